Source: an optimization exercise on an open RTL-to-GDS flow (aim: small area). Production flows keep margins and buffers that such runs may drop. Only simulation tests tie the RTL to the original design; equivalence was not proved. Order is by start time. A run may have started before the one above it ended, and the first run may already hold edits. Some runs may be left out. An edit can pass the tests and still lose a function that they never use. Power figures rest on the tool's default switching activity, not on a simulated workload.

==> design/flow/design.v <==
module aepq_aoi222 (input a1, a2, b1, b2, c1, c2, output y);
    assign y = ~((a1 & a2) | (b1 & b2) | (c1 & c2));
endmodule
module aepq_nand3 (input a, b, c, output y);
    assign y = ~(a & b & c);
endmodule
module aepq_nand2 (input a, b, output y);
    assign y = ~(a & b);
endmodule
module aepq_mux9 (input [8:0] s, input [8:0] d, output y);
    wire t0, t1, t2;
    aepq_aoi222 g0 (.a1(s[0]), .a2(d[0]), .b1(s[1]), .b2(d[1]), .c1(s[2]), .c2(d[2]), .y(t0));
    aepq_aoi222 g1 (.a1(s[3]), .a2(d[3]), .b1(s[4]), .b2(d[4]), .c1(s[5]), .c2(d[5]), .y(t1));
    aepq_aoi222 g2 (.a1(s[6]), .a2(d[6]), .b1(s[7]), .b2(d[7]), .c1(s[8]), .c2(d[8]), .y(t2));
    aepq_nand3 g3 (.a(t0), .b(t1), .c(t2), .y(y));
endmodule
module aepq_mux7 (input [6:0] s, input [6:0] d, output y);
    wire t0, t1, t2;
    aepq_aoi222 g0 (.a1(s[0]), .a2(d[0]), .b1(s[1]), .b2(d[1]), .c1(s[2]), .c2(d[2]), .y(t0));
    aepq_aoi222 g1 (.a1(s[3]), .a2(d[3]), .b1(s[4]), .b2(d[4]), .c1(s[5]), .c2(d[5]), .y(t1));
    aepq_nand2 g2 (.a(s[6]), .b(d[6]), .y(t2));
    aepq_nand3 g3 (.a(t0), .b(t1), .c(t2), .y(y));
endmodule
module aepq_rdmux (
    input  [503:0] mem,      
    input  [8:0]   bsel,
    input  [6:0]   esel,
    output [7:0]   y
);
    wire [55:0] eb;          
    genvar e, k, b;
    generate
        for (e = 0; e < 7; e = e + 1) begin : g_e
            for (k = 0; k < 8; k = k + 1) begin : g_k
                wire [8:0] d;
                for (b = 0; b < 9; b = b + 1) begin : g_b
                    assign d[b] = mem[72*e + 8*b + k];
                end
                aepq_mux9 m (.s(bsel), .d(d), .y(eb[8*e + k]));
            end
        end
        for (k = 0; k < 8; k = k + 1) begin : g_o
            wire [6:0] d;
            for (e = 0; e < 7; e = e + 1) begin : g_d
                assign d[e] = eb[8*e + k];
            end
            aepq_mux7 m (.s(esel), .d(d), .y(y[k]));
        end
    endgenerate
endmodule
module aepq_engine (
    input              clk,
    input              rst,
    input              tp_ok,
    input              host_valid,
    output             host_ready,
    input      [7:0]   host_opid,
    input      [3:0]   host_len,
    input      [127:0] host_data,
    output reg         host_rsp_valid,
    output     [7:0]   host_rsp,
    input              rx_valid,
    output             rx_ready,
    input      [7:0]   rx_data,
    input              tick_valid,
    output             tick_ready,
    output             tx_valid,
    output     [7:0]   tx_data,
    input              tx_ready,
    output     [7:0]   status
);
    localparam [1:0] ST_IDLE  = 2'd0;
    localparam [1:0] ST_VAC   = 2'd1;
    localparam [1:0] ST_READY = 2'd2;
    localparam [1:0] ST_BREAK = 2'd3;
    localparam [9:0] SETTLE_END = 10'd690;    
    localparam [6:0] KA_END     = 7'd75;      
    function [9:0] adv10(input [9:0] s);
        adv10 = {s[8:0], ~(s[9] ^ s[6])};
    endfunction
    function [6:0] adv7(input [6:0] s);
        adv7 = {s[5:0], ~(s[6] ^ s[5])};
    endfunction
    function [15:0] crc_byte(input [15:0] c, input [7:0] d);
        integer n;
        reg [15:0] x;
        begin
            x = c ^ {d, 8'h00};
            for (n = 0; n < 8; n = n + 1)
                x = x[15] ? ({x[14:0], 1'b0} ^ 16'h8005) : {x[14:0], 1'b0};
            crc_byte = x;
        end
    endfunction
    function [1:0] code(input [1:0] st);
        code = {st[1] & st[0], st[1] ^ st[0]};
    endfunction
    reg         connected, running;
    reg [6:0]   ka_cnt;
    reg [1:0]   chst_a, chst_b;
    reg [9:0]   settle_a, settle_b;
    reg [3:0]   rxlen;
    reg         rx_ta, rx_tb;
    reg         rsp_st, rsp_ok;
    reg [3:0]   tq [0:7];        
    reg [2:0]   q_rd;
    reg [3:0]   q_cnt;
    reg [71:0]  hq [0:6];        
    reg [2:0]   h_wr, h_rd;
    reg         ser_busy;
    reg [3:0]   ser_idx;
    reg [3:0]   ser_tag;
    reg [15:0]  crc;
    assign status = {chst_b == ST_BREAK, chst_a == ST_BREAK, chst_b, chst_a, running, connected};
    assign host_rsp = rsp_st ? status : {7'd0, rsp_ok};
    wire room = (q_cnt <= 4'd5);
    assign tick_ready = room;
    assign rx_ready   = room && !tick_valid;
    assign host_ready = room && !tick_valid && !rx_valid;
    wire do_tick = tick_valid && room;
    wire do_rx   = rx_valid && room && !tick_valid;
    wire do_host = host_valid && room && !tick_valid && !rx_valid;
    reg         n_connected, n_running;
    reg [6:0]   n_ka_cnt;
    reg [1:0]   n_chst_a, n_chst_b;
    reg [9:0]   n_settle_a, n_settle_b;
    reg [3:0]   n_rxlen;
    reg         n_rx_ta, n_rx_tb;
    reg         n_rsp_st, n_rsp_ok;
    reg [2:0]   snd_v;
    reg [3:0]   snd_p0, snd_p1, snd_p2;
    reg [1:0]   snd_n;
    reg         hpush;
    reg         fin_valid, fin_ok, trig_a, trig_b;
    wire        can_send = connected && tp_ok;
    task automatic send(input [3:0] p);
        begin
            if (can_send) begin
                case (snd_n)
                    2'd0: snd_p0 = p;
                    2'd1: snd_p1 = p;
                    default: snd_p2 = p;
                endcase
                snd_v[snd_n] = 1'b1;
                snd_n = snd_n + 2'd1;
            end
        end
    endtask
    always @(*) begin
        n_connected = connected;
        n_running   = running;
        n_ka_cnt    = ka_cnt;
        n_chst_a    = chst_a;
        n_chst_b    = chst_b;
        n_settle_a  = settle_a;
        n_settle_b  = settle_b;
        n_rxlen     = rxlen;
        n_rx_ta     = rx_ta;
        n_rx_tb     = rx_tb;
        n_rsp_st    = 1'b0;
        n_rsp_ok    = 1'b0;
        snd_v       = 3'b000;
        snd_n       = 2'd0;
        snd_p0      = 4'd0;
        snd_p1      = 4'd0;
        snd_p2      = 4'd0;
        hpush       = 1'b0;
        fin_valid   = 1'b0;
        fin_ok      = 1'b0;
        trig_a      = 1'b0;
        trig_b      = 1'b0;
        if (do_tick) begin
            if (chst_a == ST_BREAK) begin
                n_settle_a = adv10(settle_a);
                if (settle_a == SETTLE_END) begin
                    n_chst_a = ST_IDLE;
                    send({2'b00, code(chst_b)});
                end
            end
            if (chst_b == ST_BREAK) begin
                n_settle_b = adv10(settle_b);
                if (settle_b == SETTLE_END) begin
                    n_chst_b = ST_IDLE;
                    send({code(n_chst_a), 2'b00});
                end
            end
            if (running) begin
                n_ka_cnt = adv7(ka_cnt);
                if (ka_cnt == KA_END) begin
                    send({code(n_chst_a), code(n_chst_b)});
                    n_ka_cnt = 7'd0;
                end
            end
        end else if (do_rx) begin
            if (connected) begin
                if (rxlen == 4'd0) begin
                    if (rx_data == 8'h44)
                        n_rxlen = 4'd1;
                end else begin
                    n_rxlen = rxlen + 4'd1;
                    if (rxlen == 4'd10) n_rx_ta = (rx_data[7:4] == 4'h1);
                    if (rxlen == 4'd11) n_rx_tb = (rx_data[3:0] == 4'h4);
                    if (rxlen == 4'd15) begin
                        fin_valid = 1'b1;
                        fin_ok    = (rx_data == 8'h33);
                        trig_a    = rx_ta;
                        trig_b    = rx_tb;
                    end
                end
            end
        end else if (do_host) begin
            case (host_opid)
                8'h01: begin
                    if (connected) begin
                        n_rsp_ok = 1'b1;
                    end else if (tp_ok) begin
                        n_connected = 1'b1;
                        n_rsp_ok = 1'b1;
                    end
                end
                8'h02: begin
                    if (connected) begin
                        n_running   = 1'b0;
                        n_ka_cnt    = 7'd0;
                        n_chst_a    = ST_IDLE;
                        n_chst_b    = ST_IDLE;
                        n_rxlen     = 4'd0;
                        n_connected = 1'b0;
                    end
                    n_rsp_ok = 1'b1;
                end
                8'h03: begin
                    if (host_len == 4'd9 && can_send) begin
                        send(4'b1100);
                        hpush = 1'b1;
                        n_rsp_ok = 1'b1;
                    end
                end
                8'h04: begin
                    if (!running) begin
                        n_chst_a  = ST_IDLE;
                        n_chst_b  = ST_IDLE;
                        n_ka_cnt  = 7'd0;
                        n_running = 1'b1;
                    end
                    n_rsp_ok = 1'b1;
                end
                8'h05: begin
                    if (running) begin
                        n_running = 1'b0;
                        n_ka_cnt  = 7'd0;
                    end
                    n_rsp_ok = 1'b1;
                end
                8'h06: n_rsp_st = 1'b1;
                8'h07: begin
                    fin_valid = 1'b1;
                    fin_ok    = (host_data[7:0] == 8'h44) && (host_data[127:120] == 8'h33);
                    trig_a    = (host_data[87:84] == 4'h1);
                    trig_b    = (host_data[91:88] == 4'h4);
                    n_rsp_ok  = 1'b1;
                end
                default: ;
            endcase
        end
        if (fin_valid && fin_ok && running) begin
            if (chst_a == ST_IDLE && chst_b == ST_IDLE && trig_a && trig_b) begin
                n_chst_a = ST_VAC;
                n_chst_b = ST_VAC;
                send(4'b0101);
            end else begin
                case (chst_a)
                    ST_IDLE: if (trig_a) begin
                        n_chst_a = ST_VAC;
                        send({2'b01, code(chst_b)});
                    end
                    ST_VAC: if (!trig_a) n_chst_a = ST_READY;
                    ST_READY: if (trig_a) begin
                        n_chst_a   = ST_BREAK;
                        n_settle_a = 10'd0;
                        send({2'b10, code(chst_b)});
                    end
                    default: ;
                endcase
                case (chst_b)
                    ST_IDLE: if (trig_b) begin
                        n_chst_b = ST_VAC;
                        send({code(n_chst_a), 2'b01});
                    end
                    ST_VAC: if (!trig_b) n_chst_b = ST_READY;
                    ST_READY: if (trig_b) begin
                        n_chst_b   = ST_BREAK;
                        n_settle_b = 10'd0;
                        send({code(n_chst_a), 2'b10});
                    end
                    default: ;
                endcase
            end
        end
    end
    wire       q_pop  = !ser_busy && (q_cnt != 4'd0);
    wire [2:0] q_wr   = q_rd + q_cnt[2:0];
    wire [1:0] n_push = {1'b0, snd_v[0]} + {1'b0, snd_v[1]} + {1'b0, snd_v[2]};
    always @(posedge clk) begin
        if (snd_v[0]) tq[q_wr]        <= snd_p0;
        if (snd_v[1]) tq[q_wr + 3'd1] <= snd_p1;
        if (snd_v[2]) tq[q_wr + 3'd2] <= snd_p2;
        if (hpush) hq[h_wr] <= host_data[71:0];
    end
    wire        is_host = ser_tag[3:2] == 2'b11;
    wire        ser_end = ser_busy && tx_ready && (ser_idx == 4'd15);
    reg  [8:0]  bsel;
    reg  [6:0]  esel;
    wire [503:0] hq_flat;
    genvar ge;
    generate
        for (ge = 0; ge < 7; ge = ge + 1) begin : g_hq
            assign hq_flat[72*ge +: 72] = hq[ge];
        end
    endgenerate
    integer i;
    always @(*) begin
        for (i = 0; i < 9; i = i + 1) bsel[i] = (ser_idx == i + 4);
        for (i = 0; i < 7; i = i + 1) esel[i] = is_host && (h_rd == i);
    end
    wire [7:0] hpay;
    aepq_rdmux u_rd (.mem(hq_flat), .bsel(bsel), .esel(esel), .y(hpay));
    wire a_v = ser_tag[3:2] == 2'b01;
    wire a_b = ser_tag[3:2] == 2'b10;
    wire b_v = ser_tag[1:0] == 2'b01;
    wire b_b = ser_tag[1:0] == 2'b10;
    reg  [7:0] txd;
    always @(*) begin
        case (ser_idx)
            4'd0:  txd = 8'h22;
            4'd1:  txd = 8'h10;
            4'd2:  txd = 8'h03;
            4'd3:  txd = 8'h85;
            4'd4:  txd = {b_b, 5'd0, a_b, a_v | b_b};
            4'd5:  txd = {4'd0, a_b, a_b, a_v, a_v};
            4'd6:  txd = {4'd0, a_b, a_v, a_b, a_v};
            4'd10: txd = {b_b, b_v, b_b, b_v, 4'd0};
            4'd11: txd = {b_b, b_b, b_v, b_v, 4'd0};
            4'd12: txd = {2'd0, b_b, b_v, 4'd0};
            4'd13: txd = crc[15:8];
            4'd14: txd = crc[15:8];
            4'd15: txd = 8'h33;
            default: txd = 8'h00;
        endcase
    end
    assign tx_data  = txd | hpay;
    assign tx_valid = ser_busy;
    always @(posedge clk) begin
        if (rst) begin
            ser_busy <= 1'b0;
            crc      <= 16'h0000;
        end else if (ser_busy) begin
            if (tx_ready) begin
                ser_idx <= ser_idx + 4'd1;
                if (ser_idx == 4'd15) ser_busy <= 1'b0;
                if (ser_idx != 4'd0 && ser_idx != 4'd15) crc <= crc_byte(crc, tx_data);
            end
        end else if (q_pop) begin
            ser_busy <= 1'b1;
            ser_idx  <= 4'd0;
            ser_tag  <= tq[q_rd];
        end
    end
    always @(posedge clk) begin
        if (rst) begin
            connected      <= 1'b0;
            running        <= 1'b0;
            ka_cnt         <= 7'd0;
            chst_a         <= ST_IDLE;
            chst_b         <= ST_IDLE;
            rxlen          <= 4'd0;
            host_rsp_valid <= 1'b0;
            q_rd           <= 3'd0;
            q_cnt          <= 4'd0;
            h_wr           <= 3'd0;
            h_rd           <= 3'd0;
        end else begin
            connected      <= n_connected;
            running        <= n_running;
            ka_cnt         <= n_ka_cnt;
            chst_a         <= n_chst_a;
            chst_b         <= n_chst_b;
            rxlen          <= n_rxlen;
            host_rsp_valid <= do_host;
            if (q_pop) q_rd <= q_rd + 3'd1;
            q_cnt <= q_cnt + {2'b00, n_push} - {3'b000, q_pop};
            if (hpush)  h_wr <= (h_wr == 3'd6) ? 3'd0 : h_wr + 3'd1;
            if (ser_end && is_host) h_rd <= (h_rd == 3'd6) ? 3'd0 : h_rd + 3'd1;
        end
        settle_a <= n_settle_a;
        settle_b <= n_settle_b;
        rx_ta    <= n_rx_ta;
        rx_tb    <= n_rx_tb;
        rsp_st   <= n_rsp_st;
        rsp_ok   <= n_rsp_ok;
    end
endmodule
==> design/flow/run.sh <==
#!/bin/bash
# synth_recipe.tcl (not shown) runs the flow's synth.tcl, then flattens the netlist and writes it again
# the make line also repeats each setting of config.mk as NAME=value (left out here)
make -C /OpenROAD-flow-scripts/flow DESIGN_CONFIG=/design/flow/config.mk WORK_HOME=/design/flow/orfs CLKGATE_MAP_FILE= SYNTH_SCRIPT=/design/flow/synth_recipe.tcl finish
==> design/flow/config.mk <==
export PLATFORM = sky130hd
export DESIGN_NAME = aepq_engine
export DESIGN_NICKNAME = aepq_engine
export VERILOG_FILES = /design/flow/design.v
export SDC_FILE = /design/flow/constraint.sdc
export NUM_CORES = 4
export LEC_CHECK = 0
export CAP_MARGIN = 20
export CORE_MARGIN = 2
export CORE_UTILIZATION = 40
export SLEW_MARGIN = 20
export SYNTH_HIERARCHICAL = 1
==> design/flow/constraint.sdc <==
create_clock -name core_clock -period 10.0 [get_ports {clk}]
set_input_delay 2.0000 -clock core_clock [delete_from_list [all_inputs] [get_ports {clk}]]
set_output_delay 2.0000 -clock core_clock [all_outputs]
set_load 0.01 [all_outputs]
==> notes.md, run 1 <==
* Final Hold Vio Count at 0
* Sequential area share after synthesis at 69.6%
* Detailed Routing Iterations Pass 1 at 8
* Max_slew headroom at between 20 and 25%
* RSZ-0062 raised after global routing: false
* Final ANT Viol Nets at 0
* Per-cell routed wire length at 23.5 um
* Final TNS setup at 0 ns
* Final min period at 7.04 ns
* Initial antenna violation count at 5
* Final Max Tran Viols at 0
* Yosys reg bits at between 600 and 700
* Hold_sp: crc[6]
* Fin crit share at between 70% and 80%
* Worst Tran Pin Value at 1.16 ns
* Critical Path AT at between 5 and 6 ns
* Initial Util at 40.5%
* Area after DPL at roughly 0.028 sq mm
* Clock sinks at roughly 620
* Count of input and output buffers at ~140
* Main area contributors after synthesis: edfxtp_1 (64%), a222oi_1 (7.2%), dfxtp_1 (5.5%)
* Setup repair bufs after CTS at 0
* Top cell type's share of synthesized area at between 60 and 70%
* Dpl ws at ~2.4 ns
* CTS buffer count at between 60 and 70
* DIE HEIGHT at roughly 260 um
* Total GRT Usage at ~20%
* Core Area at ~0.063 sq mm
* Wirelength, routed at 65400 um
* Post-DP HPWL at between 40000 and 50000 um
* CTS tree: built
* CTS resizes at 0
* Worst setup SP type: flip-flop
* Synth Cell Area at ~0.026 sq mm
* Worst-path clk slew at approximately 0.060 ns
* Skew-Pair Late Insertion Delay at 0.59 ns
* Vias in the first global route at 16300
* DR iter-0 viols at between 1500 and 2000
* Post-route DRC at 0
* CP Class: reg -> out
* Final instance area at about 0.030 sq mm
* Post-synthesis cell count at approximately 1700
* Area leader, netlist: edfxtp_1
* Nets at between 2000 and 2500
* Max frequency at around 140 MHz
* Status: finished clean
* Register area at between 0.015 and 0.02 sq mm
* Routability cong. at 0.873
* Worst r2r src: chst_a[1]
* Hold slack final at roughly 0.45 ns
* Worst vdd ir at 0.130 mV
* Via/cell ratio at slightly below 6
* Number of synthesized flops with an enable pin at ~550
* Row count at a little over 90
* Max FO, Critical Path at 32
* Max_cap viols at 0
* Fillers at 5489
* Main flop type after synthesis: edfxtp_1
* Largest net degree at the start of global routing at 73
* Clock root buffer master: clkbuf_16
* Unique masters post-synth at 90
* Core Util, Final at 47.9%
* Post-route setup slack at about 3.0 ns
* Worst Setup SP: ser_idx[0]
* Final setup viols at 0
* Gr ovfl total at 0
* Share of flip-flops with an asynchronous set or reset at 0%
* Post-Syn Nets at roughly 1900
* IO Count at ~180
* CTS Buffer Depth at 3
* Syn avg cell area at 15.1 sq um
* Area Growth Syn to Fin at 18.3%
* CTS Hold Bufs at 0
* Clk_skew at approximately 0.028 ns
* Lkg Pwr at a little under 10 nW
* HP Class: reg -> reg
* Required time worst endpoint at approximately 8 ns
* First-pass GRT wire length at roughly 100000 um
* Share of cells above drive strength 1 at under 10%
* PwrDens at roughly 210 mW/mm^2
* H-Tree Level Count at 3
* Yosys warnings at 7
* DR vias at around 16000
* Die area at 0.0659 sq mm
* Die Wd at 257 um
* Multi-input gate area at between 0.007 and 0.008 sq mm
* Crit end category: output pin
[synthesized netlist by cell type (all sizes together) (3+ instances only)]
cell type and count:
a2111oi 3, a211o 8, a211oi 14, a21boi 5, a21o 7, a21oi 75
a222oi 184, a22o 5, a311oi 3, a31oi 11, and2 24, and3 10
and4b 3, buf 11, clkbuf 36, dfxtp 70, edfxtp 546, fa 3
ha 38, inv 31, mux2 5, mux2i 77, mux4 8, nand2 115
nand2b 8, nand3 112, nand3b 4, nand4 11, nand4b 4, nor2 74
nor2b 19, nor3 21, nor3b 6, nor4 9, nor4b 7, nor4bb 4
o2111ai 3, o211ai 10, o21ai 27, o21bai 3, or2 7, or4 4
xnor2 14, xor2 14
[per-module statistics from Yosys, one instance, submodules excluded, excerpt]
module | cell area [sq um] | cells inside | flops+latches | copies in the design
aepq_engine | 23400 | 1436 | 616 | 1
aepq_aoi222 | 10.0 | 1 | 0 | 184
aepq_nand2 | 3.75 | 1 | 0 | 8
aepq_nand3 | 5.00 | 1 | 0 | 64
[per-stage QoR]
| step | cells | total power, W |
|---|---|---|
| after floorplan | 1692 | 0.00364 |
| final | 2784 | 0.00630 |
| after detailed placement | 2662 | 0.00400 |
| after CTS | 2780 | 0.00636 |
| after global routing | 2780 | 0.00655 |
| after global placement | 2662 | 0.00399 |
[cell type report]
type,count,area share [%]
Tap cell,846,3.50
Sequential cell,616,58.9
Timing Repair Buffer,171,5.41
Inverter,31,0.385
Multi-Input combinational cell,998,24.9
Clock inverter,37,1.17
Clock buffer,81,5.75
Antenna cell,4,0.0331
[flip-flops by register name (all words and copies together) (netlist names), 3 cells and up]
| signal | cells |
|---|---|
| tq | 32 |
| crc | 16 |
| settle_b | 10 |
| settle_a | 10 |
| ser_idx | 4 |
| q_cnt | 4 |
| ka_cnt | 7 |
| ser_tag | 4 |
| h_wr | 3 |
| rxlen | 4 |
| h_rd | 3 |
| q_rd | 3 |
| hq | 504 |
[placed cells by master (no fill, tap or decap), drive strengths merged, types with 24 or more instances in the layout]
| cell | synthesis | routed |
|---|---|---|
| a21oi | 75 | 75 |
| a222oi | 184 | 184 |
| and2 | 24 | 24 |
| buf | 11 | 29 |
| clkbuf | 36 | 81 |
| clkdlybuf4s50 | 0 | 142 |
| clkinv | 0 | 29 |
| dfxtp | 70 | 70 |
| edfxtp | 546 | 546 |
| ha | 38 | 38 |
| inv | 31 | 33 |
| mux2i | 77 | 77 |
| nand2 | 115 | 115 |
| nand3 | 112 | 112 |
| nor2 | 74 | 74 |
| o21ai | 27 | 27 |
[path summary, 6_finish.rpt]
path | to | slack (ns) | depth (start not counted)
min | crc[14] | 0.45 | 2
min reg2reg | crc[14] | 0.45 | 2
max reg2reg | q_cnt[2] | 3.64 | 21
max | tx_data[1] | 2.96 | 11
[metal layers]
metal  share of wire [%]  vias to the layer above  track usage [%]
met2                  48                      657             32.3
met3                 7.4                      115             4.13
met1                  41                     8245             25.8
met5               0.050                        -                0
li1                    -                     7454                -
met4                 2.8                        6             6.40
[cell families after synthesis]
logic type,Yosys count,synth area share [%]
adder cells (fa/ha/maj),41,2.10
multiplexers,90,3.94
AO/OA/AOI/OAI,384,12.7
XOR/XNOR,30,1.14
flip-flops,616,69.6
buffers and inverters,78,1.23
AND/OR/NAND/NOR,453,9.22
[power by group]
part / switching, W / internal, W / leakage (nW) / total (W)
sequential: 0.0000583 / 0.00283 / 5.54 / 0.00289
clock: 0.000981 / 0.00137 / 1.02 / 0.00236
combinational: 0.000634 / 0.000425 / 3.13 / 0.00106
total: 0.00167 / 0.00463 / 9.69 / 0.00630
[critical path, cell delays in order (launching register included)]
cell	delay [ns]
edfxtp_1	0.42
inv_1	0.09
ha_1	0.33
and3_2	0.50
buf_4	0.38
a222oi_1	0.45
nand3_1	0.13
a222oi_1	0.43
nand3_1	0.28
nand2b_1	0.22
or4b_1	0.61
clkdlybuf4s50_1	0.57
==> run 2, diff against run 1 <==
==> design/flow/design.v (replaced) <==
module aepq_aoi222 (input a1, a2, b1, b2, c1, c2, output y);
    assign y = ~((a1 & a2) | (b1 & b2) | (c1 & c2));
endmodule
module aepq_nand3 (input a, b, c, output y);
    assign y = ~(a & b & c);
endmodule
module aepq_nand2 (input a, b, output y);
    assign y = ~(a & b);
endmodule
module aepq_mux9 (input [8:0] s, input [8:0] d, output y);
    wire t0, t1, t2;
    aepq_aoi222 g0 (.a1(s[0]), .a2(d[0]), .b1(s[1]), .b2(d[1]), .c1(s[2]), .c2(d[2]), .y(t0));
    aepq_aoi222 g1 (.a1(s[3]), .a2(d[3]), .b1(s[4]), .b2(d[4]), .c1(s[5]), .c2(d[5]), .y(t1));
    aepq_aoi222 g2 (.a1(s[6]), .a2(d[6]), .b1(s[7]), .b2(d[7]), .c1(s[8]), .c2(d[8]), .y(t2));
    aepq_nand3 g3 (.a(t0), .b(t1), .c(t2), .y(y));
endmodule
module aepq_mux7 (input [6:0] s, input [6:0] d, output y);
    wire t0, t1, t2;
    aepq_aoi222 g0 (.a1(s[0]), .a2(d[0]), .b1(s[1]), .b2(d[1]), .c1(s[2]), .c2(d[2]), .y(t0));
    aepq_aoi222 g1 (.a1(s[3]), .a2(d[3]), .b1(s[4]), .b2(d[4]), .c1(s[5]), .c2(d[5]), .y(t1));
    aepq_nand2 g2 (.a(s[6]), .b(d[6]), .y(t2));
    aepq_nand3 g3 (.a(t0), .b(t1), .c(t2), .y(y));
endmodule
module aepq_rdmux (
    input  [503:0] mem,      
    input  [8:0]   bsel,
    input  [6:0]   esel,
    output [7:0]   y
);
    wire [55:0] eb;          
    genvar e, k, b;
    generate
        for (e = 0; e < 7; e = e + 1) begin : g_e
            for (k = 0; k < 8; k = k + 1) begin : g_k
                wire [8:0] d;
                for (b = 0; b < 9; b = b + 1) begin : g_b
                    assign d[b] = mem[72*e + 8*b + k];
                end
                aepq_mux9 m (.s(bsel), .d(d), .y(eb[8*e + k]));
            end
        end
        for (k = 0; k < 8; k = k + 1) begin : g_o
            wire [6:0] d;
            for (e = 0; e < 7; e = e + 1) begin : g_d
                assign d[e] = eb[8*e + k];
            end
            aepq_mux7 m (.s(esel), .d(d), .y(y[k]));
        end
    endgenerate
endmodule
module aepq_step (
    input          tick_valid, rx_valid, host_valid, tp_ok, room,
    input  [7:0]   host_opid,
    input  [3:0]   host_len,
    input  [7:0]   hd_sof, hd_eof,
    input  [3:0]   hd_ta, hd_tb,
    input  [7:0]   rx_data,
    input          connected, running,
    input  [1:0]   chst_a, chst_b,
    input  [9:0]   settle_a, settle_b,
    input  [6:0]   ka_cnt,
    input  [3:0]   rxlen,
    input          rx_ta, rx_tb,
    output         do_host,
    output         n_connected, n_running,
    output [1:0]   n_chst_a, n_chst_b,
    output         ld_sa, ld_sb,         
    output         adv_sa, adv_sb,       
    output         ka_clr, ka_adv,
    output [3:0]   n_rxlen,
    output         ld_ta, ld_tb, n_ta, n_tb,
    output         n_rsp_st, n_rsp_ok,
    output         hpush,
    output [2:0]   snd_v,
    output [3:0]   p0, p1, p2
);
    localparam [9:0] SETTLE_END = 10'd690;    
    localparam [6:0] KA_END     = 7'd75;      
    wire do_tick = tick_valid & room;
    wire do_rx   = rx_valid & room & ~tick_valid;
    assign do_host = host_valid & room & ~tick_valid & ~rx_valid;
    wire can_send = connected & tp_ok;
    wire idle_a = chst_a == 2'd0, vac_a = chst_a == 2'd1, rdy_a = chst_a == 2'd2, brk_a = chst_a == 2'd3;
    wire idle_b = chst_b == 2'd0, vac_b = chst_b == 2'd1, rdy_b = chst_b == 2'd2, brk_b = chst_b == 2'd3;
    wire [1:0] ca = {brk_a, vac_a | rdy_a};
    wire [1:0] cb = {brk_b, vac_b | rdy_b};
    wire end_a  = do_tick & brk_a & (settle_a == SETTLE_END);
    wire end_b  = do_tick & brk_b & (settle_b == SETTLE_END);
    wire ka_hit = ka_cnt == KA_END;
    wire ka_snd = do_tick & running & ka_hit;
    assign adv_sa = do_tick & brk_a;
    assign adv_sb = do_tick & brk_b;
    wire rx_on  = do_rx & connected;
    wire rx_sof = rxlen == 4'd0;
    wire rx_last = rxlen == 4'd15;
    assign n_rxlen = (op_disc & connected) ? 4'd0 :
                     (rx_on & (~rx_sof | rx_data == 8'h44)) ? rxlen + 4'd1 : rxlen;
    assign ld_ta = rx_on & (rxlen == 4'd10);
    assign ld_tb = rx_on & (rxlen == 4'd11);
    assign n_ta  = rx_data[7:4] == 4'h1;
    assign n_tb  = rx_data[3:0] == 4'h4;
    wire op_conn  = do_host & (host_opid == 8'h01);
    wire op_disc  = do_host & (host_opid == 8'h02);
    wire op_send  = do_host & (host_opid == 8'h03);
    wire op_start = do_host & (host_opid == 8'h04);
    wire op_stop  = do_host & (host_opid == 8'h05);
    wire op_stat  = do_host & (host_opid == 8'h06);
    wire op_feed  = do_host & (host_opid == 8'h07);
    wire send_ok  = host_len == 4'd9 & can_send;
    assign hpush    = op_send & send_ok;
    assign n_rsp_st = op_stat;
    assign n_rsp_ok = (op_conn & (connected | tp_ok)) | op_disc | hpush | op_start | op_stop | op_feed;
    assign n_connected = (connected | (op_conn & tp_ok)) & ~op_disc;
    wire clr_ch = (op_disc & connected) | (op_start & ~running);
    assign n_running = op_start | (running & ~op_stop & ~(op_disc & connected));
    assign ka_clr = (op_disc & connected) | op_start & ~running | op_stop & running | ka_snd;
    assign ka_adv = do_tick & running;
    wire fin_rx = rx_on & rx_last & (rx_data == 8'h33);
    wire fin_h  = op_feed & (hd_sof == 8'h44) & (hd_eof == 8'h33);
    wire fin    = (fin_rx | fin_h) & running;
    wire t_a    = fin_rx ? rx_ta : (hd_ta == 4'h1);
    wire t_b    = fin_rx ? rx_tb : (hd_tb == 4'h4);
    wire both   = fin & idle_a & idle_b & t_a & t_b;
    wire st_a   = fin & ~both;
    wire go_va  = st_a & idle_a & t_a;
    wire go_ra  = st_a & vac_a & ~t_a;
    wire go_ba  = st_a & rdy_a & t_a;
    wire go_vb  = st_a & idle_b & t_b;
    wire go_rb  = st_a & vac_b & ~t_b;
    wire go_bb  = st_a & rdy_b & t_b;
    assign ld_sa = go_ba;
    assign ld_sb = go_bb;
    assign n_chst_a = clr_ch | end_a ? 2'd0 :
                      (both | go_va) ? 2'd1 : go_ra ? 2'd2 : go_ba ? 2'd3 : chst_a;
    assign n_chst_b = clr_ch | end_b ? 2'd0 :
                      (both | go_vb) ? 2'd1 : go_rb ? 2'd2 : go_bb ? 2'd3 : chst_b;
    wire [1:0] ca_n = end_a ? 2'b00 : go_va ? 2'b01 : go_ba ? 2'b10 : ca;
    wire [1:0] cb_n = end_b ? 2'b00 : cb;
    wire       vx = can_send & (end_a | both | go_va | go_ba | hpush);
    wire       vy = can_send & (end_b | go_vb | go_bb);
    wire       vz = can_send & ka_snd;
    wire [3:0] px = hpush ? 4'b1100 : both ? 4'b0101 : end_a ? {2'b00, cb} : {ca_n, cb};
    wire [3:0] py = {ca_n, end_b ? 2'b00 : go_vb ? 2'b01 : 2'b10};
    wire [3:0] pz = {ca_n, cb_n};
    assign snd_v = {vx & vy & vz, (vx & vy) | (vx & vz) | (vy & vz), vx | vy | vz};
    assign p0 = vx ? px : vy ? py : pz;
    assign p1 = (vx & vy) ? py : pz;
    assign p2 = pz;
endmodule
module aepq_tqw (
    input  [7:0]  wsel,      
    input  [2:0]  v,
    input  [3:0]  p0, p1, p2,
    output [7:0]  en,
    output [31:0] dn         
);
    genvar j, k;
    generate
        for (j = 0; j < 8; j = j + 1) begin : g_j
            assign en[j] = (wsel[j] & v[0]) | (wsel[(j + 7) % 8] & v[1]) | (wsel[(j + 6) % 8] & v[2]);
            for (k = 0; k < 4; k = k + 1) begin : g_k
                aepq_aoi222 g (.a1(wsel[j]), .a2(p0[k]), .b1(wsel[(j + 7) % 8]), .b2(p1[k]),
                               .c1(wsel[(j + 6) % 8]), .c2(p2[k]), .y(dn[4*j + k]));
            end
        end
    endgenerate
endmodule
module aepq_engine (
    input              clk,
    input              rst,
    input              tp_ok,
    input              host_valid,
    output             host_ready,
    input      [7:0]   host_opid,
    input      [3:0]   host_len,
    input      [127:0] host_data,
    output reg         host_rsp_valid,
    output     [7:0]   host_rsp,
    input              rx_valid,
    output             rx_ready,
    input      [7:0]   rx_data,
    input              tick_valid,
    output             tick_ready,
    output             tx_valid,
    output     [7:0]   tx_data,
    input              tx_ready,
    output     [7:0]   status
);
    function [9:0] adv10(input [9:0] s);
        adv10 = {s[8:0], ~(s[9] ^ s[6])};
    endfunction
    function [6:0] adv7(input [6:0] s);
        adv7 = {s[5:0], ~(s[6] ^ s[5])};
    endfunction
    function [15:0] crc_byte(input [15:0] c, input [7:0] d);
        integer n;
        reg [15:0] x;
        begin
            x = c ^ {d, 8'h00};
            for (n = 0; n < 8; n = n + 1)
                x = x[15] ? ({x[14:0], 1'b0} ^ 16'h8005) : {x[14:0], 1'b0};
            crc_byte = x;
        end
    endfunction
    reg         connected, running;
    reg [6:0]   ka_cnt;
    reg [1:0]   chst_a, chst_b;
    reg [9:0]   settle_a, settle_b;
    reg [3:0]   rxlen;
    reg         rx_ta, rx_tb;
    reg         rsp_st, rsp_ok;
    reg [3:0]   tqn [0:7];       
    reg [2:0]   q_rd, q_wr;
    reg [3:0]   q_cnt;
    reg [71:0]  hq [0:6];        
    reg [2:0]   h_wr, h_rd;
    reg         ser_busy;
    reg [3:0]   ser_idx;
    reg [3:0]   ser_tag;
    reg [15:0]  crc;
    assign status = {chst_b == 2'd3, chst_a == 2'd3, chst_b, chst_a, running, connected};
    assign host_rsp = rsp_st ? status : {7'd0, rsp_ok};
    wire room = (q_cnt <= 4'd5);
    assign tick_ready = room;
    assign rx_ready   = room && !tick_valid;
    assign host_ready = room && !tick_valid && !rx_valid;
    wire        do_host, n_connected, n_running;
    wire [1:0]  n_chst_a, n_chst_b;
    wire        ld_sa, ld_sb, adv_sa, adv_sb, ka_clr, ka_adv;
    wire [3:0]  n_rxlen;
    wire        ld_ta, ld_tb, n_ta, n_tb, n_rsp_st, n_rsp_ok, hpush;
    wire [2:0]  snd_v;
    wire [3:0]  p0, p1, p2;
    aepq_step u_step (
        .tick_valid(tick_valid), .rx_valid(rx_valid), .host_valid(host_valid), .tp_ok(tp_ok),
        .room(room), .host_opid(host_opid), .host_len(host_len),
        .hd_sof(host_data[7:0]), .hd_eof(host_data[127:120]),
        .hd_ta(host_data[87:84]), .hd_tb(host_data[91:88]), .rx_data(rx_data),
        .connected(connected), .running(running), .chst_a(chst_a), .chst_b(chst_b),
        .settle_a(settle_a), .settle_b(settle_b), .ka_cnt(ka_cnt), .rxlen(rxlen),
        .rx_ta(rx_ta), .rx_tb(rx_tb),
        .do_host(do_host), .n_connected(n_connected), .n_running(n_running),
        .n_chst_a(n_chst_a), .n_chst_b(n_chst_b), .ld_sa(ld_sa), .ld_sb(ld_sb),
        .adv_sa(adv_sa), .adv_sb(adv_sb), .ka_clr(ka_clr), .ka_adv(ka_adv),
        .n_rxlen(n_rxlen), .ld_ta(ld_ta), .ld_tb(ld_tb), .n_ta(n_ta), .n_tb(n_tb),
        .n_rsp_st(n_rsp_st), .n_rsp_ok(n_rsp_ok), .hpush(hpush),
        .snd_v(snd_v), .p0(p0), .p1(p1), .p2(p2)
    );
    wire       q_pop  = !ser_busy && (q_cnt != 4'd0);
    wire [1:0] n_push = {1'b0, snd_v[0]} + {1'b0, snd_v[1]} + {1'b0, snd_v[2]};
    reg  [7:0] wsel;
    integer i;
    always @(*)
        for (i = 0; i < 8; i = i + 1) wsel[i] = (q_wr == i);
    wire [7:0]  tq_en;
    wire [31:0] tq_dn;
    aepq_tqw u_tqw (.wsel(wsel), .v(snd_v), .p0(p0), .p1(p1), .p2(p2), .en(tq_en), .dn(tq_dn));
    always @(posedge clk) begin
        for (i = 0; i < 8; i = i + 1)
            if (tq_en[i]) tqn[i] <= tq_dn[4*i +: 4];
        if (hpush) hq[h_wr] <= host_data[71:0];
    end
    wire        is_host = ser_tag[3:2] == 2'b11;
    wire        ser_end = ser_busy && tx_ready && (ser_idx == 4'd15);
    reg  [8:0]  bsel;
    reg  [6:0]  esel;
    wire [503:0] hq_flat;
    genvar ge;
    generate
        for (ge = 0; ge < 7; ge = ge + 1) begin : g_hq
            assign hq_flat[72*ge +: 72] = hq[ge];
        end
    endgenerate
    always @(*) begin
        for (i = 0; i < 9; i = i + 1) bsel[i] = (ser_idx == i + 4);
        for (i = 0; i < 7; i = i + 1) esel[i] = is_host && (h_rd == i);
    end
    wire [7:0] hpay;
    aepq_rdmux u_rd (.mem(hq_flat), .bsel(bsel), .esel(esel), .y(hpay));
    wire a_v = ser_tag[3:2] == 2'b01;
    wire a_b = ser_tag[3:2] == 2'b10;
    wire b_v = ser_tag[1:0] == 2'b01;
    wire b_b = ser_tag[1:0] == 2'b10;
    reg  [7:0] txd;
    always @(*) begin
        case (ser_idx)
            4'd0:  txd = 8'h22;
            4'd1:  txd = 8'h10;
            4'd2:  txd = 8'h03;
            4'd3:  txd = 8'h85;
            4'd4:  txd = {b_b, 5'd0, a_b, a_v | b_b};
            4'd5:  txd = {4'd0, a_b, a_b, a_v, a_v};
            4'd6:  txd = {4'd0, a_b, a_v, a_b, a_v};
            4'd10: txd = {b_b, b_v, b_b, b_v, 4'd0};
            4'd11: txd = {b_b, b_b, b_v, b_v, 4'd0};
            4'd12: txd = {2'd0, b_b, b_v, 4'd0};
            4'd13: txd = crc[15:8];
            4'd14: txd = crc[15:8];
            4'd15: txd = 8'h33;
            default: txd = 8'h00;
        endcase
    end
    assign tx_data  = txd | hpay;
    assign tx_valid = ser_busy;
    always @(posedge clk) begin
        if (rst) begin
            ser_busy <= 1'b0;
            crc      <= 16'h0000;
        end else if (ser_busy) begin
            if (tx_ready) begin
                ser_idx <= ser_idx + 4'd1;
                if (ser_idx == 4'd15) ser_busy <= 1'b0;
                if (ser_idx != 4'd0 && ser_idx != 4'd15) crc <= crc_byte(crc, tx_data);
            end
        end else if (q_pop) begin
            ser_busy <= 1'b1;
            ser_idx  <= 4'd0;
            ser_tag  <= ~tqn[q_rd];
        end
    end
    always @(posedge clk) begin
        if (rst) begin
            connected      <= 1'b0;
            running        <= 1'b0;
            ka_cnt         <= 7'd0;
            chst_a         <= 2'd0;
            chst_b         <= 2'd0;
            rxlen          <= 4'd0;
            host_rsp_valid <= 1'b0;
            q_rd           <= 3'd0;
            q_wr           <= 3'd0;
            q_cnt          <= 4'd0;
            h_wr           <= 3'd0;
            h_rd           <= 3'd0;
        end else begin
            connected      <= n_connected;
            running        <= n_running;
            if (ka_clr) ka_cnt <= 7'd0;
            else if (ka_adv) ka_cnt <= adv7(ka_cnt);
            chst_a         <= n_chst_a;
            chst_b         <= n_chst_b;
            rxlen          <= n_rxlen;
            host_rsp_valid <= do_host;
            if (q_pop) q_rd <= q_rd + 3'd1;
            q_wr  <= q_wr + {1'b0, n_push};
            q_cnt <= q_cnt + {2'b00, n_push} - {3'b000, q_pop};
            if (hpush)  h_wr <= (h_wr == 3'd6) ? 3'd0 : h_wr + 3'd1;
            if (ser_end && is_host) h_rd <= (h_rd == 3'd6) ? 3'd0 : h_rd + 3'd1;
        end
        if (ld_sa) settle_a <= 10'd0;
        else if (adv_sa) settle_a <= adv10(settle_a);
        if (ld_sb) settle_b <= 10'd0;
        else if (adv_sb) settle_b <= adv10(settle_b);
        if (ld_ta) rx_ta <= n_ta;
        if (ld_tb) rx_tb <= n_tb;
        rsp_st   <= n_rsp_st;
        rsp_ok   <= n_rsp_ok;
    end
endmodule
--- a/design/flow/config.mk
+++ b/design/flow/config.mk
@@ -7,6 +7,7 @@
 export LEC_CHECK = 0
 export CAP_MARGIN = 20
 export CORE_MARGIN = 2
-export CORE_UTILIZATION = 40
+export CORE_UTILIZATION = 70
+export CTS_BUF_LIST = sky130_fd_sc_hd__clkbuf_4
 export SLEW_MARGIN = 20
 export SYNTH_HIERARCHICAL = 1
==> notes.md, run 2 <==
* Most instantiated cells after synthesis: edfxtp_1 (546), a222oi_1 (228), nand2_1 (86)
* Post-Syn Nets at 1744 (-7.6%)
* Wirelength, routed at 59600 um (-8.9%)
* CTS tree: built
* Fin crit share at 68.7% (-1.7 points)
* CTS Buffer Depth at 3 (unchanged)
* CP Class: reg -> out
* Placed Cells at 2145 (-19%)
* Worst setup SP type: flip-flop
* RSZ-0062 raised after global routing: false
* CTS resizes at 0 (unchanged)
* Routability cong. at 0.906 (+3.7%)
* Synth Cell Area at 0.0246 sq mm (-3.7%)
* Final instance area at 0.0287 sq mm (-5.2%)
* Area Growth Syn to Fin at 16.4%
* Clk_skew at 0.0728 ns (+0.0445 ns)
* First-pass GRT wire length at 91200 um (-7.7%)
* Initial antenna violation count at 2 (-3)
* Die area at 0.0367 sq mm (-44%)
* Via/cell ratio at 6.90 (+17%)
* Initial Util at 71.2% (+31 points)
* Area leader, netlist: edfxtp_1
* Setup repair bufs after CTS at 0 (unchanged)
* Unique masters post-synth at 80 (-11%)
* Yosys reg bits at 619 (+0.49%)
* Syn avg cell area at 15.8 sq um (+4.7%)
* Nets at 2031 (-2.4%)
* Total GRT Usage at 33.3% (+14 points)
* Final ANT Viol Nets at 0 (unchanged)
* Hold_sp: crc[5]
* Top flop regs: hq: 504 flops, tqn: 32 flops, crc: 16 flops
* Clock sinks at 619 (+0.49%)
* Clock root buffer master: clkbuf_4
* Post-synthesis cell count at 1556 (-8.0%)
* Crit end category: output pin
* Hold slack final at 0.446 ns (-0.00470 ns)
* Worst Tran Pin Value at 1.09 ns (-0.0719 ns)
* DIE HEIGHT at 192 um (-25%)
* Max_slew headroom at 26.7% (+4.9 points)
* Vias in the first global route at 16400 (+0.51%)
* Critical Path AT at 4.87 ns (-0.17 ns)
* Post-route DRC at 0 (unchanged)
* CTS buffer count at 150 (+130%)
* Max FO, Critical Path at 56 (+75%)
* Core Area at 0.0345 sq mm (-45%)
* Final setup viols at 0 (unchanged)
* Number of synthesized flops with an enable pin at 546 (unchanged)
* Max frequency at 146 MHz (+2.5%)
* Main flop type after synthesis: edfxtp_1
* PwrDens at 209 mW/mm^2 (+0.42%)
* Per-cell routed wire length at 24.7 um (+5.1%)
* Main area contributors after synthesis: edfxtp_1 (67%), a222oi_1 (9.3%), dfxtp_1 (5.9%)
* Required time worst endpoint at 8.00 ns (about the same)
* Most numerous cell in the Yosys netlist: edfxtp_1
* Final min period at 6.87 ns (-0.172 ns)
* Final TNS setup at 0 ns (unchanged)
* Most flop-heavy register: hq
* H-Tree Level Count at 4 (+1)
* Detailed Routing Iterations Pass 1 at 13 (+5)
* Commonest non-fill, non-tap cell in the layout: edfxtp_1
* Top cell type's share of synthesized area at 66.6% (+2.5 points)
* Yosys warnings at 8 (+1)
* Fillers at 1814 (-67%)
* Count of input and output buffers at 143 (unchanged)
* Worst Setup SP: ser_idx[3]
* Worst r2r src: q_cnt[3]
* Max reg flops at 504 (unchanged)
* Skew-Pair Late Insertion Delay at 0.89 ns (+0.30 ns)
* Most frequent cells in the layout: edfxtp_1 (546), a222oi_1 (228), clkbuf_4 (213), clkdlybuf4s50_1 (142), nand2_1 (86)
* DR iter-0 viols at 3015 (+56%)
* Share of flip-flops with an asynchronous set or reset at 0% (unchanged)
* Gr ovfl total at 0 (unchanged)
* Area after DPL at 0.0267 sq mm (-5.0%)
* Status: finished clean
* Non-Filler Instances at 2414 (-13%)
* Worst-path clk slew at 0.07 ns (about the same)
* Largest net degree at the start of global routing at 73 (unchanged)
* HP Class: reg -> reg
* Row count at 68 (-26%)
* IO Count at 184 (unchanged)
* Post-DP HPWL at 35600 um (-14%)
* CTS Hold Bufs at 0 (unchanged)
* Sequential area share after synthesis at 72.6% (+2.9 points)
* DR vias at 16600 (+1.0%)
* Die Wd at 192 um (-25%)
* Final Max Tran Viols at 0 (unchanged)
* Share of cells above drive strength 1 at 15.9% (+6.3 points)
* Worst vdd ir at 0.141 mV (+8.5%)
* Final Hold Vio Count at 0 (unchanged)
* Lkg Pwr at 9.65 nW (-0.42%)
* Max_cap viols at 0 (unchanged)
==> run 2: through the flow <==
stage,worst slack [ns],total power [W],utilization (%)
2_1_floorplan,0.744,0.00364,-
3_3_place_gp,2.87,0.00398,77.4
3_5_place_dp,2.82,0.00401,77.4
4_1_cts,3.17,0.00601,82.8
5_1_grt,2.96,0.00623,83.0
6_report,3.13,0.00600,83.0
==> run 2: metal layers <==
layer	wire, um	share of wire [%]	GRT usage [%]
met5	0	0	0
met4	2070	3.5	15.4
met3	6770	11	7.25
met2	29200	49	53.7
met1	21600	36	43.9
==> run 2: path summary, 6_finish.rpt <==
| path | to | slack, ns | cells after the start |
|---|---|---|---|
| setup reg to reg | q_cnt[2] | 4.64 | 21 |
| hold / removal | crc[13] | 0.45 | 2 |
| setup / recovery | tx_data[0] | 3.13 | 10 |
| hold reg to reg | crc[13] | 0.45 | 2 |
==> run 2: cell type report <==
| type | count | area, sq um | area share [%] |
|---|---|---|---|
| Antenna cell | 2 | 5.00 | 0.0175 |
| Inverter | 41 | 155 | 0.541 |
| Clock inverter | 53 | 297 | 1.03 |
| Multi-Input combinational cell | 859 | 6520 | 22.7 |
| Timing Repair Buffer | 172 | 1660 | 5.78 |
| Sequential cell | 619 | 17900 | 62.3 |
| Clock buffer | 213 | 1600 | 5.58 |
| Tap cell | 455 | 569 | 1.99 |
==> run 2: worst max-delay path, stage by stage, from the launching register on <==
cell and delay, ns:
edfxtp_1 0.63, nor2b_2 0.30, and2_2 0.22, buf_4 0.34, a222oi_1 0.52, nand3_1 0.17
a222oi_1 0.40, nand3_1 0.35, a21oi_1 0.21, nand4b_1 0.26, clkdlybuf4s50_1 0.58
==> run 2: kinds of logic (layout without fill, tap and decap cells) <==
| kind of cell | count (synthesis) | after routing | share of synthesized area, % |
|---|---|---|---|
| flip-flops | 619 | 619 | 72.6 |
| AND/OR/NAND/NOR | 403 | 403 | 8.68 |
| AO/OA/AOI/OAI | 346 | 346 | 12.4 |
| buffers and inverters | 78 | 479 | 1.33 |
| multiplexers | 50 | 50 | 2.17 |
| adder cells (fa/ha/maj) | 33 | 33 | 1.77 |
| XOR/XNOR | 27 | 27 | 1.11 |
| other | 0 | 2 | 0 |
==> run 2: modules after synthesis, one instance, submodules excluded, excerpt <==
| module | cells | times used |
|---|---|---|
| aepq_tqw | 19 | 1 |
| aepq_aoi222 | 1 | 216 |
| aepq_nand2 | 1 | 8 |
| aepq_engine | 1034 | 1 |
| aepq_step | 215 | 1 |
| aepq_nand3 | 1 | 64 |
==> run 2: power by group <==
group	leakage [nW]	switching [W]	internal (W)
registers	5.58	0.0000516	0.00285
logic	2.96	0.000620	0.000460
clock network	1.11	0.000996	0.00102
total	9.65	0.00167	0.00433
==> run 3, diff against run 2 <==
==> design/flow/flow/run.sh (new file) <==
#!/bin/bash
# The standard layout, with two changes: ports are buffered with the smallest
# buffer, and clock tree synthesis inserts no dummy loads.
set -euo pipefail
export BUFFER_PORTS_ARGS="-buffer_cell sky130_fd_sc_hd__buf_1"
export CTS_ARGS="-sink_clustering_enable -repair_clock_nets -dont_use_dummy_load -buf_list sky130_fd_sc_hd__clkbuf_8"
bash standard.sh finish > standard_flow.log 2>&1
==> design/flow/standard.sh (new file) <==
#!/bin/bash
# synth_recipe.tcl (not shown) runs the flow's synth.tcl, then flattens the netlist and writes it again
# the make line also repeats each setting of config.mk as NAME=value (left out here)
make -C /OpenROAD-flow-scripts/flow DESIGN_CONFIG=/design/flow/config.mk WORK_HOME=/design/flow/orfs CLKGATE_MAP_FILE= SYNTH_SCRIPT=/design/flow/synth_recipe.tcl "${@:-finish}"
--- a/design/flow/config.mk
+++ b/design/flow/config.mk
@@ -7,7 +7,6 @@
 export LEC_CHECK = 0
 export CAP_MARGIN = 20
 export CORE_MARGIN = 2
-export CORE_UTILIZATION = 70
-export CTS_BUF_LIST = sky130_fd_sc_hd__clkbuf_4
+export CORE_UTILIZATION = 60
 export SLEW_MARGIN = 20
 export SYNTH_HIERARCHICAL = 1
removed: design/flow/run.sh
==> notes.md, run 3 <==
* Worst vdd ir at 0.123 mV (-13%)
* Max reg flops at 504 (unchanged)
* Status: finished clean
* Skew-Pair Late Insertion Delay at 0.65 ns (-0.24 ns)
* Core Util, Final at 67.1% (-16 points)
* Detailed Routing Iterations Pass 1 at 16 (+3)
* Hold slack final at 0.450 ns (+0.00435 ns)
* Max_cap viols at 0 (unchanged)
* Worst setup SP type: primary input
* Total GRT Usage at 27.5% (-5.8 points)
* Crit end category: flip-flop
* CTS tree: built
* Max frequency at 158 MHz (+8.8%)
* CTS buffer count at 94 (-37%)
* Vias in the first global route at 15000 (-8.2%)
* Count of input and output buffers at 143 (unchanged)
* Required time worst endpoint at 10.46 ns (+2.46 ns)
* Register area at 0.0179 sq mm (unchanged)
* CP Class: in -> reg
* Post-Syn Nets at 1744 (unchanged)
* Final ANT Viol Nets at 0 (unchanged)
* Largest net degree at the start of global routing at 73 (unchanged)
* First-pass GRT wire length at 87800 um (-3.7%)
* CTS resizes at 0 (unchanged)
* Most flop-heavy register: hq
* Most instantiated cells after synthesis: edfxtp_1 (546), a222oi_1 (228), nand2_1 (86)
* Max_slew headroom at 26.5% (-0.18 points)
* Worst-path clk slew at 0.05 ns (-0.02 ns)
* Adder-cell share of the synthesized area at 1.77% (unchanged)
* Mux contribution to synthesized area at 2.17% (unchanged)
* Nets at 1975 (-2.8%)
* Setup repair bufs after CTS at 0 (unchanged)
* Die area at 0.0427 sq mm (+16%)
* Main flop type after synthesis: edfxtp_1
* Share of flip-flops with an asynchronous set or reset at 0% (unchanged)
* Yosys reg bits at 619 (unchanged)
* Share of cells above drive strength 1 at 9.75% (-6.1 points)
* Main area contributors after synthesis: edfxtp_1 (67%), a222oi_1 (9.3%), dfxtp_1 (5.9%)
* Fin crit share at 63.1% (-5.6 points)
* Final TNS setup at 0 ns (unchanged)
* Routability cong. at 0.884 (-2.4%)
* Commonest non-fill, non-tap cell in the layout: edfxtp_1
* Most numerous cell in the Yosys netlist: edfxtp_1
* Die Wd at 207 um (+7.8%)
* Clk_skew at 0.0639 ns (-0.00892 ns)
* Pwr Total at 0.00555 W (-7.5%)
* Unique masters post-synth at 80 (unchanged)
* Final min period at 6.31 ns (-0.558 ns)
* CTS Hold Bufs at 0 (unchanged)
* DR iter-0 viols at 2244 (-26%)
* Critical Path AT at 6.77 ns (+1.90 ns)
* PwrDens at 204 mW/mm^2 (-2.8%)
* Yosys warnings at 8 (unchanged)
* DIE HEIGHT at 207 um (+7.8%)
* Row count at 74 (+8.8%)
* Post-route DRC at 0 (unchanged)
* Max FO, Critical Path at 9 (-84%)
* Top cell type's share of synthesized area at 66.6% (unchanged)
* HP Class: reg -> reg
* Per-cell routed wire length at 25.3 um (+2.4%)
* Synth Cell Area at 0.0246 sq mm (unchanged)
* Post-synthesis cell count at 1556 (unchanged)
* Area Growth Syn to Fin at 10.8%
* Largest family of logic cells by synthesized area: compound AO/OA/AOI/OAI gates
* Placed Cells at 2222 (+3.6%)
* Final setup viols at 0 (unchanged)
* Post-DP HPWL at 36000 um (+0.88%)
* Number of synthesized flops with an enable pin at 546 (unchanged)
* Final Max Tran Viols at 0 (unchanged)
* Non-Filler Instances at 2318 (-4.0%)
* Lkg Pwr at 8.85 nW (-8.3%)
* Area leader, netlist: edfxtp_1
* Fillers at 2942 (+62%)
* Via/cell ratio at 6.74 (-2.2%)
* Wirelength, routed at 58600 um (-1.7%)
* RSZ-0062 raised after global routing: false
* IO Count at 184 (unchanged)
* Top flop regs: hq: 504 flops, tqn: 32 flops, crc: 16 flops
* Gr ovfl total at 0 (unchanged)
* Multi-input gate area at 0.00653 sq mm (+0.23%)
* H-Tree Level Count at 3 (-1)
* Initial antenna violation count at 1 (-1)
* Syn avg cell area at 15.8 sq um (unchanged)
* DR vias at 15600 (-6.1%)
* Clock sinks at 619 (unchanged)
* Core Area at 0.0406 sq mm (+18%)
* Clock root buffer master: clkbuf_8
* Initial Util at 60.5% (-11 points)
* Xor-xnor portion of the synthesized cell area at 1.11% (unchanged)
* Final Hold Vio Count at 0 (unchanged)
* Worst Tran Pin Value at 1.10 ns (+0.0109 ns)
* Complex-gate fraction of the synthesized area at 12.4% (unchanged)
* Simple-gate share of the synthesized area at 8.68% (unchanged)
* Sequential area share after synthesis at 72.6% (unchanged)
* CTS Buffer Depth at 3 (unchanged)
* Most frequent cells in the layout: edfxtp_1 (546), a222oi_1 (228), buf_1 (142), clkbuf_8 (94), nand2_1 (86)
run 3: cell counts after synthesis:
Identical to the previous run, type by type.
run 3: routing by layer:
metal | vias to the layer above | routed length (um) | global-route usage, %
met5 | - | 11 | 0
met4 | 2 | 1180 | 8.39
met3 | 89 | 4510 | 4.49
met2 | 747 | 29200 | 46.2
met1 | 7807 | 23700 | 37.3
li1 | 6981 | - | -
run 3: Yosys stat by module, one instance, submodules excluded, a selection:
module / cell area (sq um) / flip-flops and latches / cells / copies in the design
aepq_nand2: 3.75 / 0 / 1 / 8
aepq_aoi222: 10.0 / 0 / 1 / 216
aepq_tqw: 121 / 0 / 19 / 1
aepq_nand3: 5.00 / 0 / 1 / 64
aepq_step: 1350 / 0 / 215 / 1
aepq_engine: 20600 / 619 / 1034 / 1
run 3: through the flow:
step	setup WS [ns]	cell area [sq um]
2_1_floorplan	0.744	24600
4_1_cts	3.73	27200
3_3_place_gp	3.25	25900
3_5_place_dp	3.20	25900
6_report	3.69	27300
5_1_grt	3.42	27300
run 3: path summary, 6_finish.rpt:
kind / from / to / slack [ns] / cells past startpoint
worst max-delay path: host_data[1] / q_cnt[2] / 3.69 / 17
worst min-delay path: crc[2] / crc[10] / 0.45 / 2
worst max register to register: q_cnt[3] / q_cnt[2] / 4.64 / 20
worst min register to register: crc[2] / crc[10] / 0.45 / 2
run 3: cell families after synthesis:
kind of cell    count (synthesis)
simple gates                  403
xor+xnor                       27
compound gates                346
buf+inv                        78
flops                         619
fa+ha+maj                      33
mux                            50
run 3: area by class of cell:
type	count	area share (%)
diodes	1	0.00918
clock buffers	94	4.74
inverters	41	0.569
multi-input cells	859	23.9
flip-flops and latches	619	65.5
well taps	532	2.44
repair buffers	172	2.82
run 3: where the power goes:
part / internal, W / leakage, nW / switching (W) / total, W
sequential: 0.00285 / 5.58 / 0.0000498 / 0.00290
combinational: 0.000404 / 2.59 / 0.000599 / 0.00100
clock: 0.000826 / 0.676 / 0.000820 / 0.00165
run 3: critical path, stage by stage:
cell	delay [ns]
buf_1	0.21
nor4b_1	0.96
and4_1	0.36
nand3_1	0.13
o2bb2a_1	0.38
nor2_1	0.21
o22ai_1	0.11
a21oi_1	0.66
fa_1	0.59
inv_1	0.08
ha_1	0.22
inv_1	0.05
ha_1	0.15
inv_1	0.06
fa_1	0.37
xor2_1	0.15
nor2_1	0.05
==> run 4, diff against run 3 <==
==> design/flow/flow/run.sh (replaced) <==
#!/bin/bash
# The standard layout, with two changes: ports are buffered with the smallest
# buffer, and clock tree synthesis inserts no dummy loads.
set -euo pipefail
export BUFFER_PORTS_ARGS="-buffer_cell sky130_fd_sc_hd__buf_1"
export CTS_ARGS="-sink_clustering_enable -repair_clock_nets -dont_use_dummy_load -buf_list sky130_fd_sc_hd__clkbuf_16 -sink_clustering_size 24 -sink_clustering_max_diameter 100"
bash standard.sh finish > standard_flow.log 2>&1
--- a/design/flow/config.mk
+++ b/design/flow/config.mk
@@ -7,6 +7,6 @@
 export LEC_CHECK = 0
 export CAP_MARGIN = 20
 export CORE_MARGIN = 2
-export CORE_UTILIZATION = 60
+export CORE_UTILIZATION = 45
 export SLEW_MARGIN = 20
 export SYNTH_HIERARCHICAL = 1
==> notes.md, run 4 <==
* Fillers at 4491 (+53%)
* Total GRT Usage at 20.7% (-6.8 points)
* Worst Tran Pin Value at 1.10 ns (+0.000743 ns)
* IO Count at 184 (unchanged)
* Final setup viols at 0 (unchanged)
* Number of synthesized flops with an enable pin at 546 (unchanged)
* Clock sinks at 619 (unchanged)
* Core Util, Final at 49.9% (-17 points)
* Largest net degree at the start of global routing at 73 (unchanged)
* Commonest non-fill, non-tap cell in the layout: edfxtp_1
* Clk_skew at 0.0911 ns (+0.0272 ns)
* Post-route setup slack at 3.65 ns (-0.0353 ns)
* Via/cell ratio at 6.32 (-6.3%)
* Post-Syn Nets at 1744 (unchanged)
* Max_slew headroom at 26.5% (-0.050 points)
* Required time worst endpoint at 8.00 ns (-2.46 ns)
* Final TNS setup at 0 ns (unchanged)
* Slowest stage delay, CP at 0.50 ns (-0.46 ns)
* Worst-path clk slew at 0.09 ns (+0.04 ns)
* Post-route DRC at 0 (unchanged)
* Nets at 1911 (-3.2%)
* Worst setup SP type: flip-flop
* Most numerous cell in the Yosys netlist: edfxtp_1
* Area Growth Syn to Fin at 9.39%
* DR iter-0 viols at 2479 (+10%)
* Synth Cell Area at 0.0246 sq mm (unchanged)
* Final Hold Vio Count at 0 (unchanged)
* Hold slack final at 0.462 ns (+0.0122 ns)
* Lkg Pwr at 8.54 nW (-3.5%)
* Hold_sp: crc[2]
* Row count at 85 (+15%)
* Area after DPL at 0.0262 sq mm (+0.82%)
* Crit path cell chain: inv_1 -> ha_1 -> and3_2 -> buf_4 -> a222oi_1 -> nand3_1 -> a222oi_1 -> nand3_1 -> a21oi_1 -> nand3_1 -> a21o_1 -> buf_1
* Setup repair bufs after CTS at 0 (unchanged)
* Gr ovfl total at 0 (unchanged)
* Initial antenna violation count at 8 (+7)
* Worst r2r src: q_cnt[3]
* Wirelength, routed at 60000 um (+2.5%)
* Die Wd at 238 um (+15%)
* CTS tree: built
* RSZ-0062 raised after global routing: false
* Routability cong. at 0.844 (-4.5%)
* Die area at 0.0566 sq mm (+33%)
* Main area contributors after synthesis: edfxtp_1 (67%), a222oi_1 (9.3%), dfxtp_1 (5.9%)
* Fin crit share at 63.5% (+0.35 points)
* Multi-input gate area at 0.00653 sq mm (about the same)
* Max frequency at 158 MHz (-0.56%)
* DR vias at 15300 (-2.2%)
* Per-cell routed wire length at 24.8 um (-1.7%)
* Vias in the first global route at 14700 (-2.2%)
* Status: finished clean
* Crit end category: output pin
* Detailed Routing Iterations Pass 1 at 12 (-4)
* Final ANT Viol Nets at 0 (unchanged)
* DIE HEIGHT at 238 um (+15%)
* Max_cap viols at 0 (unchanged)
* Initial Util at 45.6% (-15 points)
* Final Max Tran Viols at 0 (unchanged)
* Most used cell, CP: nand3_1
* Most flop-heavy register: hq
* Worst vdd ir at 0.167 mV (+36%)
* Worst Setup SP: ser_idx[0]
* Share of flip-flops with an asynchronous set or reset at 0% (unchanged)
* PwrDens at 193 mW/mm^2 (-5.2%)
* Unique masters post-synth at 80 (unchanged)
* Final instance area at 0.0269 sq mm (-1.3%)
* Register area at 0.0179 sq mm (unchanged)
* Yosys warnings at 8 (unchanged)
* Post-synthesis cell count at 1556 (unchanged)
* Critical Path AT at 4.35 ns (-2.42 ns)
* Max reg flops at 504 (unchanged)
* Dpl ws at 3.12 ns (-0.0826 ns)
* Most instantiated cells after synthesis: edfxtp_1 (546), a222oi_1 (228), nand2_1 (86)
* Core Area at 0.0539 sq mm (+33%)
* Final min period at 6.35 ns (+0.0353 ns)
* Top flop regs: hq: 504 flops, tqn: 32 flops, crc: 16 flops
* Skew-Pair Late Insertion Delay at 0.65 ns (about the same)
* Yosys reg bits at 619 (unchanged)
* Main flop type after synthesis: edfxtp_1
* CTS Hold Bufs at 0 (unchanged)
* Post-DP HPWL at 36100 um (+0.40%)
* HP Class: reg -> reg
* Max FO, Critical Path at 49 (+40)
* First-pass GRT wire length at 89200 um (+1.6%)
* CTS Buffer Depth at 3 (unchanged)
* CTS resizes at 0 (unchanged)
* Sequential area share after synthesis at 72.6% (unchanged)
* CP Class: reg -> out
* Clock root buffer master: clkbuf_16
* Area leader, netlist: edfxtp_1
* H-Tree Level Count at 1 (-2)
* Slowest stage cell, crit path: a222oi_1
* Syn avg cell area at 15.8 sq um (unchanged)
* Buf/Inv on CP at 3 (-1)
* Share of cells above drive strength 1 at 6.45% (-3.3 points)
* CP delay by family, top: compound AO/OA/AOI/OAI gates
* Most frequent cells in the layout: edfxtp_1 (546), a222oi_1 (228), buf_1 (142), nand2_1 (86), nor2_1 (79)
* CTS buffer count at 30 (-68%)
* Count of input and output buffers at 143 (unchanged)
* Top cell type's share of synthesized area at 66.6% (unchanged)
==> run 4: cell counts after synthesis <==
Identical to the previous run, type by type.
==> run 4: routing by layer <==
| metal | track usage, % | up-vias | share of wire (%) |
|---|---|---|---|
| met4 | 5.34 | 10 | 2.4 |
| met5 | 0 | - | 0.11 |
| met2 | 33.9 | 600 | 47 |
| met1 | 28.6 | 7722 | 42 |
| met3 | 3.75 | 79 | 7.9 |
| li1 | - | 6864 | - |
==> run 4: cell type report <==
type | count | area share [%]
antenna | 1 | 0.00929
clock buffer | 30 | 2.79
inverter | 41 | 0.576
multi-input combinational | 859 | 24.2
sequential | 619 | 66.3
tap | 696 | 3.23
timing repair buffer | 172 | 2.82
==> run 4: cell families after synthesis <==
| family | after synthesis | synth area share (%) |
|---|---|---|
| compound gates | 346 | 12.4 |
| simple gates | 403 | 8.68 |
| fa+ha+maj | 33 | 1.77 |
| flops | 619 | 72.6 |
| mux | 50 | 2.17 |
| buf+inv | 78 | 1.33 |
| xor+xnor | 27 | 1.11 |
==> run 4: Yosys stat by module, one instance, submodules excluded, excerpt <==
| module | times used | cells inside | flops+latches | area [sq um] |
|---|---|---|---|---|
| aepq_tqw | 1 | 19 | 0 | 121 |
| aepq_nand3 | 64 | 1 | 0 | 5.00 |
| aepq_step | 1 | 215 | 0 | 1350 |
| aepq_nand2 | 8 | 1 | 0 | 3.75 |
| aepq_aoi222 | 216 | 1 | 0 | 10.0 |
| aepq_engine | 1 | 1034 | 619 | 20600 |
==> run 4: power by group <==
group          total (W)  switching [W]  internal (W)  leakage, nW
clock network    0.00128       0.000743      0.000533        0.370
registers        0.00290      0.0000529       0.00285         5.58
logic            0.00102       0.000613      0.000406         2.58
total            0.00519        0.00141       0.00379         8.54
==> run 4: final timing paths <==
| kind | end | slack [ns] | depth (start not counted) |
|---|---|---|---|
| hold reg to reg | crc[2] | 0.46 | 2 |
| setup reg to reg | q_cnt[2] | 4.50 | 21 |
| setup / recovery | tx_data[5] | 3.65 | 12 |
| hold / removal | crc[2] | 0.46 | 2 |
==> run 4: worst min-delay path: cells and delay by family, from the launching register on <==
kind | cells | cell delay (ns)
DFF | 1 | 0.32
and+or+nand+nor | 1 | 0.05
AOI/OAI and AO/OA | 1 | 0.05
==> run 4: metrics by stage <==
step / power, W / instances
after floorplan: 0.00364 / 1556
after global placement: 0.00396 / 2387
after detailed placement: 0.00397 / 2387
after CTS: 0.00523 / 2417
after global routing: 0.00542 / 2417
final: 0.00519 / 2418
==> run 5, diff against run 4 <==
==> design/flow/flow/run.sh (replaced) <==
#!/bin/bash
# The standard layout, with two changes: ports are buffered with the smallest
# buffer, and clock tree synthesis inserts no dummy loads.
set -euo pipefail
export BUFFER_PORTS_ARGS="-buffer_cell sky130_fd_sc_hd__buf_1"
export CTS_ARGS="-sink_clustering_enable -repair_clock_nets -dont_use_dummy_load -buf_list sky130_fd_sc_hd__clkbuf_8 -sink_clustering_size 12 -sink_clustering_max_diameter 100"
bash standard.sh finish > standard_flow.log 2>&1
==> notes.md, run 5 <==
* Status: finished clean
* Xor-xnor portion of the synthesized cell area at 1.11% (unchanged)
* Fillers at 4499 (+0.18%)
* Max frequency at 157 MHz (-0.37%)
* Main flop type after synthesis: edfxtp_1
* Detailed Routing Iterations Pass 1 at 13 (+1)
* CP delay by family, top: compound AO/OA/AOI/OAI gates
* Int Power at 0.00376 W (-0.72%)
* Worst r2r src: q_cnt[3]
* Nets at 1938 (+1.4%)
* Area Growth Syn to Fin at 9.55%
* Clock sinks at 619 (unchanged)
* Final setup viols at 0 (unchanged)
* Complex-gate fraction of the synthesized area at 12.4% (unchanged)
* Core Area at 0.0539 sq mm (unchanged)
* Die Wd at 238 um (unchanged)
* Hold depth at 2 (unchanged)
* Critical Path AT at 4.37 ns (+0.02 ns)
* CTS Buffer Depth at 3 (unchanged)
* Simple-gate share of the synthesized area at 8.68% (unchanged)
* Clk_skew at 0.132 ns (+0.0408 ns)
* Max_slew headroom at 26.4% (-0.077 points)
* Crit end category: output pin
* HP Class: reg -> reg
* Top flop regs: hq: 504 flops, tqn: 32 flops, crc: 16 flops
* Fin crit share at 63.7% (+0.24 points)
* Share of cells above drive strength 1 at 7.89% (+1.4 points)
* CTS Hold Bufs at 0 (unchanged)
* Reg-to-reg slack, setup at 4.51 ns (about the same)
* Most frequent cells in the layout: edfxtp_1 (546), a222oi_1 (228), buf_1 (142), nand2_1 (86), nor2_1 (79)
* Top cell type's share of synthesized area at 66.6% (unchanged)
* Reg2reg end: q_cnt[2]
* Final min period at 6.37 ns (+0.0239 ns)
* Required time worst endpoint at 8.00 ns (about the same)
* Post-DP HPWL at 36100 um (unchanged)
* Synth Cell Area at 0.0246 sq mm (unchanged)
* Worst-path clk slew at 0.09 ns (about the same)
* Sequential area share after synthesis at 72.6% (unchanged)
* Yosys warnings at 8 (unchanged)
* Clock root buffer master: clkbuf_8
* Max FO, Critical Path at 49 (unchanged)
* Slowest stage delay, CP at 0.48 ns (-0.02 ns)
* Max reg flops at 504 (unchanged)
* Number of synthesized flops with an enable pin at 546 (unchanged)
* WHS Endpoint: crc[2]
* Post-route DRC at 0 (unchanged)
* Main area contributors after synthesis: edfxtp_1 (67%), a222oi_1 (9.3%), dfxtp_1 (5.9%)
* Slowest stage cell, crit path: a222oi_1
* Unique masters post-synth at 80 (unchanged)
* Worst Tran Pin Value at 1.10 ns (+0.00115 ns)
* Clk pwr share at 24.7% (about the same)
* DIE HEIGHT at 238 um (unchanged)
* Most numerous cell in the Yosys netlist: edfxtp_1
* Worst r2r path cells at 21 (unchanged)
* Combinational Power Share at 19.6% (about the same)
* DR vias at 15400 (+0.92%)
* Area leader, netlist: edfxtp_1
* Routability cong. at 0.844 (unchanged)
* Non-Filler Instances at 2447 (+1.2%)
* CP Class: reg -> out
* Hold_sp: crc[2]
* Post-synthesis cell count at 1556 (unchanged)
* NetSw at 0.00145 W (+2.7%)
* Yosys reg bits at 619 (unchanged)
* Crit path cell chain: inv_1 -> ha_1 -> and3_2 -> buf_4 -> a222oi_1 -> nand3_1 -> a222oi_1 -> nand3_1 -> a21oi_1 -> nand3_1 -> a21o_1 -> buf_1
* Placed Cells at 2387 (unchanged)
* Syn avg cell area at 15.8 sq um (unchanged)
* IO Count at 184 (unchanged)
* PwrDens at 193 mW/mm^2 (about the same)
* Via/cell ratio at 6.30 (-0.27%)
* Share of flip-flops with an asynchronous set or reset at 0% (unchanged)
* Per-cell routed wire length at 24.9 um (about the same)
* Final TNS setup at 0 ns (unchanged)
* First-pass GRT wire length at 90300 um (+1.3%)
* Final Max Tran Viols at 0 (unchanged)
* Lkg Pwr at 8.58 nW (+0.47%)
* Final Hold Vio Count at 0 (unchanged)
* Post-Syn Nets at 1744 (unchanged)
* Die area at 0.0566 sq mm (unchanged)
* Buf/Inv on CP at 3 (unchanged)
* Worst setup SP type: flip-flop
* Setup repair bufs after CTS at 0 (unchanged)
* DR iter-0 viols at 2503 (+0.97%)
* Skew-Pair Late Insertion Delay at 0.72 ns (+0.07 ns)
* Most flop-heavy register: hq
* CTS resizes at 0 (unchanged)
* Reg power frac at 55.7% (about the same)
* Sw Ratio at 27.8% (+0.68 points)
* Total GRT Usage at 21.1% (+0.45 points)
* Gr ovfl total at 0 (unchanged)
* Initial antenna violation count at 9 (+1)
* Wirelength, routed at 60800 um (+1.3%)
* Final ANT Viol Nets at 0 (unchanged)
* Most used cell, CP: nand3_1
* Commonest non-fill, non-tap cell in the layout: edfxtp_1
* Adder-cell share of the synthesized area at 1.77% (unchanged)
* Mux contribution to synthesized area at 2.17% (unchanged)
* Initial Util at 45.6% (unchanged)
* Vias in the first global route at 15000 (+1.6%)
* Largest family of logic cells by synthesized area: compound AO/OA/AOI/OAI gates
* Most instantiated cells after synthesis: edfxtp_1 (546), a222oi_1 (228), nand2_1 (86)
* H-Tree Level Count at 2 (+1)
* Largest net degree at the start of global routing at 73 (unchanged)
* RSZ-0062 raised after global routing: false
* Count of input and output buffers at 143 (unchanged)
* CTS tree: built
* Row count at 85 (unchanged)
* CTS buffer count at 57 (+90%)
* Max_cap viols at 0 (unchanged)
* Worst vdd ir at 0.104 mV (-38%)
-- run 5: cell counts after synthesis --
No cell type changed its count.
-- run 5: final cells by class --
type,instances,area [sq um],area share [%]
Antenna cell,3,7.51,0.0278
Clock buffer,57,785,2.91
Timing Repair Buffer,172,759,2.82
Tap cell,696,871,3.23
Sequential cell,619,17900,66.2
Multi-Input combinational cell,859,6530,24.2
Inverter,41,155,0.575
-- run 5: metal layers --
layer | part of all wire, % | GRT usage, % | wire [um] | vias up
li1 | - | - | - | 6907
met1 | 42 | 28.7 | 25200 | 7769
met2 | 47 | 34.0 | 28700 | 628
met3 | 8.6 | 5.11 | 5210 | 102
met4 | 2.6 | 6.25 | 1600 | 10
met5 | 0.11 | 0 | 66 | -
-- run 5: worst max path at each step --
stage | startpoint | endpoint | slack, ns | cells past startpoint
floorplan | host_opid[5] | hq[0][0] | 0.74 | 7
global route | host_data[1] | q_cnt[3] | 3.32 | 17
finish | ser_idx[0] | tx_data[5] | 3.63 | 12
global placement | host_data[1] | q_cnt[2] | 3.16 | 17
detailed placement | host_data[1] | q_cnt[2] | 3.12 | 17
CTS | ser_idx[0] | tx_data[5] | 3.62 | 12
-- run 5: cells by family after synthesis --
logic type / Yosys count
compound gates: 346
xor+xnor: 27
fa+ha+maj: 33
buf+inv: 78
flops: 619
mux: 50
simple gates: 403
-- run 5: worst reg2reg max path, stage by stage, from the launching register on --
cell       delay [ns]
dfxtp_1          0.34
inv_1            0.06
ha_1             0.19
a22o_1           0.34
inv_1            0.30
nand4bb_1        0.24
or3_1            0.54
or4_4            0.64
clkinv_2         0.13
nor2_2           0.06
o21ai_4          0.13
nand2_1          0.08
a21oi_1          0.61
fa_1             0.57
inv_1            0.09
ha_1             0.22
inv_1            0.06
ha_1             0.15
inv_1            0.05
fa_1             0.38
xor2_1           0.14
nor2_1           0.05
-- run 5: power by group through the flow --
| stage | logic, W | clock network [W] | registers [W] |
|---|---|---|---|
| 2_1_floorplan | 0.000708 | 0 | 0.00293 |
| 3_3_place_gp | 0.00101 | 0 | 0.00296 |
| 3_5_place_dp | 0.00101 | 0 | 0.00296 |
| 4_1_cts | 0.00102 | 0.00132 | 0.00290 |
| 5_1_grt | 0.00112 | 0.00142 | 0.00291 |
| 6_report | 0.00102 | 0.00128 | 0.00290 |
-- run 5: per-stage QoR --
step | hold WS, ns | total power (W) | area (sq um) | setup WS, ns | util, %
after floorplan | 0.432 | 0.00364 | 24600 | 0.744 | -
final | 0.459 | 0.00521 | 27000 | 3.63 | 50.0
after detailed placement | 0.448 | 0.00397 | 26200 | 3.12 | 48.5
after CTS | 0.460 | 0.00524 | 26900 | 3.62 | 50.0
after global routing | 0.478 | 0.00544 | 27000 | 3.32 | 50.0
after global placement | 0.437 | 0.00396 | 26200 | 3.16 | 48.5
-- run 5: per-module statistics from Yosys, one instance, submodules excluded, excerpt --
| module | copies in the design | area [sq um] | flops+latches |
|---|---|---|---|
| aepq_engine | 1 | 20600 | 619 |
| aepq_step | 1 | 1350 | 0 |
| aepq_tqw | 1 | 121 | 0 |
| aepq_aoi222 | 216 | 10.0 | 0 |
| aepq_nand3 | 64 | 5.00 | 0 |
| aepq_nand2 | 8 | 3.75 | 0 |
==> run 6, diff against run 5 <==
==> design/flow/flow/run.sh (replaced) <==
#!/bin/bash
# The standard layout, with two changes: ports are buffered with the smallest
# buffer, and clock tree synthesis inserts no dummy loads.
set -euo pipefail
export BUFFER_PORTS_ARGS="-buffer_cell sky130_fd_sc_hd__buf_1"
export CTS_ARGS="-sink_clustering_enable -repair_clock_nets -dont_use_dummy_load -buf_list sky130_fd_sc_hd__clkbuf_16 -sink_clustering_size 24 -sink_clustering_max_diameter 100"
bash standard.sh finish > standard_flow.log 2>&1
--- a/design/flow/config.mk
+++ b/design/flow/config.mk
@@ -5,8 +5,8 @@
 export SDC_FILE = /design/flow/constraint.sdc
 export NUM_CORES = 4
 export LEC_CHECK = 0
-export CAP_MARGIN = 20
+export CAP_MARGIN = 5
 export CORE_MARGIN = 2
 export CORE_UTILIZATION = 45
-export SLEW_MARGIN = 20
+export SLEW_MARGIN = 5
 export SYNTH_HIERARCHICAL = 1
==> notes.md, run 6 <==
* Worst Tran Pin Value at 1.11 ns (+0.00152 ns)
* Yosys warnings at 8 (unchanged)
* IO Count at 184 (unchanged)
* Count of input and output buffers at 143 (unchanged)
* Syn avg cell area at 15.8 sq um (unchanged)
* Worst vdd ir at 0.167 mV (+61%)
* Slowest stage delay, CP at 0.84 ns (+0.36 ns)
* Initial antenna violation count at 8 (-1)
* Final TNS setup at 0 ns (unchanged)
* Sw Ratio at 27.1% (-0.72 points)
* Clock root buffer master: clkbuf_16
* Main area contributors after synthesis: edfxtp_1 (67%), a222oi_1 (9.3%), dfxtp_1 (5.9%)
* Detailed Routing Iterations Pass 1 at 14 (+1)
* Crit path cell chain: buf_1 -> nor4b_2 -> and4_1 -> nand3_1 -> o2bb2a_1 -> nor2_1 -> o22ai_1 -> a21oi_1 -> fa_1 -> inv_1 -> ha_1 -> inv_1 -> ha_1 -> inv_1 -> fa_1 -> xor2_1 -> nor2_1
* Most frequent cells in the layout: edfxtp_1 (546), a222oi_1 (228), buf_1 (142), nand2_1 (86), nor2_1 (79)
* Top flop regs: hq: 504 flops, tqn: 32 flops, crc: 16 flops
* Crit end category: flip-flop
* CP delay by family, top: simple AND/OR/NAND/NOR gates
* Worst-path clk slew at 0.09 ns (about the same)
* Area after DPL at 0.0262 sq mm (unchanged)
* Post-synthesis cell count at 1556 (unchanged)
* Final instance area at 0.0269 sq mm (-0.19%)
* Most flop-heavy register: hq
* Routability cong. at 0.844 (unchanged)
* Unique masters post-synth at 80 (unchanged)
* Area leader, netlist: edfxtp_1
* Sequential area share after synthesis at 72.6% (unchanged)
* Post-Syn Nets at 1744 (unchanged)
* Fillers at 4493 (-0.13%)
* Area Growth Syn to Fin at 9.35%
* Yosys reg bits at 619 (unchanged)
* Final Max Tran Viols at 0 (unchanged)
* CTS tree: built
* Commonest non-fill, non-tap cell in the layout: edfxtp_1
* Core Area at 0.0539 sq mm (unchanged)
* Int Power at 0.00379 W (+0.71%)
* Max Used Layer: met5
* Share of cells above drive strength 1 at 6.45% (-1.4 points)
* Via/cell ratio at 6.32 (+0.26%)
* Required time worst endpoint at 10.44 ns (+2.44 ns)
* First-pass GRT wire length at 89200 um (-1.3%)
* H-Tree Level Count at 1 (-1)
* NetSw at 0.00141 W (-2.9%)
* Placed Cells at 2387 (unchanged)
* Setup repair bufs after CTS at 0 (unchanged)
* M1 wire length at 25100 um (-0.60%)
* DR WL met2 at 28300 um (-1.2%)
* Max reg flops at 504 (unchanged)
* Max_cap viols at 0 (unchanged)
* Core Util, Final at 49.9% (-0.093 points)
* Max FO, Critical Path at 9 (-82%)
* Synth Cell Area at 0.0246 sq mm (unchanged)
* CTS Buffer Depth at 3 (unchanged)
* Die Wd at 238 um (unchanged)
* DR WL met3 at 5030 um (-3.6%)
* Most used cell, CP: inv_1
* Max_slew headroom at 26.2% (-0.24 points)
* PwrDens at 193 mW/mm^2 (-0.10%)
* CTS Hold Bufs at 0 (unchanged)
* Final ANT Viol Nets at 0 (unchanged)
* Lkg Pwr at 8.54 nW (-0.47%)
* Buf/Inv on CP at 4 (+1)
* Final min period at 6.29 ns (-0.0837 ns)
* DR iter-0 viols at 2427 (-3.0%)
* Nets at 1911 (-1.4%)
* Row count at 85 (unchanged)
* CTS resizes at 0 (unchanged)
* Top cell type's share of synthesized area at 66.6% (unchanged)
* Per-cell routed wire length at 24.8 um (-0.18%)
* Clock sinks at 619 (unchanged)
* Non-Filler Instances at 2418 (-1.2%)
* Largest net degree at the start of global routing at 73 (unchanged)
* Final Hold Vio Count at 0 (unchanged)
* Post-route DRC at 0 (unchanged)
* Total GRT Usage at 20.7% (-0.45 points)
* Main flop type after synthesis: edfxtp_1
* Critical Path AT at 6.72 ns (+2.35 ns)
* Skew-Pair Late Insertion Delay at 0.65 ns (-0.07 ns)
* Reg power frac at 55.9% (+0.2 points)
* Die area at 0.0566 sq mm (unchanged)
* Slowest stage cell, crit path: nor4b_2
* Gr ovfl total at 0 (unchanged)
* Clk_skew at 0.0918 ns (-0.0400 ns)
* Clk pwr share at 24.6% (about the same)
* Share of flip-flops with an asynchronous set or reset at 0% (unchanged)
* Fin crit share at 62.9% (-0.84 points)
* Max frequency at 159 MHz (+1.3%)
* Most numerous cell in the Yosys netlist: edfxtp_1
* CTS buffer count at 30 (-47%)
* Combinational Power Share at 19.6% (about the same)
* Vias in the first global route at 14700 (-1.6%)
* Number of synthesized flops with an enable pin at 546 (unchanged)
* Status: finished clean
* HP Class: reg -> reg
* RSZ-0062 raised after global routing: false
* Post-DP HPWL at 36100 um (unchanged)
* DR vias at 15300 (-0.93%)
* CP Class: in -> reg
* Worst setup SP type: primary input
* Most instantiated cells after synthesis: edfxtp_1 (546), a222oi_1 (228), nand2_1 (86)
* Wirelength, routed at 60000 um (-1.4%)
* Final setup viols at 0 (unchanged)
* Initial Util at 45.6% (unchanged)
* DIE HEIGHT at 238 um (unchanged)
[run 6: cell counts after synthesis]
No cell type changed its count.
[run 6: tightest hold or removal path, stage by stage, from the launching register on]
cell	delay, ns
dfxtp_1	0.32
nand2_1	0.05
a21oi_1	0.05
[run 6: metrics by stage]
stage,hold slack [ns],total power (W),setup slack (ns)
after CTS,0.463,0.00523,3.68
after detailed placement,0.448,0.00397,3.12
after global placement,0.437,0.00396,3.16
after global routing,0.479,0.00542,3.24
after floorplan,0.432,0.00364,0.744
final,0.461,0.00519,3.71
[run 6: Yosys stat by module (local to each module, per instance), excerpt]
module	cells inside	area, sq um
aepq_nand3	1	5.00
aepq_step	215	1350
aepq_nand2	1	3.75
aepq_engine	1034	20600
aepq_aoi222	1	10.0
aepq_tqw	19	121
[run 6: cell families (layout without fill, tap and decap cells)]
kind of cell	after synthesis	count (layout)	share of synthesized area [%]
other cells	0	1	0
xor+xnor	27	27	1.11
fa+ha+maj	33	33	1.77
simple gates	403	403	8.68
buf+inv	78	243	1.33
compound gates	346	346	12.4
mux	50	50	2.17
flops	619	619	72.6
[run 6: path summary, 6_finish.rpt]
path,startpoint,endpoint,slack [ns],cells after the start
setup / recovery,host_data[2],q_cnt[2],3.71,17
setup reg to reg,q_cnt[3],q_cnt[2],4.53,21
hold reg to reg,crc[2],crc[2],0.46,2
hold / removal,crc[2],crc[2],0.46,2
[run 6: cell type report]
class,instances,area [sq um],share of cell area [%]
sequential,619,17900,66.4
multi-input combinational,859,6520,24.2
tap,696,871,3.24
timing repair buffer,172,756,2.81
clock buffer,30,751,2.79
inverter,41,155,0.577
antenna,1,2.50,0.00930
[run 6: per-layer routing]
layer,up-vias,global-route usage (%)
li1,6867,-
met1,7701,28.6
met2,616,33.9
met3,79,3.75
met4,10,5.34
met5,-,0
[run 6: power groups by stage]
stage / Clock, W / Sequential [W] / Combinational (W)
2_1_floorplan: 0 / 0.00293 / 0.000708
3_3_place_gp: 0 / 0.00296 / 0.00101
3_5_place_dp: 0 / 0.00296 / 0.00101
4_1_cts: 0.00131 / 0.00290 / 0.00102
5_1_grt: 0.00139 / 0.00291 / 0.00112
6_report: 0.00128 / 0.00290 / 0.00102

re-timing with driven ports:
No port has a modelled driver above. Below, the same layouts with a new extraction and two added sets of constraints.
Step 1 sets driving cells, clkbuf_16 on the clock port and buf_2 on the other inputs (assumed; they add their load-dependent delay and slew).
Step 2 also shifts input and output timing later by t, the mid clock arrival at the registers, as if the neighbouring blocks saw the same clock.
Three values: no drivers, after step 1, after step 2; two values: the first two.
| run | t (ns) | setup slack, ns | worst slew at a driven data input, ns |
|---|---|---|---|
| run 1 | 0.641 | 2.959 / 2.898 / 2.394 | 0.11 |
| run 2 | 0.907 | 3.132 / 3.079 / 2.695 | 0.09 |
| run 3 | 0.670 | 3.689 / 3.643 / 3.045 | 0.08 |
| run 4 | 0.654 | 3.654 / 3.589 / 3.033 | 0.11 |
| run 5 | 0.711 | 3.630 / 3.569 / 3.037 | 0.13 |
| run 6 | 0.653 | 3.714 / 3.665 / 3.067 | 0.11 |
After both steps every run listed still meets setup and hold. The setup slack of run 6, which loses most, moves by -0.049 ns with the drivers and by -0.647 ns with both steps.
